What follows belongs to an exercise in optimizing a design on an open flow for small area; a production flow would make more cautious choices. RTL that was checked went through simulation tests only; none was proved equivalent to the original. Order is by start time. A run may have started before the one above it ended, and the first run may already hold edits. Some runs may be left out. An edit can pass the tests and still lose a function that they never use. Only the layout flow was run in runs 3 to 6; the RTL was not checked for function there. No driver is modelled on the clock port, so clocking that relies on it looks cheaper here than on a real chip. Power is estimated from default activity; no workload was simulated.

<file path="design/flow/design.v">
module fstc (
    input  wire        clk,
    input  wire        rst,
    input  wire        start,
    input  wire        tick,
    input  wire        rsp_valid,
    input  wire [1:0]  rsp_kind,
    input  wire [7:0]  rsp_b0,
    input  wire [7:0]  rsp_b1,
    output reg         rd_req,
    output wire [1:0]  rd_len,
    output wire        busy,
    output wire        valid,
    output wire        failed,
    output wire [2:0]  err,
    output wire [15:0] sr0,
    output wire [15:0] sr1,
    output wire [15:0] sr2,
    output wire [15:0] sr3,
    output wire [15:0] sr4,
    output wire [15:0] sr5,
    output wire [15:0] sr6,
    output wire [15:0] sr7,
    output wire [15:0] sr8,
    output wire [15:0] sr9,
    output wire [15:0] sr10,
    output wire [15:0] sr11,
    output wire [15:0] sr12,
    output wire [15:0] sr13,
    output wire [15:0] sr14,
    output wire [15:0] sr15
);
    localparam [15:0] T_LIMIT     = 16'd5000;
    localparam [15:0] ELAPSED_MAX = 16'hFFFF;
    localparam [15:0] PAYLOAD_LEN = 16'd28;
    localparam [4:0]  CK_OFF      = 5'd26;
    localparam [2:0] PH_IDLE    = 3'd0;
    localparam [2:0] PH_SEARCH  = 3'd1;
    localparam [2:0] PH_LENGTH  = 3'd2;
    localparam [2:0] PH_PAYLOAD = 3'd3;
    localparam [2:0] PH_DONE    = 3'd4;
    localparam [2:0] PH_FAIL    = 3'd5;
    localparam [2:0] ERR_NONE     = 3'd0;
    localparam [2:0] ERR_RECEIVE  = 3'd1;
    localparam [2:0] ERR_TIMEOUT  = 3'd2;
    localparam [2:0] ERR_UNEXPECT = 3'd3;
    localparam [2:0] ERR_CHECKSUM = 3'd4;
    localparam [1:0] K_N0  = 2'd0;
    localparam [1:0] K_N1  = 2'd1;
    localparam [1:0] K_N2  = 2'd2;
    localparam [1:0] K_ERR = 2'd3;
    reg [2:0]   phase_q;
    reg [4:0]   idx_q;
    reg         req_q;
    reg [15:0]  elapsed_q;
    reg [15:0]  cks_q;
    reg [15:0]  cks_exp_q;
    reg [2:0]   err_q;
    reg [223:0] buf_q;           
    reg [2:0]  phase_n;
    reg [4:0]  idx_n;
    reg        req_n;
    reg [15:0] elapsed_n;
    reg [15:0] cks_n;
    reg [15:0] cks_exp_n;
    reg [2:0]  err_n;
    reg        buf_wr;           
    reg        buf_clr;          
    reg [7:0]  p0, p1;           
    reg        busy_q_w;
    reg        busy_n_w;
    always @* begin
        phase_n   = phase_q;
        idx_n     = idx_q;
        req_n     = req_q;
        elapsed_n = elapsed_q;
        cks_n     = cks_q;
        cks_exp_n = cks_exp_q;
        err_n     = err_q;
        buf_wr    = 1'b0;
        buf_clr   = 1'b0;
        rd_req    = 1'b0;
        p0 = rsp_b0;
        p1 = (rsp_kind == K_N2) ? rsp_b1 : 8'h00;
        busy_q_w = (phase_q == PH_SEARCH) || (phase_q == PH_LENGTH) ||
                   (phase_q == PH_PAYLOAD);
        if (tick && busy_q_w && elapsed_q != ELAPSED_MAX)
            elapsed_n = elapsed_q + 16'd1;
        if (rsp_valid && req_q) begin
            req_n = 1'b0;
            if (rsp_kind == K_ERR) begin
                phase_n = PH_FAIL;
                err_n   = ERR_RECEIVE;
            end else if (rsp_kind != K_N0) begin
                case (phase_q)
                    PH_SEARCH: begin
                        if (p0 == 8'h42 && p1 == 8'h4D) begin
                            cks_n   = cks_q + 16'h0042 + 16'h004D;
                            phase_n = PH_LENGTH;
                        end
                    end
                    PH_LENGTH: begin
                        cks_n = cks_q + {8'h00, p0} + {8'h00, p1};
                        if ({p0, p1} == PAYLOAD_LEN) begin
                            phase_n = PH_PAYLOAD;
                        end else begin
                            phase_n = PH_FAIL;
                            err_n   = ERR_UNEXPECT;
                        end
                    end
                    PH_PAYLOAD: begin
                        buf_wr = 1'b1;
                        if (idx_q < CK_OFF)
                            cks_n = cks_q + {8'h00, p0} + {8'h00, p1};
                        idx_n = idx_q + 5'd2;
                        if (idx_q == CK_OFF) begin
                            cks_exp_n = {p0, p1};
                            if ({p0, p1} == cks_q) begin
                                phase_n = PH_DONE;
                            end else begin
                                phase_n = PH_FAIL;
                                err_n   = ERR_CHECKSUM;
                            end
                        end
                    end
                    default: ;
                endcase
            end
        end
        busy_n_w = (phase_n == PH_SEARCH) || (phase_n == PH_LENGTH) ||
                   (phase_n == PH_PAYLOAD);
        if (start && !busy_n_w) begin
            phase_n   = PH_SEARCH;
            idx_n     = 5'd0;
            req_n     = 1'b0;
            elapsed_n = 16'd0;
            cks_n     = 16'd0;
            cks_exp_n = 16'd0;
            err_n     = ERR_NONE;
            buf_wr    = 1'b0;
            buf_clr   = 1'b1;
        end
        busy_n_w = (phase_n == PH_SEARCH) || (phase_n == PH_LENGTH) ||
                   (phase_n == PH_PAYLOAD);
        if (busy_n_w && !req_n) begin
            if (elapsed_n > T_LIMIT) begin
                phase_n = PH_FAIL;
                err_n   = ERR_TIMEOUT;
            end else begin
                req_n  = 1'b1;
                rd_req = 1'b1;
            end
        end
        if (rst)
            rd_req = 1'b0;
    end
    always @(posedge clk) begin
        if (rst) begin
            phase_q   <= PH_IDLE;
            idx_q     <= 5'd0;
            req_q     <= 1'b0;
            elapsed_q <= 16'd0;
            cks_q     <= 16'd0;
            cks_exp_q <= 16'd0;
            err_q     <= ERR_NONE;
        end else begin
            phase_q   <= phase_n;
            idx_q     <= idx_n;
            req_q     <= req_n;
            elapsed_q <= elapsed_n;
            cks_q     <= cks_n;
            cks_exp_q <= cks_exp_n;
            err_q     <= err_n;
        end
    end
    integer i;
    always @(posedge clk) begin
        for (i = 0; i < 28; i = i + 1) begin
            if (rst || buf_clr)
                buf_q[8*i +: 8] <= 8'h00;
            else if (buf_wr && idx_q == i[4:0])
                buf_q[8*i +: 8] <= p0;
            else if (buf_wr && idx_q + 5'd1 == i[4:0])
                buf_q[8*i +: 8] <= p1;
        end
    end
    assign rd_len = 2'd2;
    assign busy   = (phase_q == PH_SEARCH) || (phase_q == PH_LENGTH) ||
                    (phase_q == PH_PAYLOAD);
    assign valid  = (phase_q == PH_DONE);
    assign failed = (phase_q == PH_FAIL);
    assign err    = err_q;
    assign sr0 = {3'b000, idx_q, valid, err_q, req_q, phase_q};
    assign sr1 = cks_q;
    assign sr2 = cks_exp_q;
    assign sr3 = elapsed_q;
    wire [15:0] field [0:11];
    genvar k;
    generate
        for (k = 0; k < 12; k = k + 1) begin : g_field
            assign field[k] = valid ? {buf_q[8*(2*k) +: 8], buf_q[8*(2*k+1) +: 8]}
                                    : 16'h0000;
        end
    endgenerate
    assign sr4  = field[0];
    assign sr5  = field[1];
    assign sr6  = field[2];
    assign sr7  = field[3];
    assign sr8  = field[4];
    assign sr9  = field[5];
    assign sr10 = field[6];
    assign sr11 = field[7];
    assign sr12 = field[8];
    assign sr13 = field[9];
    assign sr14 = field[10];
    assign sr15 = field[11];
endmodule
</file>
<file path="design/flow/run.sh">
#!/bin/bash
# synth_recipe.tcl (not shown) runs the flow's synth.tcl, then flattens the netlist and writes it again
# the make line also repeats each setting of config.mk as NAME=value (left out here)
make -C /OpenROAD-flow-scripts/flow DESIGN_CONFIG=/design/flow/config.mk WORK_HOME=/design/flow/orfs CLKGATE_MAP_FILE= SYNTH_SCRIPT=/design/flow/synth_recipe.tcl finish
</file>
<file path="design/flow/config.mk">
export PLATFORM = sky130hd
export DESIGN_NAME = fstc
export DESIGN_NICKNAME = fstc
export VERILOG_FILES = /design/flow/design.v
export SDC_FILE = /design/flow/constraint.sdc
export NUM_CORES = 4
export LEC_CHECK = 0
export CAP_MARGIN = 20
export CORE_MARGIN = 2
export CORE_UTILIZATION = 40
export PLACE_DENSITY = 0.6
export SLEW_MARGIN = 20
</file>
<file path="design/flow/constraint.sdc">
create_clock -name core_clock -period 12.0 [get_ports {clk}]
set_input_delay 2.4000 -clock core_clock [delete_from_list [all_inputs] [get_ports {clk}]]
set_output_delay 2.4000 -clock core_clock [all_outputs]
set_load 0.01 [all_outputs]
</file>
==> impl_metrics.csv, run 1 <==
group,metric,value,unit
yosys,synth.top_cell.area_share,41.1,%
power,power_density,112,nW/um^2
clocking,clk_path_buf_depth,3,
yosys,synth_warnings,1,
sta,skew,0.0143,ns
finish,post-route-util,53.5,%
yosys,ys_ff_latch,251,
setup_path,arrival,6.57,ns
setup_path,cp_max_fo,14,
place,place_congestion,0.885,
die,start_util,40.9,%
route,drc,0,
clocking,cts_setup_buffers,0,
die,io_pins,288,
sta,fmax,0.112,GHz
sta,final-hold-violation-count,0,
finish,drive_above_1_share,4.11,%
clocking,clkTransAtPathRegs,0.06,ns
die,num_rows,63,
setup_path,start_kind,"primary input",
yosys,synth_ff_type,"dfxtp_1",
route,vias,11400,
clocking,ctsResizeCount,0,
power,leakage,5.44,nW
yosys,syn_inst,1614,
place,io_buffer_count,281,
sta,setup_viol,0,
yosys,synth.avg_cell_area,7.57,um^2
finish,final_cell_mix,"clkdlybuf4s50_1, dfxtp_1, nor2_1",
clocking,cts_buffers,29,
yosys,synth_largest_area_cell,"dfxtp_1",
route,avgViaCountPerCell,5.13,
setup_path,critPathKind,"primary input to output port",
yosys,synth_edf_count,0,
sta,setup_ws,3.03,ns
worst_hold_path,hold_path_class,"register to register",
setup_path,critPathCaptureType,"output port",
finish,fillCellCount,2923,
setup_path,crit_required,9.60,ns
route,wl_per_cell,18.1,um
sta,final.period_utilization,74.7,%
yosys,syn_area,12200,um^2
sta,setup_tns,0,ns
route,drt_iter0_drc,803,
sta,rsz0062_at_grt,"false",
route,wl,40.1,mm
grt,antenna_found_initial,0,
yosys,netlist_top_cells_area,"dfxtp_1, and2_1, a21oi_1, nor2_1, nand2_1",
place,place_ws,3.07,ns
route,dr.pass1.iters,5,
grt,grt_pass1_wl,61.0,mm
power,ir_drop,104,uV
yosys,async_flop_share,0,%
die,fp.dieArea,31900,um^2
sta,period_needed,8.97,ns
die,coreArea,29900,um^2
die,die_h,179,um
clocking,htree_num_levels,1,
outcome,outcome,"no timing/DRC/antenna violations",
grt,grt_max_degree,228,
grt,grt-ovfl-total,0,
sta,slew_headroom,25.4,%
place,dpl.hpwl,26.2,mm
sta,slew_viol_final,0,
grt,grtUsageTotal,24.4,%
finish,final_nets,1852,
yosys,ys_seq_area_share,41.1,%
sta,tightestPinTransition,1.12,ns
finish,areaGrowthSynthToFinish,30.8,%
clocking,hold_buffers,0,
yosys,synth_cell_types,70,
finish,layout_commonest_cell,"clkdlybuf4s50_1",
clocking,cts_tree,"built",
die,die_w,179,um
clocking,clockRootBuffer,"clkbuf_16",
finish,antenna_cells,0,
clocking,clock_latency,0.55,ns
grt,grt_pass1_vias,10700,
clocking,cts.sinks,251,
job,drv_cap,0,
route,drtAntennaViolNets,0,
sta,holdWs,0.449,ns
-- metal layers --
layer  GRT usage (%)  vias up  share of wire, %
li1                -     5691                 -
met1            31.7     5305                44
met2            39.7      317                46
met3            6.55       58               7.4
met4            6.88        0               2.7
met5               0        -                 0
-- cell usage after synthesis, drive strengths merged (4+ instances only) --
| cell type | count |
|---|---|
| and2 | 203 |
| xnor2 | 17 |
| and4 | 4 |
| fa | 9 |
| inv | 29 |
| nor3 | 19 |
| nor3b | 13 |
| nand3 | 73 |
| nor2 | 246 |
| a211oi | 6 |
| o22ai | 5 |
| clkbuf | 90 |
| nor2b | 4 |
| nand2 | 205 |
| nand2b | 6 |
| and3 | 6 |
| nand4b | 4 |
| or3 | 8 |
| ha | 15 |
| nor4 | 8 |
| o31ai | 4 |
| dfxtp | 251 |
| buf | 47 |
| o21ai | 27 |
| xor2 | 17 |
| nand4 | 4 |
| a21oi | 235 |
| a31oi | 10 |
-- flip-flops by register name (all words and copies together) (netlist names) --
register / cells
phase_q: 3
cks_q: 16
buf_q: 192
err_q: 3
elapsed_q: 16
cks_exp_q: 16
req_q: 1
idx_q: 4
-- path summary, 6_finish.rpt --
kind / start / endpoint / slack (ns) / depth (start not counted)
worst min-delay path: buf_q[55]$_SDFFE_PP0P_ / buf_q[55]$_SDFFE_PP0P_ / 0.45 / 2
worst min register to register: buf_q[55]$_SDFFE_PP0P_ / buf_q[55]$_SDFFE_PP0P_ / 0.45 / 2
worst max-delay path: rsp_kind[1] / rd_req / 3.03 / 12
worst max register to register: phase_q[1]$_SDFF_PP0_ / cks_q[7]$_SDFFE_PP0P_ / 7.91 / 9
-- worst max-delay path: stages --
cell	delay, ns
clkdlybuf4s50_1	0.65
and2b_1	0.41
nand2_1	0.58
inv_1	0.26
nand4_1	0.25
o31ai_1	0.42
a31oi_1	0.19
nor2_1	0.23
o31a_1	0.29
nand3_1	0.11
a21oi_1	0.21
clkdlybuf4s50_1	0.57
-- cell families (layout without fill, tap and decap cells) --
kind of cell | count (synthesis) | count (layout) | synth area share (%)
other | 2 | 6 | 0.0615
AOI/OAI and AO/OA | 316 | 316 | 14.4
adders and majority gates | 25 | 25 | 3.09
and+or+nand+nor | 816 | 816 | 32.6
DFF | 251 | 251 | 41.1
buffers and inverters | 166 | 374 | 5.87
xor gates and xnor gates | 34 | 34 | 2.44
muxes | 4 | 4 | 0.379
-- through the flow --
stage / power [mW] / cell area [um^2] / instances
finish: 1.78 / 16000 / 2216
global route: 1.84 / 16000 / 2216
CTS: 1.80 / 16000 / 2216
detailed placement: 0.957 / 15100 / 2164
global placement: 0.955 / 15100 / 2164
floorplan: 0.920 / 12200 / 1618
-- power by group --
part | switching (mW) | internal [mW] | leakage, nW
logic | 0.0726 | 0.0284 | 2.97
registers | 0.00282 | 0.835 | 2.02
clock network | 0.350 | 0.495 | 0.449
-- layout make-up --
type | instances | area [um^2] | share of cell area (%)
multi-input combinational | 1201 | 6520 | 40.8
sequential | 251 | 5020 | 31.5
timing repair buffer | 293 | 2920 | 18.3
clock buffer | 47 | 873 | 5.47
tap | 390 | 488 | 3.06
inverter | 29 | 109 | 0.682
clock inverter | 5 | 38.8 | 0.243
==> inputs of run 2 (changes only) <==
==> design/flow/design.v (replaced) <==
module fstc (
    input  wire        clk,
    input  wire        rst,
    input  wire        start,
    input  wire        tick,
    input  wire        rsp_valid,
    input  wire [1:0]  rsp_kind,
    input  wire [7:0]  rsp_b0,
    input  wire [7:0]  rsp_b1,
    output reg         rd_req,
    output wire [1:0]  rd_len,
    output wire        busy,
    output wire        valid,
    output wire        failed,
    output wire [2:0]  err,
    output wire [15:0] sr0,
    output wire [15:0] sr1,
    output wire [15:0] sr2,
    output wire [15:0] sr3,
    output wire [15:0] sr4,
    output wire [15:0] sr5,
    output wire [15:0] sr6,
    output wire [15:0] sr7,
    output wire [15:0] sr8,
    output wire [15:0] sr9,
    output wire [15:0] sr10,
    output wire [15:0] sr11,
    output wire [15:0] sr12,
    output wire [15:0] sr13,
    output wire [15:0] sr14,
    output wire [15:0] sr15
);
    localparam [2:0] PH_IDLE    = 3'd0;
    localparam [2:0] PH_SEARCH  = 3'd1;
    localparam [2:0] PH_LENGTH  = 3'd2;
    localparam [2:0] PH_PAYLOAD = 3'd3;
    localparam [2:0] PH_DONE    = 3'd4;
    localparam [2:0] PH_FAIL    = 3'd5;
    localparam [2:0] ERR_NONE     = 3'd0;
    localparam [2:0] ERR_RECEIVE  = 3'd1;
    localparam [2:0] ERR_TIMEOUT  = 3'd2;
    localparam [2:0] ERR_UNEXPECT = 3'd3;
    localparam [2:0] ERR_CHECKSUM = 3'd4;
    reg [2:0]   phase_q;
    reg [3:0]   wc_q;            
    reg         req_q;
    reg [15:0]  elapsed_q;
    reg [12:0]  cks_q;
    reg [2:0]   err_q;
    reg [15:0]  w_q [0:11];      
    wire [7:0] p0 = rsp_b0;
    wire [7:0] p1 = rsp_b1 & {8{rsp_kind[1]}};
    wire busy_q = (phase_q == PH_SEARCH) | (phase_q == PH_LENGTH) |
                  (phase_q == PH_PAYLOAD);
    wire acc  = rsp_valid & req_q;
    wire kerr = acc & (rsp_kind == 2'd3);
    wire kdat = acc & (rsp_kind[1] ^ rsp_kind[0]);
    wire sof    = (p0 == 8'h42) & (p1 == 8'h4D);
    wire len_ok = (p0 == 8'h00) & (p1 == 8'h1C);
    wire last   = (wc_q == 4'd13);
    wire cks_eq = ({p0, p1} == {3'b000, cks_q});
    wire in_s = (phase_q == PH_SEARCH);
    wire in_l = (phase_q == PH_LENGTH);
    wire in_p = (phase_q == PH_PAYLOAD);
    wire add   = kdat & ((in_s & sof) | in_l | (in_p & ~last));
    wire shift = kdat & in_p & (~wc_q[3] | ~wc_q[2] | (last & ~cks_eq));
    reg [2:0]  phase_r, phase_n;
    reg [2:0]  err_r, err_n;
    reg        req_n;
    reg        busy_r, go, tmo;
    wire gt_lim = (elapsed_q > 16'd5000);
    wire eq_lim = (elapsed_q == 16'd5000);
    wire inc    = tick & busy_q & ~(&elapsed_q);
    always @* begin
        phase_r = phase_q;
        err_r   = err_q;
        if (kerr) begin
            phase_r = PH_FAIL;
            err_r   = ERR_RECEIVE;
        end else if (kdat) begin
            if (in_s & sof)
                phase_r = PH_LENGTH;
            if (in_l) begin
                if (len_ok) phase_r = PH_PAYLOAD;
                else begin phase_r = PH_FAIL; err_r = ERR_UNEXPECT; end
            end
            if (in_p & last) begin
                if (cks_eq) phase_r = PH_DONE;
                else begin phase_r = PH_FAIL; err_r = ERR_CHECKSUM; end
            end
        end
        busy_r = (phase_r == PH_SEARCH) | (phase_r == PH_LENGTH) |
                 (phase_r == PH_PAYLOAD);
        go = start & ~busy_r;
        if (go) begin
            phase_r = PH_SEARCH;
            err_r   = ERR_NONE;
        end
        tmo     = ~go & (gt_lim | (eq_lim & tick));
        phase_n = phase_r;
        err_n   = err_r;
        req_n   = req_q & ~rsp_valid & ~go;
        rd_req  = 1'b0;
        if ((busy_r | go) & ~req_n) begin
            if (tmo) begin
                phase_n = PH_FAIL;
                err_n   = ERR_TIMEOUT;
            end else begin
                req_n  = 1'b1;
                rd_req = ~rst;
            end
        end
    end
    always @(posedge clk) begin
        if (rst) begin
            phase_q <= PH_IDLE;
            req_q   <= 1'b0;
            err_q   <= ERR_NONE;
        end else begin
            phase_q <= phase_n;
            req_q   <= req_n;
            err_q   <= err_n;
        end
        if (rst | go) begin
            wc_q      <= 4'd0;
            elapsed_q <= 16'd0;
            cks_q     <= 13'd0;
        end else begin
            if (inc)         elapsed_q <= elapsed_q + 16'd1;
            if (add)         cks_q     <= cks_q + {5'd0, p0} + {5'd0, p1};
            if (kdat & in_p) wc_q      <= wc_q + 4'd1;
        end
    end
    integer i;
    always @(posedge clk) begin
        if (shift) begin
            w_q[0] <= ~{p0, p1};    
            for (i = 1; i < 12; i = i + 1)
                w_q[i] <= w_q[i-1];
        end
    end
    assign rd_len = 2'd2;
    assign busy   = busy_q;
    assign valid  = (phase_q == PH_DONE);
    assign failed = (phase_q == PH_FAIL);
    assign err    = err_q;
    assign sr0 = {3'b000, wc_q, 1'b0, valid, err_q, req_q, phase_q};
    assign sr1 = {3'b000, cks_q};
    assign sr2 = err_q[2] ? ~w_q[0] : (valid ? {3'b000, cks_q} : 16'h0000);
    assign sr3 = elapsed_q;
    wire [15:0] vm = {16{valid}};
    assign sr4  = ~(w_q[11] | ~vm);
    assign sr5  = ~(w_q[10] | ~vm);
    assign sr6  = ~(w_q[9] | ~vm);
    assign sr7  = ~(w_q[8] | ~vm);
    assign sr8  = ~(w_q[7] | ~vm);
    assign sr9  = ~(w_q[6] | ~vm);
    assign sr10 = ~(w_q[5] | ~vm);
    assign sr11 = ~(w_q[4] | ~vm);
    assign sr12 = ~(w_q[3] | ~vm);
    assign sr13 = ~(w_q[2] | ~vm);
    assign sr14 = ~(w_q[1] | ~vm);
    assign sr15 = ~(w_q[0] | ~vm);
endmodule
--- a/design/flow/config.mk
+++ b/design/flow/config.mk
@@ -7,6 +7,7 @@
 export LEC_CHECK = 0
+export ABC_AREA = 1
 export CAP_MARGIN = 20
 export CORE_MARGIN = 2
-export CORE_UTILIZATION = 40
-export PLACE_DENSITY = 0.6
+export CORE_UTILIZATION = 55
+export PLACE_DENSITY = 0.7
 export SLEW_MARGIN = 20
==> impl_metrics.csv, run 2 <==
group,metric,value,unit
outcome,outcome,"no timing/DRC/antenna violations",
clocking,cts.sinks,232,
place,placed_area,12800,um^2
yosys,async_flop_share,0,%
finish,layout_commonest_cell,"clkdlybuf4s50_1",
yosys,synth_cell_types,36,
sta,final-hold-violation-count,0,
setup_path,critPathKind,"primary input to output port",
clocking,hold_buffers,0,
grt,antenna_found_initial,0,
finish,fillCellCount,1207,
sta,final.period_utilization,65.6,%
sta,rsz0062_at_grt,"false",
power,switchingPower,356,uW
yosys,synth_largest_area_cell,"edfxtp_1",
sta,slew_viol_final,0,
clocking,clockRootBuffer,"clkbuf_16",
die,die_w,138,um
sta,setup_viol,0,
route,drc,0,
yosys,yosysMostFrequentCell,"nor2_1",
finish,areaGrowthSynthToFinish,37.9,%
route,dr.pass1.iters,6,
die,coreArea,17800,um^2
setup_path,cp_max_fo,16,
yosys,syn_area,9930,um^2
finish,drive_above_1_share,6.97,%
clocking,cts_buffers,24,
power,pwr-share-seq,49.6,%
grt,grt-ovfl-total,0,
setup_path,start_kind,"primary input",
die,fp.dieArea,19100,um^2
route,avgViaCountPerCell,5.17,
finish,top_register,"w_q",
die,num_rows,49,
clocking,htree_num_levels,1,
yosys,synth.top_cell.area_share,58.1,%
setup_path,cp_cell_sequence,"clkdlybuf4s50_1 > ha_1 > nand3_1 > nor2_1 > inv_1 > nor2_1 > nand2_2 > nand3_2 > nor2_4 > nand2_2 > nand2_4 > nand2_1 > nand3_1 > inv_1 > clkdlybuf4s50_1",
place,io_buffer_count,278,
yosys,netlist_top_cells_area,"edfxtp_1, nor2_1, dfxtp_1, nand2_1, inv_1",
finish,antenna_cells,0,
yosys,synth_ff_type,"edfxtp_1",
yosys,syn_inst,918,
finish,top_regs,"w_q (192), elapsed_q (16), cks_q (13)",
power,p_clk_share,46.1,%
finish,final_cell_mix,"clkdlybuf4s50_1, nor2_1, edfxtp_1",
clocking,cts_setup_buffers,0,
power,swShare,20.5,%
sta,slew_headroom,17.7,%
yosys,synth_warnings,2,
sta,fmax,0.127,GHz
route,vias,7414,
clocking,cts_tree,"built",
power,pwr-share-comb,4.2,%
sta,tightestPinTransition,1.23,ns
setup_path,critPathCaptureType,"output port",
setup_path,arrival,5.47,ns
yosys,ys_seq_area_share,66.1,%
die,start_util,55.6,%
finish,final_nets,1232,
setup_path,worst_path_max_delay_cell,"clkdlybuf4s50_1",
power,leakage,4.98,nW
sta,period_needed,7.87,ns
route,drtAntennaViolNets,0,
yosys,ys_ff_latch,232,
route,wl_per_cell,18.2,um
place,dpl.hpwl,18.2,mm
job,drv_cap,0,
grt,grt_pass1_wl,39.7,mm
power,internal_power,1.38,mW
power,power_density,127,nW/um^2
clocking,ctsResizeCount,0,
sta,setup_tns,0,ns
die,io_pins,288,
sta,skew,0.0154,ns
finish,largest_reg_flops,192,
yosys,synth_common_cells,"nor2_1, edfxtp_1, nand2_1",
yosys,synth.avg_cell_area,10.8,um^2
die,die_h,138,um
setup_path,crit_required,9.60,ns
clocking,clock_latency,0.52,ns
clocking,clkTransAtPathRegs,0.06,ns
power,ir_drop,129,uV
clocking,clk_path_buf_depth,3,
grt,grt_pass1_vias,7047,
grt,grtUsageTotal,26.2,%
route,wl,26.1,mm
place,place_congestion,0.944,
yosys,synth_edf_count,192,
setup_path,cpPeakStageDelay,0.80,ns
setup_path,reg2reg_slack,8.94,ns
worst_hold_path,hold_path_class,"register to register",
grt,grt_max_degree,193,
finish,fin_area,13700,um^2
route,drt_iter0_drc,575,
## run 2: path summary, 6_finish.rpt
check	cells after the start	startpoint	endpoint
setup / recovery	15	rsp_kind[1]	rd_req
hold / removal	0	w_q[5][8]$_DFFE_PP_	w_q[6][8]$_DFFE_PP_
setup reg to reg	12	cks_q[2]$_SDFFE_PP0P_	cks_q[10]$_SDFFE_PP0P_
hold reg to reg	0	w_q[5][8]$_DFFE_PP_	w_q[6][8]$_DFFE_PP_
## run 2: power groups by stage
stage / clock network [mW] / logic, mW / registers [mW]
after floorplan: 0 / 0.0452 / 0.880
final: 0.802 / 0.0730 / 0.862
after CTS: 0.812 / 0.0728 / 0.862
after detailed placement: 0 / 0.0723 / 0.880
after global placement: 0 / 0.0726 / 0.880
after global routing: 0.841 / 0.0808 / 0.862
## run 2: layout make-up
type	count	area (um^2)	area share, %
timing repair buffer	281	2820	20.6
sequential	232	6570	48.0
clock buffer	29	639	4.67
tap	229	287	2.09
multi-input combinational	568	2850	20.8
clock inverter	15	225	1.65
inverter	80	300	2.19
## run 2: kinds of logic after synthesis
logic type,synth area share (%)
other,0.0757
AND/OR/NAND/NOR,19.6
AO/OA/AOI/OAI,3.89
adder cells (fa/ha/maj),3.45
XOR/XNOR,1.24
flip-flops,66.1
buffers and inverters,5.56
## run 2: routing by layer
| layer | vias up | wire (um) | track usage, % | part of all wire, % |
|---|---|---|---|---|
| met2 | 308 | 12700 | 42.9 | 49 |
| met5 | - | 0 | 0 | 0 |
| met1 | 3521 | 11000 | 35.9 | 42 |
| li1 | 3549 | - | - | - |
| met3 | 36 | 1980 | 6.17 | 7.6 |
| met4 | 0 | 501 | 6.23 | 1.9 |
## run 2: worst max-delay path, delay by kind of cell
kind / cells / cell delay, ns
adder cells (fa/ha/maj): 1 / 0.49
buffers and inverters: 4 / 1.45
AND/OR/NAND/NOR: 10 / 1.12
## run 2: through the flow
step	cells	power [mW]	setup WS [ns]	utilization [%]	hold slack, ns
4_1_cts	1434	1.75	4.18	76.7	0.437
5_1_grt	1434	1.78	3.87	76.7	0.449
6_report	1434	1.74	4.13	76.7	0.440
2_1_floorplan	925	0.925	0.174	-	0.427
3_3_place_gp	1390	0.952	4.25	71.9	0.429
3_5_place_dp	1390	0.952	4.19	71.9	0.432
==> inputs of run 3 (changes only) <==
--- a/design/flow/design.v
+++ b/design/flow/design.v
@@ -52,4 +52,6 @@
     wire [7:0] p1 = rsp_b1 & {8{rsp_kind[1]}};
-    wire busy_q = (phase_q == PH_SEARCH) | (phase_q == PH_LENGTH) |
-                  (phase_q == PH_PAYLOAD);
+    wire in_s = (phase_q == PH_SEARCH);
+    wire in_l = (phase_q == PH_LENGTH);
+    wire in_p = (phase_q == PH_PAYLOAD);
+    wire busy_q = in_s | in_l | in_p;
     wire acc  = rsp_valid & req_q;
@@ -61,5 +63,2 @@
     wire cks_eq = ({p0, p1} == {3'b000, cks_q});
-    wire in_s = (phase_q == PH_SEARCH);
-    wire in_l = (phase_q == PH_LENGTH);
-    wire in_p = (phase_q == PH_PAYLOAD);
     wire add   = kdat & ((in_s & sof) | in_l | (in_p & ~last));
@@ -72,3 +71,2 @@
     wire eq_lim = (elapsed_q == 16'd5000);
-    wire inc    = tick & busy_q & ~(&elapsed_q);
     always @* begin
@@ -113,2 +111,24 @@
     end
+    wire clr = rst | go;
+    wire [7:0]  ga = p0 & {8{add}};
+    wire [7:0]  gb = p1 & {8{add}};
+    wire [7:0]  s1 = cks_q[7:0] ^ ga ^ gb;
+    wire [8:1]  c1 = (cks_q[7:0] & ga) | (cks_q[7:0] & gb) | (ga & gb);
+    wire [12:0] ax = {cks_q[12:8], s1};
+    wire [12:0] ay = {4'b0000, c1, 1'b0};
+    wire [13:0] ar;
+    wire [12:0] cks_sum;
+    assign ar[0] = 1'b0;
+    wire [16:0] ec;
+    assign ec[0] = tick & busy_q & ~(&elapsed_q);
+    genvar g;
+    generate
+        for (g = 0; g < 13; g = g + 1) begin : g_cks
+            assign cks_sum[g] = ax[g] ^ ay[g] ^ ar[g];
+            assign ar[g+1]    = (ax[g] & ay[g]) | (ax[g] & ar[g]) | (ay[g] & ar[g]);
+        end
+        for (g = 0; g < 16; g = g + 1) begin : g_el
+            assign ec[g+1] = ec[g] & elapsed_q[g];
+        end
+    endgenerate
     always @(posedge clk) begin
@@ -123,11 +143,9 @@
         end
-        if (rst | go) begin
+        if (clr) begin
             wc_q      <= 4'd0;
-            elapsed_q <= 16'd0;
-            cks_q     <= 13'd0;
-        end else begin
-            if (inc)         elapsed_q <= elapsed_q + 16'd1;
-            if (add)         cks_q     <= cks_q + {5'd0, p0} + {5'd0, p1};
-            if (kdat & in_p) wc_q      <= wc_q + 4'd1;
+        end else if (kdat & in_p) begin
+            wc_q      <= wc_q + 4'd1;
         end
+        elapsed_q <= (elapsed_q ^ ec[15:0]) & {16{~clr}};
+        cks_q     <= cks_sum & {13{~clr}};
     end
--- a/design/flow/config.mk
+++ b/design/flow/config.mk
@@ -7,3 +7,2 @@
 export LEC_CHECK = 0
-export ABC_AREA = 1
 export CAP_MARGIN = 20
==> impl_metrics.csv, run 3 <==
group,metric,value,unit
outcome,outcome,"no timing/DRC/antenna violations",
sta,skew,0.0188,ns
place,dpl.hpwl,17.2,mm
yosys,synthAdderAreaFrac,6.02,%
finish,areaGrowthSynthToFinish,39.0,%
place,place_congestion,0.928,
sta,holdWs,0.443,ns
power,swShare,19.6,%
clocking,clkTransAtPathRegs,0.06,ns
route,wl_per_cell,19.2,um
yosys,synth-compound-area-share,3.48,%
setup_path,crit_family,"adder cells",
grt,grt_pass1_wl,35.7,mm
grt,grt_pass1_vias,6287,
power,pwr-share-seq,52.8,%
worst_hold_path,min_from,"w_q[1][3]$_DFFE_PP_",
power,pwr-share-comb,2.8,%
sta,setup_tns,0,ns
finish,largest_reg_flops,192,
die,start_util,55.7,%
sta,setup_ws,2.93,ns
sta,slew_viol_final,0,
route,drc,0,
setup_path,critical_path_buf_inv_count,2,
sta,setup_viol,0,
yosys,synth.top_cell.area_share,60.3,%
route,drtAntennaViolNets,0,
setup_path,crit_required,12.40,ns
finish,fin_area,13300,um^2
die,die_h,136,um
yosys,synth_comb_area_leader,"simple AND/OR/NAND/NOR gates",
yosys,netlist_top_cells_area,"edfxtp_1, dfxtp_1, nor2_1, fa_1, ha_1",
yosys,yosysMostFrequentCell,"nor2_1",
yosys,synth.avg_cell_area,13.0,um^2
clocking,cts.sinks,232,
setup_path,reg2reg_from,"phase_q[0]$_SDFF_PP0_",
place,dp.cells,1204,
finish,final_nets,1065,
yosys,synthMuxAreaShare,1.36,%
yosys,synth_common_cells,"nor2_1, edfxtp_1, dfxtp_1",
sta,period_needed,9.07,ns
job,drv_cap,0,
worst_hold_path,whs_path_depth,0,
grt,grtUsageTotal,25.2,%
place,placed_area,12500,um^2
sta,slew_headroom,34.7,%
power,p_clk_share,44.5,%
clocking,clk_path_buf_depth,3,
yosys,synth_edf_count,192,
route,drt_iter0_drc,408,
power,power,1.64,mW
yosys,synth_warnings,2,
place,place_ws,2.40,ns
finish,top_register,"w_q",
clocking,ctsResizeCount,0,
finish,final_cell_mix,"clkdlybuf4s50_1, nor2_1, edfxtp_1",
clocking,cts_setup_buffers,0,
yosys,synth_cell_types,58,
power,power_density,123,nW/um^2
setup_path,start_kind,"primary input",
finish,antenna_cells,0,
route,avgViaCountPerCell,5.37,
die,io_pins,288,
setup_path,worst_path_max_delay_cell,"clkdlybuf4s50_1",
route,vias,6702,
setup_path,cp_cell_sequence,"clkdlybuf4s50_1 > ha_1 > nand3b_2 > or2_4 > a21oi_1 > a31o_2 > nand3_1 > fa_1 > inv_1 > ha_1 > fa_1 > fa_1 > fa_1 > fa_1 > fa_1 > fa_1 > fa_1 > ha_1 > ha_1 > ha_1 > and2_1",
yosys,ys_ff_latch,232,
die,die_w,136,um
clocking,clock_latency,0.51,ns
setup_path,reg2reg_slack,5.20,ns
grt,grt_max_degree,94,
yosys,synth_ff_type,"edfxtp_1",
sta,final-hold-violation-count,0,
setup_path,reg2reg_depth,18,
yosys,synth_largest_area_cell,"edfxtp_1",
route,wl,24.0,mm
finish,top_regs,"w_q (192), elapsed_q (16), cks_q (13)",
setup_path,reg2reg_to,"cks_q[11]$_DFF_P_",
clocking,clockRootBuffer,"clkbuf_16",
yosys,syn_area,9560,um^2
clocking,hold_buffers,0,
die,fp.dieArea,18500,um^2
power,switchingPower,320,uW
power,leakage,4.79,nW
finish,drive_above_1_share,5.77,%
sta,fmax,0.110,GHz
clocking,htree_num_levels,1,
power,internal_power,1.32,mW
setup_path,cpPeakStageDelay,0.77,ns
setup_path,critPathKind,"primary input to register",
setup_path,crit_top_cell,"fa_1",
grt,antenna_found_initial,0,
die,coreArea,17200,um^2
sta,final.period_utilization,75.6,%
clocking,cts_buffers,24,
sta,tightestPinTransition,0.978,ns
yosys,synth_xor_area_share,1.19,%
worst_hold_path,min_to,"w_q[2][3]$_DFFE_PP_",
finish,post-route-util,77.4,%
yosys,yosys.area_share.simple,16.1,%
finish,layout_commonest_cell,"clkdlybuf4s50_1",
setup_path,arrival,9.47,ns
place,io_buffer_count,278,
worst_hold_path,hold_path_class,"register to register",
yosys,ys_seq_area_share,68.7,%
route,dr.pass1.iters,6,
yosys,async_flop_share,0,%
sta,rsz0062_at_grt,"false",
setup_path,critPathCaptureType,"register",
finish,final_cells,1248,
yosys,syn_inst,735,
die,num_rows,48,
clocking,cts_tree,"built",
setup_path,cp_max_fo,23,
power,ir_drop,103,uV
grt,grt-ovfl-total,0,
[run 3: cell types whose count changed in the layout (fill, tap and decap cells not counted), sizes merged, moves of 10 or more]
cell    previous run  this run
nand3             49         8
nor3              17         7
nand2            126        30
nor2             249       210
clkbuf            29        40
o21ai             23         8
and2               3        32
inv               81        18
a21oi             35         7
mux2i              0        13
[run 3: worst max path at each step]
stage,depth (start not counted),start,end
after CTS,22,rsp_kind[1],cks_q[12]$_DFF_P_
final,21,rsp_kind[1],cks_q[11]$_DFF_P_
after detailed placement,22,rsp_kind[1],cks_q[12]$_DFF_P_
after global routing,20,rsp_kind[1],cks_q[12]$_DFF_P_
after global placement,22,rsp_kind[1],cks_q[12]$_DFF_P_
after floorplan,5,rsp_b1[2],w_q[0][0]$_DFFE_PP_
[run 3: cell type report]
cell class	count	area [um^2]
timing repair buffer	283	2820
clock buffer	40	762
tap	225	282
clock inverter	4	38.8
multi-input combinational	447	2750
sequential	232	6570
inverter	17	63.8
fill	1044	3890
[run 3: power by group through the flow]
| stage | Sequential (mW) | Clock (mW) | Combinational (mW) |
|---|---|---|---|
| 2_1_floorplan | 0.879 | 0 | 0.0232 |
| 3_3_place_gp | 0.880 | 0 | 0.0444 |
| 3_5_place_dp | 0.880 | 0 | 0.0450 |
| 4_1_cts | 0.863 | 0.740 | 0.0451 |
| 5_1_grt | 0.862 | 0.769 | 0.0493 |
| 6_report | 0.863 | 0.727 | 0.0455 |
[run 3: metal layers]
metal  global-route usage [%]  vias to the layer above  part of all wire (%)
li1                         -                     3085                     -
met1                     31.9                     3246                    39
met2                     43.1                      319                    50
met3                     7.01                       52                   9.1
met4                     6.89                        0                   2.6
met5                        0                        -                     0
[run 3: kinds of logic (layout without fill, tap and decap cells)]
group	after synthesis	after routing
other	2	9
xor gates and xnor gates	13	13
buffers and inverters	63	344
DFF	232	232
muxes	13	13
AOI/OAI and AO/OA	44	44
adders and majority gates	37	37
and+or+nand+nor	331	331
==> inputs of run 4 (changes only) <==
--- a/design/flow/config.mk
+++ b/design/flow/config.mk
@@ -10,2 +10,3 @@
 export CORE_UTILIZATION = 55
+export CTS_BUF_LIST = sky130_fd_sc_hd__clkbuf_4
 export PLACE_DENSITY = 0.7
==> impl_metrics.csv, run 4 <==
group,metric,value,unit
sta,setup_viol,0,
sta,slew_viol_final,0,
sta,rsz0062_at_grt,"false",
clocking,clock_latency,0.64,ns
worst_hold_path,hold_path_class,"register to register",
setup_path,cp_max_fo,23,
yosys,yosysMostFrequentCell,"nor2_1",
clocking,htree_num_levels,2,
setup_path,arrival,9.49,ns
clocking,clkTransAtPathRegs,0.07,ns
finish,top_register,"w_q",
job,drv_cap,0,
route,drt_iter0_drc,440,
grt,grtUsageTotal,25.6,%
sta,final-hold-violation-count,0,
finish,areaGrowthSynthToFinish,37.7,%
setup_path,critPathKind,"primary input to register",
clocking,cts.sinks,232,
sta,slew_headroom,33.8,%
finish,largest_reg_flops,192,
power,pwr-share-seq,57.2,%
yosys,ys_ff_latch,232,
sta,setup_tns,0,ns
grt,antenna_found_initial,1,
setup_path,crit_required,12.53,ns
route,drc,0,
power,power,1.51,mW
route,vias,6796,
worst_hold_path,min_to,"w_q[2][6]$_DFFE_PP_",
worst_hold_path,min_from,"w_q[1][6]$_DFFE_PP_",
place,io_buffer_count,278,
power,swShare,20.6,%
yosys,ys_seq_area_share,68.7,%
finish,drive_above_1_share,10.1,%
finish,final_cell_mix,"clkdlybuf4s50_1, nor2_1, edfxtp_1",
yosys,synth.top_cell.area_share,60.3,%
route,wl_per_cell,18.5,um
sta,skew,0.0331,ns
die,num_rows,48,
finish,layout_commonest_cell,"clkdlybuf4s50_1",
finish,fillCellCount,1096,
clocking,cts_buffers,55,
worst_hold_path,whs_path_depth,0,
clocking,hold_buffers,0,
sta,fmax,0.112,GHz
finish,fin_area,13200,um^2
power,ir_drop,109,uV
clocking,clockRootBuffer,"clkbuf_4",
route,drtAntennaViolNets,0,
sta,period_needed,8.97,ns
setup_path,cp-startpoint,"rsp_kind[1]",
clocking,cts_tree,"built",
setup_path,reg2reg_depth,18,
clocking,clk_path_buf_depth,3,
yosys,syn_area,9560,um^2
place,place_ws,2.40,ns
yosys,synth_ff_type,"edfxtp_1",
yosys,syn_inst,735,
power,switchingPower,311,uW
die,coreArea,17200,um^2
sta,setup_ws,3.03,ns
route,wl,24.0,mm
place,placed_area,12500,um^2
power,internal_power,1.20,mW
route,dr.pass1.iters,6,
setup_path,start_kind,"primary input",
yosys,synth_cell_types,58,
power,leakage,4.80,nW
sta,tightestPinTransition,0.992,ns
route,avgViaCountPerCell,5.23,
yosys,async_flop_share,0,%
place,place_congestion,0.928,
outcome,outcome,"no timing/DRC/antenna violations",
sta,final.period_utilization,74.7,%
yosys,synth_largest_area_cell,"edfxtp_1",
die,die_w,136,um
yosys,synth.avg_cell_area,13.0,um^2
grt,grt_pass1_wl,35.8,mm
power,p_clk_share,39.8,%
grt,grt_max_degree,94,
die,fp.dieArea,18500,um^2
yosys,synth_common_cells,"nor2_1, edfxtp_1, dfxtp_1",
setup_path,reg2reg_to,"cks_q[11]$_DFF_P_",
setup_path,reg2reg_from,"phase_q[0]$_SDFF_PP0_",
finish,top_regs,"w_q (192), elapsed_q (16), cks_q (13)",
die,start_util,55.7,%
die,die_h,136,um
power,pwr-share-comb,3.0,%
clocking,cts_setup_buffers,0,
finish,final_nets,1096,
die,io_pins,288,
setup_path,reg2reg_slack,5.22,ns
grt,grt-ovfl-total,0,
yosys,synth_warnings,2,
yosys,netlist_top_cells_area,"edfxtp_1, dfxtp_1, nor2_1, fa_1, ha_1",
power,power_density,115,nW/um^2
place,dpl.hpwl,17.2,mm
setup_path,critPathCaptureType,"register",
grt,grt_pass1_vias,6549,
clocking,ctsResizeCount,0,
yosys,synth_edf_count,192,
[run 4: cell counts after synthesis]
Identical to the previous run, type by type.
[run 4: per-stage QoR]
stage,cells,util [%],hold slack (ns)
final,1300,76.7,0.441
after global routing,1300,76.7,0.450
after CTS,1299,76.6,0.439
after detailed placement,1204,72.7,0.432
after global placement,1204,72.7,0.429
after floorplan,742,-,0.427
[run 4: worst max path at each step]
stage	to	slack [ns]	depth (start not counted)
floorplan	w_q[0][0]$_DFFE_PP_	0.19	5
detailed placement	cks_q[12]$_DFF_P_	2.40	22
CTS	cks_q[12]$_DFF_P_	3.13	22
global route	cks_q[12]$_DFF_P_	2.71	20
global placement	cks_q[12]$_DFF_P_	2.50	22
finish	cks_q[11]$_DFF_P_	3.03	21
[run 4: power groups by stage]
stage	Clock [mW]	Combinational (mW)	Sequential [mW]
floorplan	0	0.0232	0.879
global placement	0	0.0444	0.880
detailed placement	0	0.0450	0.880
CTS	0.621	0.0451	0.862
global route	0.657	0.0491	0.862
finish	0.601	0.0453	0.862
[run 4: layout make-up]
cell class	instances	area (um^2)	area share (%)
timing repair buffer	283	2820	21.4
antenna	1	2.50	0.0190
sequential	232	6570	49.9
clock buffer	84	631	4.79
inverter	17	63.8	0.485
tap	225	282	2.14
multi-input combinational	447	2750	20.9
clock inverter	11	46.3	0.352
[run 4: critical path: stages]
cell	delay, ns
clkdlybuf4s50_1	0.79
ha_1	0.51
nand3b_2	0.17
or2_4	0.31
a21oi_1	0.13
a31o_2	0.28
nand3_1	0.15
fa_1	0.55
inv_1	0.04
ha_1	0.21
fa_1	0.46
fa_1	0.47
fa_1	0.46
fa_1	0.46
fa_1	0.46
fa_1	0.46
fa_1	0.42
ha_1	0.20
ha_1	0.18
ha_1	0.26
and2_1	0.13
[run 4: cells by family (layout without fill, tap and decap cells)]
group,count (synthesis),after routing,share of synthesized area (%)
compound gates,44,44,3.48
xor+xnor,13,13,1.19
fa+ha+maj,37,37,6.02
buf+inv,63,395,3.10
flops,232,232,68.7
mux,13,13,1.36
other cells,2,10,0.0785
simple gates,331,331,16.1
[run 4: metal layers]
layer  part of all wire [%]  wire [um]  vias to the layer above  track usage, %
met4                    3.1        740                        0            10.2
met2                     50      11900                      306            42.6
met3                    8.5       2040                       53            7.94
met5                      0          0                        -               0
li1                       -          -                     3177               -
met1                     39       9330                     3260            31.2
==> inputs of run 5 (changes only) <==
--- a/design/flow/config.mk
+++ b/design/flow/config.mk
@@ -10,3 +10,5 @@
 export CORE_UTILIZATION = 55
-export CTS_BUF_LIST = sky130_fd_sc_hd__clkbuf_4
+export CTS_BUF_LIST = sky130_fd_sc_hd__clkbuf_8
+export CTS_CLUSTER_DIAMETER = 60
+export CTS_CLUSTER_SIZE = 20
 export PLACE_DENSITY = 0.7
==> impl_metrics.csv, run 5 <==
group,metric,value,unit
outcome,outcome,"no timing/DRC/antenna violations",
clocking,cts_setup_buffers,0,
grt,grt-ovfl-total,0,
grt,grtUsageTotal,24.7,%
clocking,clockRootBuffer,"clkbuf_8",
yosys,synth.avg_cell_area,13.0,um^2
yosys,async_flop_share,0,%
yosys,synth_warnings,2,
sta,setup_tns,0,ns
finish,final_cells,1229,
power,power_density,102,nW/um^2
yosys,ys_ff_latch,232,
finish,fin_area,12800,um^2
sta,slew_viol_final,0,
sta,slew_headroom,34.2,%
die,coreArea,17200,um^2
setup_path,start_kind,"primary input",
sta,period_needed,9.08,ns
yosys,synth_common_cells,"nor2_1, edfxtp_1, dfxtp_1",
setup_path,crit_required,12.41,ns
clocking,cts.sinks,232,
die,die_w,136,um
clocking,clkTransAtPathRegs,0.12,ns
die,num_rows,48,
power,power,1.30,mW
worst_hold_path,whs_path_depth,0,
setup_path,reg2reg_slack,5.23,ns
worst_hold_path,min_to,"w_q[2][2]$_DFFE_PP_",
setup_path,critPathKind,"primary input to register",
die,start_util,55.7,%
setup_path,arrival,9.48,ns
clocking,clk_path_buf_depth,3,
finish,multi_input_area,2750,um^2
setup_path,reg2reg_from,"phase_q[0]$_SDFF_PP0_",
clocking,clock_latency,0.52,ns
yosys,synth.top_cell.area_share,60.3,%
route,wl_per_cell,19.2,um
sta,fmax,0.110,GHz
finish,top_regs,"w_q (192), elapsed_q (16), cks_q (13)",
finish,final_cell_mix,"clkdlybuf4s50_1, nor2_1, edfxtp_1",
finish,top_register,"w_q",
setup_path,reg2reg_to,"cks_q[11]$_DFF_P_",
yosys,ys_seq_area_share,68.7,%
place,io_buffer_count,278,
finish,largest_reg_flops,192,
yosys,syn_area,9560,um^2
route,dr.pass1.iters,5,
sta,skew,0.0277,ns
grt,grt_pass1_vias,6204,
yosys,synth_cell_types,58,
die,io_pins,288,
place,placed_area,12500,um^2
yosys,syn_inst,735,
job,drv_cap,0,
clocking,cts_buffers,17,
place,place_ws,2.40,ns
sta,tightestPinTransition,0.986,ns
sta,setup_ws,2.92,ns
route,drt_iter0_drc,493,
sta,final-hold-violation-count,0,
place,place_congestion,0.928,
setup_path,reg2reg_depth,18,
setup_path,critPathCaptureType,"register",
grt,antenna_found_initial,0,
finish,final_nets,1058,
route,vias,6570,
worst_hold_path,min_from,"w_q[1][2]$_DFFE_PP_",
grt,grt_pass1_wl,34.9,mm
route,wl,23.6,mm
place,dpl.hpwl,17.2,mm
power,leakage,4.56,nW
yosys,synth_edf_count,192,
clocking,ctsResizeCount,0,
finish,final-seq-area,6570,um^2
route,drc,0,
clocking,cts_tree,"built",
place,dp.cells,1204,
route,avgViaCountPerCell,5.35,
clocking,hold_buffers,0,
yosys,yosysMostFrequentCell,"nor2_1",
die,die_h,136,um
worst_hold_path,hold_path_class,"register to register",
finish,areaGrowthSynthToFinish,33.7,%
power,ir_drop,100,uV
die,fp.dieArea,18500,um^2
yosys,synth_largest_area_cell,"edfxtp_1",
yosys,netlist_top_cells_area,"edfxtp_1, dfxtp_1, nor2_1, fa_1, ha_1",
grt,grt_max_degree,94,
finish,layout_commonest_cell,"clkdlybuf4s50_1",
yosys,synth_ff_type,"edfxtp_1",
sta,setup_viol,0,
sta,rsz0062_at_grt,"false",
finish,drive_above_1_share,4.38,%
finish,antenna_cells,0,
sta,final.period_utilization,75.6,%
clocking,htree_num_levels,1,
route,drtAntennaViolNets,0,
finish,fillCellCount,1099,
setup_path,cp_max_fo,23,
==> run 5: worst max path at each step <==
| stage | start | endpoint | slack (ns) |
|---|---|---|---|
| finish | rsp_kind[1] | cks_q[11]$_DFF_P_ | 2.92 |
| CTS | rsp_kind[1] | cks_q[12]$_DFF_P_ | 2.96 |
| global route | rsp_kind[1] | cks_q[12]$_DFF_P_ | 2.54 |
| floorplan | rsp_b1[2] | w_q[0][0]$_DFFE_PP_ | 0.19 |
| global placement | rsp_kind[1] | cks_q[12]$_DFF_P_ | 2.50 |
| detailed placement | rsp_kind[1] | cks_q[12]$_DFF_P_ | 2.40 |
==> run 5: logic make-up (layout without fill, tap and decap cells) <==
| kind of cell | count (synthesis) | in the layout | share of synthesized area, % |
|---|---|---|---|
| other cells | 2 | 9 | 0.0785 |
| flops | 232 | 232 | 68.7 |
| compound gates | 44 | 44 | 3.48 |
| xor+xnor | 13 | 13 | 1.19 |
| simple gates | 331 | 331 | 16.1 |
| fa+ha+maj | 37 | 37 | 6.02 |
| buf+inv | 63 | 325 | 3.10 |
| mux | 13 | 13 | 1.36 |
==> run 5: critical path, cell delays in order <==
cell and delay [ns]:
clkdlybuf4s50_1 0.79, ha_1 0.52, nand3b_2 0.17, or2_4 0.31, a21oi_1 0.13, a31o_2 0.27, nand3_1 0.15, fa_1 0.55
inv_1 0.04, ha_1 0.21, fa_1 0.46, fa_1 0.46, fa_1 0.46, fa_1 0.46, fa_1 0.46, fa_1 0.46
fa_1 0.42, ha_1 0.20, ha_1 0.18, ha_1 0.26, and2_1 0.13
==> run 5: cell type report <==
class / count / share of cell area, %
sequential: 232 / 51.3
multi-input combinational: 447 / 21.5
timing repair buffer: 283 / 22.1
inverter: 17 / 0.499
clock buffer: 17 / 1.83
tap: 225 / 2.20
clock inverter: 8 / 0.519
==> run 5: power by group <==
group          total (mW)  internal, mW  leakage, nW  switching [mW]
Sequential          0.861         0.860         2.05         0.00169
Clock               0.392         0.142        0.164           0.250
Combinational      0.0454        0.0199         2.35          0.0255
Total                1.30          1.02         4.56           0.277
==> run 5: metrics by stage <==
stage | hold slack, ns | util (%)
floorplan | 0.427 | -
global placement | 0.429 | 72.7
detailed placement | 0.432 | 72.7
CTS | 0.448 | 74.4
global route | 0.458 | 74.5
finish | 0.446 | 74.5
==> run 5: layer usage <==
| metal | wire length [um] | vias to the layer above | track usage (%) | part of all wire, % |
|---|---|---|---|---|
| met5 | 0 | - | 0 | 0 |
| met4 | 784 | 0 | 8.33 | 3.3 |
| met3 | 2160 | 45 | 6.38 | 9.2 |
| met2 | 11400 | 297 | 41.4 | 48 |
| met1 | 9270 | 3180 | 31.4 | 39 |
| li1 | - | 3048 | - | - |
==> inputs of run 6 (changes only) <==
==> design/flow/flow/run.sh (new file) <==
#!/bin/bash
# Standard synthesis and layout (standard.sh), with two layout choices changed:
#  - each port gets a buf_1 as its port buffer instead of the default pick;
#  - CTS builds the tree from clkbuf_4 cells and adds no dummy loads.
# make's full output goes to flow.log here; ORFS keeps each step's log under orfs/logs/.
set -euo pipefail
bash standard.sh \
  "BUFFER_PORTS_ARGS=-buffer_cell sky130_fd_sc_hd__buf_1" \
  "CTS_ARGS=-sink_clustering_enable -repair_clock_nets -buf_list sky130_fd_sc_hd__clkbuf_4 -dont_use_dummy_load" \
  finish > flow.log 2>&1
==> design/flow/standard.sh (new file) <==
#!/bin/bash
# synth_recipe.tcl (not shown) runs the flow's synth.tcl, then flattens the netlist and writes it again
# the make line also repeats each setting of config.mk as NAME=value (left out here)
make -C /OpenROAD-flow-scripts/flow DESIGN_CONFIG=/design/flow/config.mk WORK_HOME=/design/flow/orfs CLKGATE_MAP_FILE= SYNTH_SCRIPT=/design/flow/synth_recipe.tcl "${@:-finish}"
--- a/design/flow/config.mk
+++ b/design/flow/config.mk
@@ -10,5 +10,2 @@
 export CORE_UTILIZATION = 55
-export CTS_BUF_LIST = sky130_fd_sc_hd__clkbuf_8
-export CTS_CLUSTER_DIAMETER = 60
-export CTS_CLUSTER_SIZE = 20
 export PLACE_DENSITY = 0.7
removed: design/flow/run.sh
==> impl_metrics.csv, run 6 <==
group,metric,value,unit
sta,slew_viol_final,0,
clocking,hold_buffers,0,
sta,tightestPinTransition,1.10,ns
yosys,synth_ff_type,"edfxtp_1",
finish,post-route-util,65.1,%
power,power,1.38,mW
grt,grt_pass1_wl,32.8,mm
sta,setup_ws,3.68,ns
worst_hold_path,hold_path_class,"register to register",
sta,rsz0062_at_grt,"false",
die,fp.dieArea,18500,um^2
sta,holdWs,0.394,ns
route,drc,0,
route,dr.pass1.iters,5,
yosys,ys_seq_area_share,68.7,%
place,io_buffer_count,278,
yosys,yosysMostFrequentCell,"nor2_1",
grt,grt_max_degree,193,
place,place_ws,3.02,ns
finish,largest_reg_flops,192,
finish,final_nets,1097,
setup_path,arrival,8.78,ns
job,drv_cap,0,
grt,grt_pass1_vias,6130,
setup_path,start_kind,"primary input",
sta,skew,0.0733,ns
sta,fmax,0.120,GHz
die,coreArea,17200,um^2
sta,setup_tns,0,ns
finish,top_regs,"w_q (192), elapsed_q (16), cks_q (13)",
finish,layout_commonest_cell,"buf_1",
sta,period_needed,8.32,ns
setup_path,critPathKind,"primary input to register",
sta,slew_headroom,26.4,%
finish,final_cell_mix,"buf_1, nor2_1, edfxtp_1",
clocking,clkTransAtPathRegs,0.06,ns
grt,antenna_found_initial,1,
setup_path,cp_max_fo,16,
die,die_h,136,um
sta,setup_viol,0,
power,leakage,4.02,nW
yosys,synth_common_cells,"nor2_1, edfxtp_1, dfxtp_1",
clocking,cts_setup_buffers,0,
yosys,synth.top_cell.area_share,60.3,%
finish,top_register,"w_q",
clocking,clockRootBuffer,"clkbuf_4",
yosys,syn_inst,735,
finish,fin_area,11200,um^2
setup_path,reg2reg_slack,5.30,ns
yosys,ys_ff_latch,232,
yosys,synth_largest_area_cell,"edfxtp_1",
yosys,syn_area,9560,um^2
die,num_rows,48,
setup_path,crit_required,12.46,ns
sta,final-hold-violation-count,0,
yosys,synth_edf_count,192,
yosys,synth.avg_cell_area,13.0,um^2
power,ir_drop,82.8,uV
route,drt_iter0_drc,490,
sta,final.period_utilization,69.4,%
clocking,cts_buffers,58,
die,start_util,55.7,%
finish,drive_above_1_share,7.54,%
clocking,ctsResizeCount,0,
place,placed_area,10700,um^2
clocking,cts_tree,"built",
setup_path,critPathCaptureType,"register",
route,wl,22.4,mm
place,dp.cells,1202,
clocking,clock_latency,0.65,ns
place,place_congestion,0.873,
die,die_w,136,um
die,io_pins,288,
finish,areaGrowthSynthToFinish,16.9,%
grt,grt-ovfl-total,0,
grt,grtUsageTotal,23.4,%
yosys,synth_cell_types,58,
outcome,outcome,"no timing/DRC/antenna violations",
route,drtAntennaViolNets,0,
yosys,synth_warnings,2,
route,avgViaCountPerCell,5.23,
clocking,cts.sinks,232,
route,wl_per_cell,17.8,um
yosys,netlist_top_cells_area,"edfxtp_1, dfxtp_1, nor2_1, fa_1, ha_1",
yosys,async_flop_share,0,%
clocking,htree_num_levels,2,
finish,final_cells,1261,
power,power_density,123,nW/um^2
route,vias,6593,
place,dpl.hpwl,15.6,mm
clocking,clk_path_buf_depth,3,
-- run 6: cell families (layout without fill, tap and decap cells) --
family	Yosys count	in the layout	share of synthesized area, %
compound gates	44	44	3.48
xor+xnor	13	13	1.19
fa+ha+maj	37	37	6.02
buf+inv	63	356	3.10
flops	232	232	68.7
mux	13	13	1.36
other cells	2	10	0.0785
simple gates	331	331	16.1
-- run 6: report_power, final --
part | switching, mW | internal [mW]
logic | 0.0254 | 0.0101
clock network | 0.259 | 0.218
registers | 0.00169 | 0.861
total | 0.286 | 1.09
-- run 6: worst paths after layout --
| path | start | cells past startpoint | to |
|---|---|---|---|
| setup / recovery | rsp_b0[3] | 20 | cks_q[12]$_DFF_P_ |
| hold / removal | w_q[4][7]$_DFFE_PP_ | 0 | w_q[5][7]$_DFFE_PP_ |
| setup reg to reg | phase_q[0]$_SDFF_PP0_ | 19 | cks_q[12]$_DFF_P_ |
| hold reg to reg | w_q[4][7]$_DFFE_PP_ | 0 | w_q[5][7]$_DFFE_PP_ |
-- run 6: worst max-delay path: stages --
cell and delay [ns]:
buf_1 0.15, or4_4 0.58, nor4_2 0.43, a31o_2 0.40, nand3_1 0.16, fa_1 0.52, inv_1 0.04, ha_1 0.20
fa_1 0.46, fa_1 0.47, fa_1 0.46, fa_1 0.46, fa_1 0.46, fa_1 0.45, fa_1 0.40, ha_1 0.19
ha_1 0.18, ha_1 0.19, xnor2_1 0.13, nor2_1 0.05
-- run 6: area by class of cell --
class,instances,area [um^2]
Inverter,17,63.8
Antenna cell,1,2.50
Timing Repair Buffer,281,1080
Clock buffer,58,435
Fill cell,1399,6000
Sequential cell,232,6570
Multi-Input combinational cell,447,2750
Tap cell,225,282
-- run 6: metal layers --
layer	up-vias	wire (um)	track usage (%)
li1	3144	-	-
met1	3137	9130	29.4
met2	285	10900	38.3
met3	27	1960	7.20
met4	0	409	9.03
met5	-	0	0
==> inputs of run 7 (changes only) <==
--- a/design/flow/design.v
+++ b/design/flow/design.v
@@ -43,3 +43,5 @@
     localparam [2:0] ERR_CHECKSUM = 3'd4;
-    reg [2:0]   phase_q;
+    reg         f_q;
+    reg [2:0]   x_q;
+    wire [2:0]  phase_q = f_q ? PH_FAIL : x_q;
     reg [3:0]   wc_q;            
@@ -48,3 +50,3 @@
     reg [12:0]  cks_q;
-    reg [2:0]   err_q;
+    wire [2:0]  err_q = f_q ? x_q : ERR_NONE;
     reg [15:0]  w_q [0:11];      
@@ -135,9 +137,9 @@
         if (rst) begin
-            phase_q <= PH_IDLE;
+            f_q     <= 1'b0;
+            x_q     <= PH_IDLE;
             req_q   <= 1'b0;
-            err_q   <= ERR_NONE;
         end else begin
-            phase_q <= phase_n;
+            f_q     <= (phase_n == PH_FAIL);
+            x_q     <= (phase_n == PH_FAIL) ? err_n : phase_n;
             req_q   <= req_n;
-            err_q   <= err_n;
         end
==> design/flow/flow/run.sh (replaced) <==
#!/bin/bash
# Standard synthesis and layout (standard.sh), with two layout choices changed:
#  - each port gets a buf_1 as its port buffer instead of the default pick;
#  - CTS builds the tree from clkbuf_8 cells in clusters of up to 16 sinks
#    and adds no dummy loads.
# make's full output goes to flow.log here; ORFS keeps each step's log under orfs/logs/.
set -euo pipefail
bash standard.sh \
  "BUFFER_PORTS_ARGS=-buffer_cell sky130_fd_sc_hd__buf_1" \
  "CTS_ARGS=-sink_clustering_enable -repair_clock_nets -buf_list sky130_fd_sc_hd__clkbuf_8 -sink_clustering_size 16 -sink_clustering_max_diameter 80 -dont_use_dummy_load" \
  finish > flow.log 2>&1
==> impl_metrics.csv, run 7 <==
group,metric,value,unit
setup_path,worst_path_max_delay_cell,"fa_1",
finish,top_register,"w_q",
sta,final-hold-violation-count,0,
yosys,syn_area,9400,um^2
yosys,synth.avg_cell_area,12.8,um^2
die,fp.dieArea,18100,um^2
power,ir_drop,95.0,uV
finish,antenna_cells,0,
sta,holdWs,0.440,ns
place,place_ws,3.33,ns
clocking,clock_latency,0.52,ns
finish,areaGrowthSynthToFinish,15.3,%
die,start_util,56.5,%
finish,layout_commonest_cell,"buf_1",
yosys,async_flop_share,0,%
route,wl_per_cell,17.9,um
die,die_w,135,um
sta,setup_tns,0,ns
die,num_rows,47,
outcome,outcome,"no timing/DRC/antenna violations",
clocking,cts_buffers,18,
yosys,synth.top_cell.area_share,61.4,%
clocking,cts_setup_buffers,0,
clocking,clk_path_buf_depth,3,
setup_path,crit_required,12.39,ns
yosys,synth_ff_type,"edfxtp_1",
route,wl,21.9,mm
power,internal_power,1.00,mW
power,pwr-share-seq,67.4,%
finish,post-route-util,65.1,%
worst_hold_path,hold_path_class,"register to register",
place,io_buffer_count,278,
power,pwr-share-comb,3.6,%
finish,top_regs,"w_q (192), elapsed_q (16), cks_q (13)",
grt,grt_max_degree,88,
yosys,ys_ff_latch,230,
grt,antenna_found_initial,0,
setup_path,critical_path_buf_inv_count,4,
clocking,clockRootBuffer,"clkbuf_8",
finish,final_cells,1222,
route,avgViaCountPerCell,5.16,
sta,setup_viol,0,
grt,grt-ovfl-total,0,
sta,final.period_utilization,67.5,%
setup_path,critPathKind,"primary input to register",
sta,setup_ws,3.90,ns
setup_path,start_kind,"primary input",
yosys,synth_edf_count,192,
sta,tightestPinTransition,1.00,ns
sta,slew_headroom,33.1,%
power,switchingPower,268,uW
grt,grt_pass1_vias,5889,
power,swShare,21.1,%
clocking,clkTransAtPathRegs,0.10,ns
yosys,synth_warnings,2,
setup_path,arrival,8.50,ns
clocking,cts_tree,"built",
place,dpl.hpwl,15.7,mm
yosys,netlist_top_cells_area,"edfxtp_1, nor2_1, dfxtp_1, fa_1, ha_1",
finish,final_cell_mix,"buf_1, nor2_1, edfxtp_1",
sta,skew,0.0282,ns
clocking,hold_buffers,0,
route,dr.pass1.iters,7,
die,io_pins,288,
sta,fmax,0.123,GHz
route,drtAntennaViolNets,0,
finish,fin_area,10800,um^2
route,drt_iter0_drc,495,
yosys,synth_cell_types,55,
yosys,syn_inst,735,
setup_path,cpPeakStageDelay,0.51,ns
power,leakage,4.03,nW
setup_path,crit_top_cell,"fa_1",
setup_path,cp_max_fo,23,
yosys,synth_common_cells,"nor2_1, edfxtp_1, dfxtp_1",
finish,drive_above_1_share,3.59,%
power,power,1.27,mW
place,place_congestion,0.949,
clocking,cts.sinks,230,
sta,period_needed,8.10,ns
yosys,ys_seq_area_share,69.5,%
setup_path,critPathCaptureType,"register",
route,drc,0,
route,vias,6306,
sta,slew_viol_final,0,
place,dp.cells,1204,
power,power_density,117,nW/um^2
clocking,ctsResizeCount,0,
grt,grt_pass1_wl,32.9,mm
yosys,synth_largest_area_cell,"edfxtp_1",
setup_path,crit_family,"adder cells",
sta,rsz0062_at_grt,"false",
finish,largest_reg_flops,192,
setup_path,cp_cell_sequence,"buf_1 > buf_4 > ha_1 > and3_1 > nand3_1 > o21ai_0 > buf_4 > nand3_1 > fa_1 > inv_1 > ha_1 > fa_1 > fa_1 > fa_1 > fa_1 > fa_1 > fa_1 > fa_1 > ha_1 > ha_1 > ha_1 > xnor2_1 > nor2_1",
finish,final_nets,1064,
grt,grtUsageTotal,23.7,%
die,coreArea,16600,um^2
die,die_h,135,um
power,p_clk_share,29.0,%
yosys,yosysMostFrequentCell,"nor2_1",
clocking,htree_num_levels,1,
job,drv_cap,0,
place,placed_area,10600,um^2
[run 7: cell types whose count changed after synthesis, sizes merged, moves of 4 or more]
cell,delta
nor2,+4
xnor2,-6
mux2i,-12
and3,+6
xor2,+6
nor2b,-6
o21ai,+12
o31ai,-4
inv,+6
[run 7: worst register-to-register path, cell delays in order (launching register included)]
cell     delay, ns
dfxtp_1       0.56
nand4_1       0.17
nor3_1        0.16
nand4_1       0.18
o21ai_0       0.13
buf_4         0.22
nand3_1       0.12
fa_1          0.51
inv_1         0.04
ha_1          0.19
fa_1          0.45
fa_1          0.46
fa_1          0.47
fa_1          0.46
fa_1          0.46
fa_1          0.45
fa_1          0.40
ha_1          0.19
ha_1          0.18
ha_1          0.19
xnor2_1       0.15
nor2_1        0.05
[run 7: path summary, 6_finish.rpt]
| check | start | endpoint | slack, ns | cells past startpoint |
|---|---|---|---|---|
| setup reg to reg | x_q[0]$_SDFF_PP0_ | cks_q[12]$_DFF_P_ | 5.69 | 21 |
| hold reg to reg | w_q[1][7]$_DFFE_PP_ | w_q[2][7]$_DFFE_PP_ | 0.44 | 0 |
| setup / recovery | rsp_kind[1] | cks_q[12]$_DFF_P_ | 3.90 | 23 |
| hold / removal | w_q[1][7]$_DFFE_PP_ | w_q[2][7]$_DFFE_PP_ | 0.44 | 0 |
[run 7: per-layer routing]
| layer | up-vias | GRT usage (%) | routed length [um] |
|---|---|---|---|
| met5 | - | 0 | 0 |
| met4 | 0 | 7.02 | 458 |
| met3 | 30 | 6.01 | 1810 |
| met2 | 241 | 38.9 | 10500 |
| met1 | 2991 | 31.5 | 9130 |
| li1 | 3044 | - | - |
[run 7: cell type report]
class                   instances  area [um^2]
repair buffers                285         1100
inverters                      23         86.3
clock buffers                  18          248
well taps                     220          275
multi-input cells             446         2600
fillers                      1352         5810
flip-flops and latches        230         6530
[run 7: power by group through the flow]
| stage | registers, mW | logic [mW] | clock network [mW] |
|---|---|---|---|
| after floorplan | 0.873 | 0.0326 | 0 |
| final | 0.856 | 0.0459 | 0.369 |
| after CTS | 0.856 | 0.0457 | 0.381 |
| after detailed placement | 0.874 | 0.0456 | 0 |
| after global routing | 0.857 | 0.0507 | 0.408 |
| after global placement | 0.874 | 0.0457 | 0 |
[run 7: cell families after synthesis]
kind of cell	Yosys count	synth area share (%)
compound gates	49	3.44
fa+ha+maj	37	6.13
simple gates	337	16.2
flops	230	69.5
mux	1	0.107
buf+inv	66	3.40
other cells	2	0.0799
xor+xnor	13	1.21
==> inputs of run 8 (changes only) <==
==> design/flow/run.sh (new file) <==
#!/bin/bash
# synth_recipe.tcl (not shown) runs the flow's synth.tcl, then flattens the netlist and writes it again
# the make line also repeats each setting of config.mk as NAME=value (left out here)
make -C /OpenROAD-flow-scripts/flow DESIGN_CONFIG=/design/flow/config.mk WORK_HOME=/design/flow/orfs CLKGATE_MAP_FILE= SYNTH_SCRIPT=/design/flow/synth_recipe.tcl finish
--- a/design/flow/config.mk
+++ b/design/flow/config.mk
@@ -10,2 +10,5 @@
 export CORE_UTILIZATION = 55
+export CTS_BUF_LIST = sky130_fd_sc_hd__clkbuf_8
+export CTS_CLUSTER_DIAMETER = 60
+export CTS_CLUSTER_SIZE = 16
 export PLACE_DENSITY = 0.7
removed: design/flow/flow/run.sh
removed: design/flow/standard.sh
==> impl_metrics.csv, run 8 <==
group,metric,value,unit
die,fp.dieArea,18100,um^2
power,pwr-share-seq,65.9,%
worst_hold_path,whs_path_depth,0,
worst_hold_path,min_from,"w_q[5][6]$_DFFE_PP_",
grt,grt_max_degree,101,
setup_path,reg2reg_depth,21,
power,ir_drop,82.4,uV
worst_hold_path,min_to,"w_q[6][6]$_DFFE_PP_",
setup_path,critPathCaptureType,"register",
clocking,cts_buffers,18,
clocking,hold_buffers,0,
die,start_util,56.5,%
yosys,yosys.area_share.simple,16.2,%
yosys,synth_ff_type,"edfxtp_1",
sta,final.period_utilization,74.5,%
die,num_rows,47,
yosys,ys_ff_latch,230,
job,drv_cap,0,
power,p_clk_share,29.7,%
sta,setup_viol,0,
yosys,ys_seq_area_share,69.5,%
worst_hold_path,hold_path_class,"register to register",
setup_path,reg2reg_to,"cks_q[11]$_DFF_P_",
yosys,synth_warnings,2,
route,avgViaCountPerCell,5.33,
sta,final-hold-violation-count,0,
yosys,synth_edf_count,192,
yosys,synth_common_cells,"nor2_1, edfxtp_1, dfxtp_1",
grt,antenna_found_initial,0,
route,vias,6564,
grt,grt_pass1_wl,35.3,mm
finish,multi_input_area,2600,um^2
yosys,syn_area,9400,um^2
finish,top_register,"w_q",
yosys,synth.avg_cell_area,12.8,um^2
yosys,async_flop_share,0,%
yosys,synthAdderAreaFrac,6.13,%
route,drt_iter0_drc,493,
finish,final-seq-area,6530,um^2
sta,period_needed,8.94,ns
outcome,outcome,"no timing/DRC/antenna violations",
yosys,netlist_top_cells_area,"edfxtp_1, nor2_1, dfxtp_1, fa_1, ha_1",
setup_path,start_kind,"primary input",
route,drtAntennaViolNets,0,
finish,layout_commonest_cell,"clkdlybuf4s50_1",
clocking,htree_num_levels,1,
yosys,synth_largest_area_cell,"edfxtp_1",
finish,final_cell_mix,"clkdlybuf4s50_1, nor2_1, edfxtp_1",
clocking,clk_path_buf_depth,3,
yosys,synthMuxAreaShare,0.107,%
place,io_buffer_count,278,
finish,fillCellCount,1026,
setup_path,reg2reg_from,"f_q$_SDFF_PP0_",
finish,top_regs,"w_q (192), elapsed_q (16), cks_q (13)",
sta,fmax,0.112,GHz
route,drc,0,
die,die_h,135,um
setup_path,reg2reg_slack,5.58,ns
sta,slew_headroom,29.1,%
sta,skew,0.0225,ns
yosys,synth_cell_types,55,
setup_path,critPathKind,"primary input to register",
clocking,clock_latency,0.52,ns
finish,antenna_cells,0,
route,dr.pass1.iters,5,
sta,rsz0062_at_grt,"false",
die,coreArea,16600,um^2
setup_path,cp_max_fo,23,
sta,setup_ws,3.06,ns
finish,largest_reg_flops,192,
clocking,cts_setup_buffers,0,
setup_path,crit_required,12.42,ns
yosys,syn_inst,735,
grt,grt-ovfl-total,0,
finish,areaGrowthSynthToFinish,34.2,%
yosys,synth.top_cell.area_share,61.4,%
route,wl,23.7,mm
clocking,clockRootBuffer,"clkbuf_8",
place,place_ws,2.56,ns
finish,drive_above_1_share,3.46,%
clocking,ctsResizeCount,0,
clocking,clkTransAtPathRegs,0.10,ns
grt,grt_pass1_vias,6279,
sta,slew_viol_final,0,
power,leakage,4.71,nW
yosys,synth-compound-area-share,3.44,%
power,internal_power,1.02,mW
power,pwr-share-comb,4.4,%
power,power_density,103,nW/um^2
setup_path,arrival,9.35,ns
grt,grtUsageTotal,25.4,%
place,dpl.hpwl,17.6,mm
sta,tightestPinTransition,1.06,ns
die,io_pins,288,
yosys,synth_xor_area_share,1.21,%
die,die_w,135,um
power,swShare,21.3,%
finish,final_nets,1061,
place,place_congestion,0.933,
yosys,yosysMostFrequentCell,"nor2_1",
clocking,cts.sinks,230,
power,power,1.30,mW
yosys,synth_comb_area_leader,"simple AND/OR/NAND/NOR gates",
sta,setup_tns,0,ns
power,switchingPower,277,uW
clocking,cts_tree,"built",
route,wl_per_cell,19.3,um
-- run 8: cell counts after synthesis --
No cell type changed its count.
-- run 8: final cells by class --
class                           instances  area share [%]
Sequential cell                       230            51.7
Timing Repair Buffer                  282            22.3
Multi-Input combinational cell        446            20.6
Tap cell                              220            2.18
Clock buffer                           18            1.96
Inverter                               23           0.685
Clock inverter                         13           0.486
-- run 8: per-layer routing --
layer	vias to the layer above	wire, um	track usage [%]
li1	3046	-	-
met1	3192	9050	31.6
met2	287	11900	43.5
met3	39	2150	6.94
met4	0	651	8.07
met5	-	0	0
-- run 8: worst max path at each step --
stage	slack [ns]	cells past startpoint	from	end
5_1_grt	2.86	22	rsp_kind[1]	cks_q[12]$_DFF_P_
3_5_place_dp	2.56	22	rsp_kind[1]	cks_q[12]$_DFF_P_
6_report	3.06	21	rsp_kind[1]	cks_q[11]$_DFF_P_
3_3_place_gp	2.69	22	rsp_kind[1]	cks_q[12]$_DFF_P_
2_1_floorplan	2.43	5	rsp_kind[0]	w_q[0][0]$_DFFE_PP_
4_1_cts	3.11	22	rsp_kind[1]	cks_q[12]$_DFF_P_
-- run 8: power groups by stage --
stage | Sequential, mW | Combinational [mW] | Clock (mW)
2_1_floorplan | 0.873 | 0.0326 | 0
3_3_place_gp | 0.874 | 0.0559 | 0
3_5_place_dp | 0.874 | 0.0567 | 0
4_1_cts | 0.856 | 0.0569 | 0.395
5_1_grt | 0.857 | 0.0621 | 0.424
6_report | 0.856 | 0.0570 | 0.386
-- run 8: cell families after synthesis --
kind of cell | count (synthesis)
AO/OA/AOI/OAI | 49
flip-flops | 230
adder cells (fa/ha/maj) | 37
buffers and inverters | 66
XOR/XNOR | 13
multiplexers | 1
AND/OR/NAND/NOR | 337
other | 2
-- run 8: critical path: stages --
cell and delay (ns):
clkdlybuf4s50_1 0.83, ha_1 0.50, and3_1 0.22, nand3_1 0.14, o21ai_0 0.20, buf_4 0.22, nand3_1 0.12, fa_1 0.55
inv_1 0.04, ha_1 0.19, fa_1 0.45, fa_1 0.46, fa_1 0.48, fa_1 0.47, fa_1 0.46, fa_1 0.46
fa_1 0.40, ha_1 0.19, ha_1 0.18, ha_1 0.26, and2_1 0.13
-- run 8: through the flow --
step	instances	cell area, um^2	hold slack [ns]	utilization [%]
6_report	1232	12600	0.453	75.8
5_1_grt	1232	12600	0.459	75.8
4_1_cts	1232	12600	0.450	75.8
3_5_place_dp	1201	12300	0.432	73.9
3_3_place_gp	1201	12300	0.429	73.9
2_1_floorplan	742	9430	0.427	-
==> inputs of run 9 (changes only) <==
==> design/flow/flow/run.sh (new file) <==
#!/bin/bash
# Standard synthesis and layout (standard.sh), with these choices changed:
#  - synthesis maps the combinational logic with an area-oriented ABC script
#    (flow/abc.script, used in place of ORFS's abc_speed.script; every other
#    synthesis step, and so every register, is the standard one);
#  - each port gets a buf_1 as its port buffer instead of the default pick;
#  - CTS builds the tree from clkbuf_8 cells in clusters of up to 16 sinks
#    and adds no dummy loads;
#  - after CTS, cells with spare slack are downsized (flow/post_cts.tcl).
# make's full output goes to synth.log and flow.log here; ORFS keeps each
# step's log under orfs/logs/.
set -euo pipefail
F=$(pwd)/flow
cp -r "$FLOW_HOME/scripts" scripts_abc
cp "$F/abc.script" scripts_abc/abc_speed.script
bash standard.sh "SCRIPTS_DIR=$(pwd)/scripts_abc" synth > synth.log 2>&1
bash standard.sh \
  "BUFFER_PORTS_ARGS=-buffer_cell sky130_fd_sc_hd__buf_1" \
  "CTS_ARGS=-sink_clustering_enable -repair_clock_nets -buf_list sky130_fd_sc_hd__clkbuf_8 -sink_clustering_size 16 -sink_clustering_max_diameter 80 -dont_use_dummy_load" \
  "POST_CTS_TCL=$F/post_cts.tcl" \
  finish > flow.log 2>&1
==> design/flow/flow/abc.script (new file) <==
&get -n
&st
&dch -f
&nf -R 1000 -p -a -F 8 -A 4
&put
topo
dnsize -c
==> design/flow/flow/post_cts.tcl (new file) <==
# Swap cells that have slack to spare for smaller ones.
estimate_parasitics -placement
repair_timing -recover_power 100 -setup_margin 0
report_design_area
==> design/flow/standard.sh (new file) <==
#!/bin/bash
# synth_recipe.tcl (not shown) runs the flow's synth.tcl, then flattens the netlist and writes it again
# the make line also repeats each setting of config.mk as NAME=value (left out here)
make -C /OpenROAD-flow-scripts/flow DESIGN_CONFIG=/design/flow/config.mk WORK_HOME=/design/flow/orfs CLKGATE_MAP_FILE= SYNTH_SCRIPT=/design/flow/synth_recipe.tcl "${@:-finish}"
--- a/design/flow/config.mk
+++ b/design/flow/config.mk
@@ -10,5 +10,2 @@
 export CORE_UTILIZATION = 55
-export CTS_BUF_LIST = sky130_fd_sc_hd__clkbuf_8
-export CTS_CLUSTER_DIAMETER = 60
-export CTS_CLUSTER_SIZE = 16
 export PLACE_DENSITY = 0.7
removed: design/flow/run.sh
==> impl_metrics.csv, run 9 <==
group,metric,value,unit
finish,fillCellCount,1355,
grt,grt_max_degree,193,
finish,layout_commonest_cell,"buf_1",
place,io_buffer_count,278,
die,coreArea,16400,um^2
yosys,synth_edf_count,192,
sta,holdWs,0.426,ns
sta,period_needed,8.91,ns
place,place_congestion,0.946,
power,ir_drop,75.9,uV
finish,top_register,"w_q",
finish,largest_reg_flops,192,
finish,areaGrowthSynthToFinish,17.9,%
finish,final_nets,1052,
yosys,synthMuxAreaShare,0,%
die,num_rows,47,
sta,final.period_utilization,74.2,%
grt,grt_pass1_wl,31.4,mm
sta,skew,0.0629,ns
sta,final-hold-violation-count,0,
setup_path,cp_max_fo,14,
yosys,synth_ff_type,"edfxtp_1",
power,leakage,3.78,nW
die,start_util,55.5,%
setup_path,arrival,9.26,ns
setup_path,reg2reg_slack,4.49,ns
yosys,synth-compound-area-share,3.12,%
yosys,yosysMostFrequentCell,"nor2_1",
sta,rsz0062_at_grt,"false",
outcome,outcome,"no timing/DRC/antenna violations",
finish,post-route-util,65.4,%
yosys,synth.top_cell.area_share,63.3,%
grt,grtUsageTotal,22.8,%
die,io_pins,288,
die,fp.dieArea,17600,um^2
setup_path,start_kind,"primary input",
grt,top_usage_layer,"met2",
finish,top_regs,"w_q (192), elapsed_q (16), cks_q (13)",
yosys,async_flop_share,0,%
yosys,synth_common_cells,"nor2_1, edfxtp_1, nand2_1",
route,avgViaCountPerCell,5.16,
worst_hold_path,hold_path_class,"register to register",
route,vias,6247,
sta,slew_viol_final,0,
yosys,synth_warnings,2,
clocking,cts.sinks,230,
yosys,ys_seq_area_share,71.7,%
finish,final_cells,1210,
sta,slew_headroom,51.7,%
yosys,syn_inst,694,
grt,grt_pass1_vias,5682,
yosys,synth_largest_area_cell,"edfxtp_1",
route,wl_per_cell,17.4,um
yosys,syn_area,9110,um^2
sta,fmax,0.112,GHz
route,dr.pass1.iters,6,
yosys,synth_cell_types,35,
yosys,synth_xor_area_share,1.44,%
yosys,synth_comb_area_leader,"simple AND/OR/NAND/NOR gates",
clocking,clkTransAtPathRegs,0.10,ns
job,drv_cap,0,
grt,antenna_found_initial,0,
clocking,clock_latency,0.52,ns
route,wl,21.1,mm
yosys,ys_ff_latch,230,
setup_path,crit_required,12.35,ns
sta,tightestPinTransition,0.723,ns
sta,setup_viol,0,
finish,drive_above_1_share,2.83,%
route,drtAntennaViolNets,0,
route,drc,0,
power,power_density,118,nW/um^2
place,place_ws,2.60,ns
setup_path,critPathKind,"primary input to register",
grt,grtUsageMet2,38.1,%
finish,final_cell_mix,"buf_1, nor2_1, edfxtp_1",
yosys,synthAdderAreaFrac,6.32,%
sta,setup_tns,0,ns
route,drt_iter0_drc,515,
yosys,netlist_top_cells_area,"edfxtp_1, nor2_1, dfxtp_1, fa_1, ha_1",
finish,antenna_cells,0,
place,dpl.hpwl,14.8,mm
die,die_h,133,um
grt,use_met1,31.3,%
place,dp.cells,1188,
clocking,cts_tree,"built",
sta,setup_ws,3.09,ns
grt,met3_usage,3.64,%
die,die_w,133,um
yosys,yosys.area_share.simple,15.3,%
grt,grt-ovfl-total,0,
setup_path,critPathCaptureType,"register",
yosys,synth.avg_cell_area,13.1,um^2
==> run 9: cell families (layout without fill, tap and decap cells) <==
logic type / after synthesis / after routing
compound gates: 49 / 49
fa+ha+maj: 37 / 37
simple gates: 326 / 326
flops: 230 / 230
other cells: 2 / 9
buf+inv: 35 / 324
xor+xnor: 15 / 15
==> run 9: per-layer routing <==
metal	vias to the layer above	wire (um)
met5	-	0
met3	35	1380
li1	2984	-
met1	2953	8890
met4	0	568
met2	275	10300
==> run 9: final timing paths <==
check	from	endpoint	cells past startpoint
setup / recovery	rsp_kind[1]	cks_q[11]$_DFF_P_	22
hold / removal	w_q[3][5]$_DFFE_PP_	w_q[4][5]$_DFFE_PP_	0
setup reg to reg	x_q[2]$_SDFF_PP0_	cks_q[11]$_DFF_P_	22
hold reg to reg	w_q[3][5]$_DFFE_PP_	w_q[4][5]$_DFFE_PP_	0
==> run 9: report_power, final <==
part           leakage (nW)  internal (mW)  switching (mW)  total [mW]
registers              2.03          0.854         0.00198       0.856
clock network         0.129          0.135           0.228       0.364
logic                  1.62         0.0143          0.0377      0.0520
==> run 9: area by class of cell <==
cell class              instances  area [um^2]  share of cell area, %
well taps                     220          275                   2.56
multi-input cells             436         2450                   22.8
flip-flops and latches        230         6530                   60.8
inverters                      21         78.8                  0.734
clock buffers                  18          248                   2.31
repair buffers                285         1160                   10.8
==> run 9: through the flow <==
step	instance area, um^2	total power, mW
detailed placement	10400	0.924
global placement	10400	0.925
floorplan	9140	0.906
global route	10700	1.31
finish	10700	1.27
==> run 9: worst max-delay path, stage by stage <==
cell and delay [ns]:
clkbuf_1 0.40, nand2_1 0.23, nor3_1 0.20, nand4b_1 0.14
nor4_1 0.42, nand2_1 0.37, nand2_1 0.25, nand3_1 0.13
fa_1 0.54, clkinv_1 0.06, ha_1 0.19, fa_1 0.46
fa_1 0.46, fa_1 0.46, fa_1 0.46, fa_1 0.47
fa_1 0.46, fa_1 0.40, ha_1 0.19, ha_1 0.19
ha_1 0.26, and2_0 0.13
==> inputs of run 10 (changes only) <==
--- a/design/flow/config.mk
+++ b/design/flow/config.mk
@@ -7,6 +7,6 @@
 export LEC_CHECK = 0
-export CAP_MARGIN = 20
+export CAP_MARGIN = 0
 export CORE_MARGIN = 2
-export CORE_UTILIZATION = 55
-export PLACE_DENSITY = 0.7
-export SLEW_MARGIN = 20
+export CORE_UTILIZATION = 70
+export PLACE_DENSITY = 0.85
+export SLEW_MARGIN = 0
==> impl_metrics.csv, run 10 <==
group,metric,value,unit
outcome,outcome,"no timing/DRC/antenna violations",
die,die_h,118,um
clocking,cts_tree,"built",
route,drtAntennaViolNets,0,
yosys,synth_ff_type,"edfxtp_1",
setup_path,critPathCaptureType,"register",
sta,setup_ws,3.04,ns
yosys,synth_largest_area_cell,"edfxtp_1",
yosys,synth_cell_types,35,
sta,slew_headroom,33.2,%
yosys,ys_seq_area_share,71.7,%
sta,fmax,0.112,GHz
setup_path,start_kind,"primary input",
sta,setup_viol,0,
grt,grt_pass1_vias,6215,
yosys,synth_common_cells,"nor2_1, edfxtp_1, nand2_1",
grt,grt_max_degree,160,
sta,slew_viol_final,0,
place,place_ws,2.56,ns
job,drv_cap,0,
yosys,syn_area,9110,um^2
clocking,cts.sinks,230,
setup_path,arrival,9.29,ns
finish,largest_reg_flops,192,
route,dr.pass1.iters,6,
finish,antenna_cells,0,
sta,rsz0062_at_grt,"false",
sta,setup_tns,0,ns
sta,final.period_utilization,74.7,%
yosys,synth.avg_cell_area,13.1,um^2
sta,tightestPinTransition,1.00,ns
finish,fillCellCount,635,
finish,multi_input_area,2440,um^2
grt,grt-ovfl-total,0,
die,die_w,118,um
die,num_rows,41,
finish,top_register,"w_q",
yosys,syn_inst,694,
route,wl,22.9,mm
setup_path,cp_max_fo,14,
finish,drive_above_1_share,2.82,%
route,wl_per_cell,19.6,um
yosys,async_flop_share,0,%
die,coreArea,12700,um^2
clocking,clock_latency,0.51,ns
power,power_density,118,nW/um^2
grt,antenna_found_initial,0,
sta,final-hold-violation-count,0,
place,io_buffer_count,278,
finish,areaGrowthSynthToFinish,17.3,%
worst_hold_path,hold_path_class,"register to register",
yosys,synth.top_cell.area_share,63.3,%
place,place_congestion,0.952,
route,avgViaCountPerCell,5.74,
finish,top_regs,"w_q (192), elapsed_q (16), cks_q (13)",
finish,final_cell_mix,"buf_1, nor2_1, edfxtp_1",
sta,period_needed,8.96,ns
finish,layout_commonest_cell,"buf_1",
route,drt_iter0_drc,783,
place,dpl.hpwl,16.4,mm
die,fp.dieArea,13900,um^2
finish,final-seq-area,6530,um^2
setup_path,crit_required,12.33,ns
setup_path,critPathKind,"primary input to register",
die,io_pins,288,
yosys,yosysMostFrequentCell,"nor2_1",
sta,skew,0.0512,ns
yosys,synth_warnings,2,
die,start_util,71.9,%
power,leakage,3.78,nW
clocking,clkTransAtPathRegs,0.09,ns
grt,grt_pass1_wl,33.7,mm
route,vias,6683,
yosys,ys_ff_latch,230,
yosys,netlist_top_cells_area,"edfxtp_1, nor2_1, dfxtp_1, fa_1, ha_1",
power,ir_drop,76.3,uV
route,drc,0,
finish,final_nets,1054,
grt,grtUsageTotal,31.2,%
yosys,synth_edf_count,192,
-- run 10: report_power, final --
part | switching, mW | internal, mW | total (mW)
registers | 0.00215 | 0.854 | 0.856
clock network | 0.223 | 0.135 | 0.358
logic | 0.0363 | 0.0139 | 0.0503
total | 0.261 | 1.00 | 1.26
-- run 10: through the flow --
step | area (um^2) | util (%) | hold slack, ns | total power, mW | std cells
after floorplan | 9140 | - | 0.427 | 0.906 | 701
after global routing | 10700 | 84.3 | 0.415 | 1.30 | 1164
after global placement | 10400 | 81.7 | 0.429 | 0.922 | 1141
final | 10700 | 84.3 | 0.410 | 1.26 | 1164
after detailed placement | 10400 | 81.7 | 0.435 | 0.923 | 1141
-- run 10: routing by layer --
layer  GRT usage, %  part of all wire, %
met1           40.1                   36
met2           54.7                   51
met3           5.33                  9.0
met4           9.79                  3.7
met5              0                    0
-- run 10: path summary, 6_finish.rpt --
path	from	cells past startpoint	slack, ns	endpoint
max	rsp_kind[1]	23	3.04	cks_q[12]$_DFF_P_
min	w_q[1][12]$_DFFE_PP_	0	0.41	w_q[2][12]$_DFFE_PP_
max reg2reg	x_q[2]$_SDFF_PP0_	23	4.54	cks_q[12]$_DFF_P_
min reg2reg	w_q[1][12]$_DFFE_PP_	0	0.41	w_q[2][12]$_DFFE_PP_
-- run 10: cell families (layout without fill, tap and decap cells) --
kind of cell    after synthesis  in the layout  share of synthesized area (%)
simple gates                326            326                           15.3
flops                       230            230                           71.7
compound gates               49             49                           3.12
fa+ha+maj                    37             37                           6.32
buf+inv                      35            326                           2.02
xor+xnor                     15             15                           1.44
other cells                   2              9                         0.0825
-- run 10: area by class of cell --
class,count,share of cell area [%]
multi-input combinational,436,22.8
timing repair buffer,287,11.0
inverter,21,0.738
sequential,230,61.1
tap,172,2.01
clock buffer,18,2.32
-- run 10: critical path, stage by stage --
cell	delay, ns
clkbuf_1	0.40
nand2_1	0.23
nor3_1	0.19
nand4b_1	0.14
nor4_1	0.41
nand2_1	0.37
nand2_1	0.25
nand3_1	0.13
fa_1	0.54
clkinv_1	0.06
ha_1	0.20
fa_1	0.47
fa_1	0.48
fa_1	0.46
fa_1	0.46
fa_1	0.47
fa_1	0.45
fa_1	0.40
ha_1	0.19
ha_1	0.18
ha_1	0.19
xnor2_1	0.15
nor2_1	0.06
==> inputs of run 11 (changes only) <==
--- a/design/flow/config.mk
+++ b/design/flow/config.mk
@@ -9,4 +9,4 @@
 export CORE_MARGIN = 2
-export CORE_UTILIZATION = 70
-export PLACE_DENSITY = 0.85
+export CORE_UTILIZATION = 55
+export PLACE_DENSITY = 0.7
 export SLEW_MARGIN = 0
==> impl_metrics.csv, run 11 <==
group,metric,value,unit
route,avgViaCountPerCell,5.13,
place,placed_area,10400,um^2
setup_path,critPathCaptureType,"register",
finish,post-route-util,65.2,%
yosys,synth_warnings,2,
finish,fillCellCount,1359,
sta,rsz0062_at_grt,"false",
finish,fin_area,10700,um^2
yosys,synth_edf_count,192,
finish,final_cells,1208,
setup_path,crit_family,"adder cells",
place,dp.cells,1188,
power,internal_power,1.00,mW
setup_path,critical_path_buf_inv_count,2,
setup_path,start_kind,"primary input",
grt,antenna_found_initial,0,
power,leakage,3.76,nW
place,place_congestion,0.946,
route,vias,6195,
setup_path,reg2reg_to,"cks_q[11]$_DFF_P_",
route,wl_per_cell,17.4,um
yosys,async_flop_share,0,%
grt,grt_pass1_wl,31.4,mm
job,drv_cap,0,
power,pwr-share-comb,4.0,%
finish,largest_reg_flops,192,
yosys,synth_common_cells,"nor2_1, edfxtp_1, nand2_1",
sta,slew_headroom,29.0,%
setup_path,reg2reg_slack,4.47,ns
place,io_buffer_count,278,
yosys,synth_cell_types,35,
sta,setup_tns,0,ns
finish,top_register,"w_q",
worst_hold_path,whs_path_depth,0,
sta,holdWs,0.432,ns
die,coreArea,16400,um^2
finish,drive_above_1_share,2.63,%
sta,skew,0.0597,ns
setup_path,cp_max_fo,14,
sta,fmax,0.112,GHz
die,io_pins,288,
yosys,netlist_top_cells_area,"edfxtp_1, nor2_1, dfxtp_1, fa_1, ha_1",
power,ir_drop,76.9,uV
route,wl,21.1,mm
sta,period_needed,8.92,ns
finish,final_cell_mix,"buf_1, nor2_1, edfxtp_1",
die,die_h,133,um
die,num_rows,47,
worst_hold_path,hold_path_class,"register to register",
sta,slew_viol_final,0,
route,dr.pass1.iters,5,
setup_path,cp_cell_sequence,"clkbuf_1 > nand2_1 > nor3_1 > nand4b_1 > nor4_1 > nand2_1 > nand2_1 > nand3_1 > fa_1 > clkinv_1 > ha_1 > fa_1 > fa_1 > fa_1 > fa_1 > fa_1 > fa_1 > fa_1 > ha_1 > ha_1 > ha_1 > and2_0",
yosys,synth_ff_type,"edfxtp_1",
setup_path,reg2reg_from,"x_q[2]$_SDFF_PP0_",
yosys,ys_seq_area_share,71.7,%
sta,tightestPinTransition,1.06,ns
setup_path,worst_path_max_delay_cell,"fa_1",
die,fp.dieArea,17600,um^2
finish,areaGrowthSynthToFinish,17.6,%
outcome,outcome,"no timing/DRC/antenna violations",
setup_path,cpPeakStageDelay,0.54,ns
setup_path,reg2reg_depth,22,
yosys,syn_area,9110,um^2
route,drt_iter0_drc,490,
grt,grt_pass1_vias,5682,
power,swShare,21.3,%
place,dpl.hpwl,14.8,mm
setup_path,critPathKind,"primary input to register",
setup_path,crit_required,12.35,ns
worst_hold_path,min_from,"w_q[3][5]$_DFFE_PP_",
finish,antenna_cells,0,
worst_hold_path,min_to,"w_q[4][5]$_DFFE_PP_",
setup_path,crit_top_cell,"fa_1",
die,start_util,55.5,%
sta,setup_viol,0,
route,drc,0,
grt,grt_max_degree,193,
sta,final-hold-violation-count,0,
finish,final-seq-area,6530,um^2
finish,multi_input_area,2450,um^2
yosys,syn_inst,694,
grt,grtUsageTotal,22.8,%
yosys,ys_ff_latch,230,
finish,final_nets,1050,
finish,top_regs,"w_q (192), elapsed_q (16), cks_q (13)",
finish,layout_commonest_cell,"buf_1",
route,drtAntennaViolNets,0,
clocking,clock_latency,0.52,ns
power,pwr-share-seq,67.2,%
clocking,clkTransAtPathRegs,0.09,ns
setup_path,arrival,9.28,ns
yosys,synth.avg_cell_area,13.1,um^2
sta,final.period_utilization,74.4,%
yosys,synth.top_cell.area_share,63.3,%
power,p_clk_share,28.8,%
power,power_density,119,nW/um^2
yosys,synth_largest_area_cell,"edfxtp_1",
grt,grt-ovfl-total,0,
power,switchingPower,271,uW
clocking,cts_tree,"built",
yosys,yosysMostFrequentCell,"nor2_1",
clocking,cts.sinks,230,
die,die_w,133,um
run 11: cell counts after synthesis:
Identical to the previous run, type by type.
run 11: cell families (layout without fill, tap and decap cells):
kind of cell,Yosys count,after routing,share of synthesized area [%]
other,2,9,0.0825
xor gates and xnor gates,15,15,1.44
AOI/OAI and AO/OA,49,49,3.12
DFF,230,230,71.7
buffers and inverters,35,322,2.02
and+or+nand+nor,326,326,15.3
adders and majority gates,37,37,6.32
run 11: metal layers:
| metal | vias up | wire (um) | track usage [%] | share of wire, % |
|---|---|---|---|---|
| li1 | 2975 | - | - | - |
| met1 | 2937 | 8950 | 31.3 | 42 |
| met2 | 248 | 10300 | 38.1 | 49 |
| met3 | 35 | 1290 | 3.64 | 6.1 |
| met4 | 0 | 568 | 6.87 | 2.7 |
| met5 | - | 0 | 0 | 0 |
run 11: final cells by class:
cell class	instances	area share (%)
sequential	230	61.0
multi-input combinational	436	22.9
timing repair buffer	283	10.5
tap	220	2.57
clock buffer	18	2.31
inverter	21	0.736
run 11: metrics by stage:
stage,power [mW],setup WS (ns)
after floorplan,0.906,2.00
after global placement,0.925,2.76
after detailed placement,0.924,2.60
after global routing,1.31,2.59
final,1.27,3.08
run 11: power by group through the flow:
stage / Clock [mW] / Sequential [mW] / Combinational, mW
global route: 0.401 / 0.856 / 0.0554
global placement: 0 / 0.874 / 0.0507
floorplan: 0 / 0.873 / 0.0324
detailed placement: 0 / 0.874 / 0.0501
finish: 0.367 / 0.856 / 0.0510
run 11: worst max path at each step:
stage                            from             endpoint  slack (ns)  depth (start not counted)
after floorplan           rsp_kind[0]  w_q[0][0]$_DFFE_PP_        2.00                          6
after global placement    rsp_kind[1]    cks_q[12]$_DFF_P_        2.76                         23
after detailed placement  rsp_kind[1]    cks_q[11]$_DFF_P_        2.60                         22
after global routing      rsp_kind[1]    cks_q[11]$_DFF_P_        2.59                         22
final                     rsp_kind[1]    cks_q[11]$_DFF_P_        3.08                         22
==> inputs of run 12 (changes only) <==
--- a/design/flow/config.mk
+++ b/design/flow/config.mk
@@ -10,2 +10,4 @@
 export CORE_UTILIZATION = 55
+export GPL_ROUTABILITY_DRIVEN = 0
+export GPL_TIMING_DRIVEN = 0
 export PLACE_DENSITY = 0.7
==> impl_metrics.csv, run 12 <==
group,metric,value,unit
grt,grtUsageTotal,22.0,%
job,drv_cap,0,
finish,fillCellCount,1344,
place,dpl.hpwl,14.9,mm
sta,skew,0.0355,ns
yosys,synth_cell_types,35,
yosys,synth_warnings,2,
route,drc,0,
sta,period_needed,9.02,ns
setup_path,cp-startpoint,"rsp_kind[1]",
die,die_h,133,um
setup_path,critPathKind,"primary input to register",
yosys,netlist_top_cells_area,"edfxtp_1, nor2_1, dfxtp_1, fa_1, ha_1",
clocking,clock_latency,0.50,ns
setup_path,crit_top_cell,"fa_1",
yosys,syn_area,9110,um^2
die,fp.dieArea,17600,um^2
route,wl_per_cell,16.6,um
die,die_w,133,um
finish,areaGrowthSynthToFinish,18.9,%
clocking,cts_tree,"built",
power,leakage,3.85,nW
route,drtAntennaViolNets,0,
sta,final-hold-violation-count,0,
route,vias,6243,
outcome,outcome,"no timing/DRC/antenna violations",
finish,top_register,"w_q",
setup_path,critPathCaptureType,"register",
clocking,clkTransAtPathRegs,0.10,ns
sta,setup_tns,0,ns
yosys,ys_seq_area_share,71.7,%
setup_path,cp_max_fo,14,
yosys,ys_ff_latch,230,
finish,layout_commonest_cell,"buf_1",
route,dr.pass1.iters,5,
power,power_density,117,nW/um^2
yosys,synth.top_cell.area_share,63.3,%
setup_path,crit_required,12.36,ns
route,avgViaCountPerCell,5.07,
route,wl,20.5,mm
yosys,synth_edf_count,192,
finish,final_cell_mix,"buf_1, nor2_1, edfxtp_1",
finish,drive_above_1_share,3.96,%
grt,antenna_found_initial,0,
worst_hold_path,min_from,"w_q[1][12]$_DFFE_PP_",
die,num_rows,47,
sta,rsz0062_at_grt,"false",
finish,final_nets,1073,
sta,slew_headroom,15.0,%
setup_path,reg2reg_slack,4.69,ns
grt,grt-ovfl-total,0,
die,io_pins,288,
sta,tightestPinTransition,1.27,ns
yosys,synth_ff_type,"edfxtp_1",
power,ir_drop,90.5,uV
worst_hold_path,hold_path_class,"register to register",
setup_path,cp_cell_sequence,"clkbuf_1 > nand2_1 > nor3_1 > nand4b_1 > nor4_1 > nand2_1 > nand2_1 > nand3_1 > fa_1 > clkinv_1 > ha_1 > fa_1 > fa_1 > fa_1 > fa_1 > fa_1 > fa_1 > fa_1 > ha_1 > ha_1 > ha_1 > and2_0",
yosys,yosysMostFrequentCell,"nor2_1",
yosys,syn_inst,694,
clocking,cts.sinks,230,
finish,largest_reg_flops,192,
finish,fin_area,10800,um^2
setup_path,worst_path_max_delay_cell,"fa_1",
yosys,synth.avg_cell_area,13.1,um^2
finish,post-route-util,66.0,%
setup_path,cpPeakStageDelay,0.54,ns
yosys,async_flop_share,0,%
die,coreArea,16400,um^2
place,io_buffer_count,278,
finish,antenna_cells,0,
sta,slew_viol_final,0,
sta,fmax,0.111,GHz
yosys,synth_largest_area_cell,"edfxtp_1",
die,start_util,55.5,%
finish,top_regs,"w_q (192), elapsed_q (16), cks_q (13)",
grt,grt_pass1_wl,30.4,mm
grt,grt_max_degree,72,
yosys,synth_common_cells,"nor2_1, edfxtp_1, nand2_1",
setup_path,arrival,9.39,ns
grt,grt_pass1_vias,5702,
place,placed_area,10700,um^2
sta,setup_viol,0,
sta,final.period_utilization,75.2,%
setup_path,reg2reg_from,"x_q[2]$_SDFF_PP0_",
setup_path,start_kind,"primary input",
route,drt_iter0_drc,401,
-- run 12: per-stage QoR --
stage	total power, mW	cells	worst slack (ns)	hold slack [ns]
after floorplan	0.906	701	2.00	0.427
after global placement	0.927	1199	-0.874	0.429
after detailed placement	0.928	1210	2.53	0.432
after global routing	1.31	1231	2.57	0.451
final	1.27	1231	2.98	0.452
-- run 12: report_power, final --
group	total (mW)	leakage (nW)	switching (mW)	internal, mW
clock network	0.361	0.129	0.226	0.135
registers	0.856	2.03	0.00184	0.854
logic	0.0527	1.69	0.0362	0.0166
total	1.27	3.85	0.264	1.01
-- run 12: critical path, delay by kind of cell --
family,cells,cell delay [ns]
AND/OR/NAND/NOR,8,1.89
buffers and inverters,2,0.44
adder cells (fa/ha/maj),12,4.65
-- run 12: layout make-up --
class	count	area (um^2)	share of cell area [%]
Sequential cell	230	6530	60.3
Multi-Input combinational cell	436	2420	22.4
Timing Repair Buffer	292	1170	10.8
Buffer	14	105	0.971
Clock buffer	18	248	2.29
Tap cell	220	275	2.54
Inverter	21	78.8	0.728
-- run 12: per-layer routing --
layer | wire (um) | vias to the layer above | global-route usage (%)
met1 | 8320 | 2948 | 27.9
met3 | 1440 | 32 | 4.52
li1 | - | 3032 | -
met4 | 448 | 0 | 6.33
met2 | 10300 | 231 | 38.5
met5 | 0 | - | 0
-- run 12: kinds of logic (layout without fill, tap and decap cells) --
logic type	after synthesis	in the layout	share of synthesized area (%)
flops	230	230	71.7
simple gates	326	326	15.3
fa+ha+maj	37	37	6.32
compound gates	49	49	3.12
buf+inv	35	345	2.02
other cells	2	9	0.0825
xor+xnor	15	15	1.44
-- run 12: path summary, 6_finish.rpt --
kind	end	cells past startpoint
max	cks_q[11]$_DFF_P_	22
min reg2reg	w_q[2][12]$_DFFE_PP_	0
min	w_q[2][12]$_DFFE_PP_	0
max reg2reg	cks_q[11]$_DFF_P_	22
==> inputs of run 13 (changes only) <==
==> design/flow/run.sh (new file) <==
#!/bin/bash
# synth_recipe.tcl (not shown) runs the flow's synth.tcl, then flattens the netlist and writes it again
# the make line also repeats each setting of config.mk as NAME=value (left out here)
make -C /OpenROAD-flow-scripts/flow DESIGN_CONFIG=/design/flow/config.mk WORK_HOME=/design/flow/orfs CLKGATE_MAP_FILE= SYNTH_SCRIPT=/design/flow/synth_recipe.tcl finish
--- a/design/flow/config.mk
+++ b/design/flow/config.mk
@@ -10,4 +10,5 @@
 export CORE_UTILIZATION = 55
-export GPL_ROUTABILITY_DRIVEN = 0
-export GPL_TIMING_DRIVEN = 0
+export CTS_BUF_LIST = sky130_fd_sc_hd__clkbuf_8
+export CTS_CLUSTER_DIAMETER = 60
+export CTS_CLUSTER_SIZE = 16
 export PLACE_DENSITY = 0.7
removed: design/flow/flow/run.sh
removed: design/flow/flow/abc.script
removed: design/flow/flow/post_cts.tcl
removed: design/flow/standard.sh
==> impl_metrics.csv, run 13 <==
group,metric,value,unit
sta,slew_viol_final,0,
finish,final_nets,1061,
grt,grt_pass1_wl,35.3,mm
yosys,yosys.area_share.simple,16.2,%
yosys,synth-compound-area-share,3.44,%
yosys,synthMuxAreaShare,0.107,%
sta,rsz0062_at_grt,"false",
place,placed_area,12300,um^2
sta,final.period_utilization,74.2,%
route,drt_iter0_drc,487,
yosys,async_flop_share,0,%
yosys,ys_seq_area_share,69.5,%
clocking,cts.sinks,230,
route,dr.pass1.iters,4,
yosys,ys_ff_latch,230,
clocking,clk_path_buf_depth,3,
route,dr_wl_met2,11.9,mm
die,start_util,56.5,%
yosys,synth.avg_cell_area,12.8,um^2
clocking,ctsResizeCount,0,
finish,fin_area,12600,um^2
finish,final_cell_mix,"clkdlybuf4s50_1, nor2_1, edfxtp_1",
clocking,hold_buffers,0,
sta,setup_viol,0,
worst_hold_path,hold_path_class,"register to register",
die,fp.dieArea,18100,um^2
clocking,clock_latency,0.52,ns
grt,grt_pass1_vias,6279,
setup_path,start_kind,"primary input",
clocking,clockRootBuffer,"clkbuf_8",
yosys,netlist_top_cells_area,"edfxtp_1, nor2_1, dfxtp_1, fa_1, ha_1",
yosys,synth_largest_area_cell,"edfxtp_1",
sta,skew,0.0277,ns
setup_path,critPathKind,"primary input to register",
place,io_buffer_count,278,
worst_hold_path,min_to,"w_q[6][0]$_DFFE_PP_",
grt,grtUsageTotal,25.4,%
job,drv_cap,0,
route,vias,6520,
die,coreArea,16600,um^2
sta,setup_tns,0,ns
yosys,syn_area,9400,um^2
finish,largest_reg_flops,192,
route,drc,0,
sta,tightestPinTransition,1.20,ns
power,power_density,103,nW/um^2
route,wl_met1,9.08,mm
place,place_congestion,0.933,
sta,slew_headroom,20.2,%
yosys,synth_common_cells,"nor2_1, edfxtp_1, dfxtp_1",
setup_path,cp_max_fo,23,
route,drtAntennaViolNets,0,
setup_path,arrival,9.33,ns
finish,areaGrowthSynthToFinish,34.2,%
yosys,synth_warnings,2,
clocking,cts_tree,"built",
finish,top_regs,"w_q (192), elapsed_q (16), cks_q (13)",
finish,antenna_cells,0,
yosys,synth_cell_types,55,
worst_hold_path,whs_path_depth,0,
yosys,synth.top_cell.area_share,61.4,%
power,ir_drop,82.4,uV
grt,grt-ovfl-total,0,
route,wl,23.7,mm
setup_path,crit_required,12.42,ns
yosys,synth_edf_count,192,
yosys,syn_inst,735,
grt,antenna_found_initial,0,
yosys,synth_comb_area_leader,"simple AND/OR/NAND/NOR gates",
route,wl_met3,2.05,mm
setup_path,reg2reg_to,"cks_q[11]$_DFF_P_",
yosys,synthAdderAreaFrac,6.13,%
setup_path,reg2reg_depth,21,
die,die_w,135,um
die,io_pins,288,
clocking,cts_buffers,18,
route,wl_per_cell,19.2,um
yosys,synth_ff_type,"edfxtp_1",
power,power,1.30,mW
sta,final-hold-violation-count,0,
sta,period_needed,8.91,ns
outcome,outcome,"no timing/DRC/antenna violations",
clocking,cts_setup_buffers,0,
finish,layout_commonest_cell,"clkdlybuf4s50_1",
sta,fmax,0.112,GHz
route,top_layer_used,"met4",
place,dpl.hpwl,17.6,mm
route,avgViaCountPerCell,5.29,
setup_path,critPathCaptureType,"register",
yosys,synth_xor_area_share,1.21,%
die,die_h,135,um
die,num_rows,47,
setup_path,reg2reg_from,"f_q$_SDFF_PP0_",
setup_path,reg2reg_slack,5.59,ns
finish,drive_above_1_share,3.46,%
finish,final_cells,1232,
worst_hold_path,min_from,"w_q[5][0]$_DFFE_PP_",
finish,top_register,"w_q",
place,dp.cells,1201,
clocking,htree_num_levels,1,
grt,grt_max_degree,101,
clocking,clkTransAtPathRegs,0.10,ns
power,leakage,4.71,nW
yosys,yosysMostFrequentCell,"nor2_1",
==> run 13: changes by cell type after synthesis, sizes merged, moves of 7 or more <==
cell / previous run / this run
clkinv: 21 / 0
inv: 0 / 23
and3: 2 / 11
xnor2: 12 / 4
nand2: 39 / 32
clkbuf: 0 / 23
a21oi: 20 / 7
==> run 13: where the power goes <==
group	internal (mW)	total (mW)	switching [mW]
Combinational	0.0252	0.0568	0.0316
Clock	0.144	0.387	0.242
Sequential	0.853	0.856	0.00275
Total	1.02	1.30	0.277
==> run 13: cell families (layout without fill, tap and decap cells) <==
logic type | Yosys count | after routing
adders and majority gates | 37 | 37
AOI/OAI and AO/OA | 49 | 49
xor gates and xnor gates | 13 | 13
muxes | 1 | 1
and+or+nand+nor | 337 | 337
buffers and inverters | 66 | 336
other | 2 | 9
DFF | 230 | 230
==> run 13: layout make-up <==
type                       instances  area, um^2
sequential                       230        6530
multi-input combinational        446        2600
inverter                          23        86.3
clock inverter                    13        61.3
tap                              220         275
timing repair buffer             282        2810
fill                            1028        4030
clock buffer                      18         248
==> run 13: per-stage QoR <==
step / hold slack (ns) / utilization [%] / setup slack [ns]
6_report: 0.453 / 75.8 / 3.09
2_1_floorplan: 0.427 / - / 2.43
5_1_grt: 0.459 / 75.8 / 2.86
4_1_cts: 0.450 / 75.8 / 3.11
3_5_place_dp: 0.432 / 73.9 / 2.56
3_3_place_gp: 0.429 / 73.9 / 2.69
==> run 13: layer usage <==
metal	vias to the layer above	GRT usage, %
met4	0	8.07
li1	3044	-
met2	272	43.5
met5	-	0
met1	3163	31.6
met3	41	6.94
==> run 13: worst max-delay path by stage <==
stage,start,endpoint,slack [ns],cells past startpoint
6_report,rsp_kind[1],cks_q[11]$_DFF_P_,3.09,21
5_1_grt,rsp_kind[1],cks_q[12]$_DFF_P_,2.86,22
4_1_cts,rsp_kind[1],cks_q[12]$_DFF_P_,3.11,22
3_5_place_dp,rsp_kind[1],cks_q[12]$_DFF_P_,2.56,22
3_3_place_gp,rsp_kind[1],cks_q[12]$_DFF_P_,2.69,22
2_1_floorplan,rsp_kind[0],w_q[0][0]$_DFFE_PP_,2.43,5
==> run 13: critical path, cell delays in order <==
cell,delay (ns)
clkdlybuf4s50_1,0.82
ha_1,0.49
and3_1,0.21
nand3_1,0.14
o21ai_0,0.20
buf_4,0.22
nand3_1,0.12
fa_1,0.55
inv_1,0.04
ha_1,0.19
fa_1,0.45
fa_1,0.46
fa_1,0.48
fa_1,0.47
fa_1,0.46
fa_1,0.46
fa_1,0.40
ha_1,0.19
ha_1,0.18
ha_1,0.26
and2_1,0.13
==> inputs of run 14 (changes only) <==
--- a/design/flow/design.v
+++ b/design/flow/design.v
@@ -45,3 +45,2 @@
     reg [2:0]   x_q;
-    wire [2:0]  phase_q = f_q ? PH_FAIL : x_q;
     reg [3:0]   wc_q;            
@@ -50,12 +49,14 @@
     reg [12:0]  cks_q;
-    wire [2:0]  err_q = f_q ? x_q : ERR_NONE;
     reg [15:0]  w_q [0:11];      
+    wire [2:0] phase_q = {f_q | x_q[2], ~f_q & x_q[1], f_q | x_q[0]};
+    wire [2:0] err_q   = x_q & {3{f_q}};
     wire [7:0] p0 = rsp_b0;
     wire [7:0] p1 = rsp_b1 & {8{rsp_kind[1]}};
-    wire in_s = (phase_q == PH_SEARCH);
-    wire in_l = (phase_q == PH_LENGTH);
-    wire in_p = (phase_q == PH_PAYLOAD);
-    wire busy_q = in_s | in_l | in_p;
+    wire nf     = ~f_q & ~x_q[2];           
+    wire in_s   = nf & ~x_q[1] &  x_q[0];
+    wire in_l   = nf &  x_q[1] & ~x_q[0];
+    wire in_p   = nf &  x_q[1] &  x_q[0];
+    wire busy_q = nf & (x_q[1] | x_q[0]);
     wire acc  = rsp_valid & req_q;
-    wire kerr = acc & (rsp_kind == 2'd3);
+    wire kerr = acc & rsp_kind[1] & rsp_kind[0];
     wire kdat = acc & (rsp_kind[1] ^ rsp_kind[0]);
@@ -63,51 +64,30 @@
     wire len_ok = (p0 == 8'h00) & (p1 == 8'h1C);
-    wire last   = (wc_q == 4'd13);
+    wire hi     = wc_q[3] & wc_q[2];        
+    wire last   = hi & wc_q[0];             
     wire cks_eq = ({p0, p1} == {3'b000, cks_q});
     wire add   = kdat & ((in_s & sof) | in_l | (in_p & ~last));
-    wire shift = kdat & in_p & (~wc_q[3] | ~wc_q[2] | (last & ~cks_eq));
-    reg [2:0]  phase_r, phase_n;
-    reg [2:0]  err_r, err_n;
-    reg        req_n;
-    reg        busy_r, go, tmo;
+    wire shift = kdat & in_p & (~hi | (wc_q[0] & ~cks_eq));
+    wire e_sof  = kdat & in_s & sof;
+    wire e_len  = kdat & in_l;
+    wire e_last = kdat & in_p & last;
+    wire busy_r = busy_q & ~kerr & ~(e_len & ~len_ok) & ~e_last;
+    wire go = start & ~busy_r;
     wire gt_lim = (elapsed_q > 16'd5000);
     wire eq_lim = (elapsed_q == 16'd5000);
+    wire req_r  = req_q & ~rsp_valid & ~go;
+    wire poll   = (busy_r | go) & ~req_r;
+    wire tmo    = poll & ~go & (gt_lim | (eq_lim & tick));
+    wire req_n  = req_r | (poll & ~tmo);
+    always @* rd_req = poll & ~tmo & ~rst;
+    reg       f_n;
+    reg [2:0] x_n;
     always @* begin
-        phase_r = phase_q;
-        err_r   = err_q;
-        if (kerr) begin
-            phase_r = PH_FAIL;
-            err_r   = ERR_RECEIVE;
-        end else if (kdat) begin
-            if (in_s & sof)
-                phase_r = PH_LENGTH;
-            if (in_l) begin
-                if (len_ok) phase_r = PH_PAYLOAD;
-                else begin phase_r = PH_FAIL; err_r = ERR_UNEXPECT; end
-            end
-            if (in_p & last) begin
-                if (cks_eq) phase_r = PH_DONE;
-                else begin phase_r = PH_FAIL; err_r = ERR_CHECKSUM; end
-            end
-        end
-        busy_r = (phase_r == PH_SEARCH) | (phase_r == PH_LENGTH) |
-                 (phase_r == PH_PAYLOAD);
-        go = start & ~busy_r;
-        if (go) begin
-            phase_r = PH_SEARCH;
-            err_r   = ERR_NONE;
-        end
-        tmo     = ~go & (gt_lim | (eq_lim & tick));
-        phase_n = phase_r;
-        err_n   = err_r;
-        req_n   = req_q & ~rsp_valid & ~go;
-        rd_req  = 1'b0;
-        if ((busy_r | go) & ~req_n) begin
-            if (tmo) begin
-                phase_n = PH_FAIL;
-                err_n   = ERR_TIMEOUT;
-            end else begin
-                req_n  = 1'b1;
-                rd_req = ~rst;
-            end
-        end
+        f_n = f_q;
+        x_n = x_q;
+        if (kerr)   begin f_n = 1'b1; x_n = ERR_RECEIVE; end
+        if (e_sof)  begin f_n = 1'b0; x_n = PH_LENGTH; end
+        if (e_len)  begin f_n = ~len_ok; x_n = len_ok ? PH_PAYLOAD : ERR_UNEXPECT; end
+        if (e_last) begin f_n = ~cks_eq; x_n = cks_eq ? PH_DONE : ERR_CHECKSUM; end
+        if (go)     begin f_n = 1'b0; x_n = PH_SEARCH; end
+        if (tmo)    begin f_n = 1'b1; x_n = ERR_TIMEOUT; end
     end
@@ -141,4 +121,4 @@
         end else begin
-            f_q     <= (phase_n == PH_FAIL);
-            x_q     <= (phase_n == PH_FAIL) ? err_n : phase_n;
+            f_q     <= f_n;
+            x_q     <= x_n;
             req_q   <= req_n;
@@ -163,4 +143,4 @@
     assign busy   = busy_q;
-    assign valid  = (phase_q == PH_DONE);
-    assign failed = (phase_q == PH_FAIL);
+    assign valid  = ~f_q & x_q[2];
+    assign failed = f_q;
     assign err    = err_q;
==> design/flow/flow/run.sh (new file) <==
#!/bin/bash
# Standard synthesis and layout (standard.sh), with these choices changed:
#  - synthesis maps the combinational logic with an area-oriented ABC script
#    (flow/abc.script, used in place of ORFS's abc_speed.script; every other
#    synthesis step, and so every register, is the standard one);
#  - each port gets a buf_1 as its port buffer instead of the default pick;
#  - CTS builds the tree from clkbuf_8 cells in clusters of up to 16 sinks
#    and adds no dummy loads;
#  - after CTS, cells with spare slack are downsized (flow/post_cts.tcl).
# make's full output goes to synth.log and flow.log here; ORFS keeps each
# step's log under orfs/logs/.
set -euo pipefail
F=$(pwd)/flow
cp -r "$FLOW_HOME/scripts" scripts_abc
cp "$F/abc.script" scripts_abc/abc_speed.script
bash standard.sh "SCRIPTS_DIR=$(pwd)/scripts_abc" synth > synth.log 2>&1
bash standard.sh \
  "BUFFER_PORTS_ARGS=-buffer_cell sky130_fd_sc_hd__buf_1" \
  "CTS_ARGS=-sink_clustering_enable -repair_clock_nets -buf_list sky130_fd_sc_hd__clkbuf_8 -sink_clustering_size 16 -sink_clustering_max_diameter 80 -dont_use_dummy_load" \
  "POST_CTS_TCL=$F/post_cts.tcl" \
  finish > flow.log 2>&1
==> design/flow/flow/abc.script (new file) <==
&get -n
&st
&dch -f
&nf -R 1000 -p -a -F 8 -A 4
&put
topo
dnsize -c
==> design/flow/flow/post_cts.tcl (new file) <==
# Swap cells that have slack to spare for smaller ones.
estimate_parasitics -placement
repair_timing -recover_power 100 -setup_margin 0
report_design_area
==> design/flow/standard.sh (new file) <==
#!/bin/bash
# synth_recipe.tcl (not shown) runs the flow's synth.tcl, then flattens the netlist and writes it again
# the make line also repeats each setting of config.mk as NAME=value (left out here)
make -C /OpenROAD-flow-scripts/flow DESIGN_CONFIG=/design/flow/config.mk WORK_HOME=/design/flow/orfs CLKGATE_MAP_FILE= SYNTH_SCRIPT=/design/flow/synth_recipe.tcl "${@:-finish}"
--- a/design/flow/config.mk
+++ b/design/flow/config.mk
@@ -10,5 +10,2 @@
 export CORE_UTILIZATION = 55
-export CTS_BUF_LIST = sky130_fd_sc_hd__clkbuf_8
-export CTS_CLUSTER_DIAMETER = 60
-export CTS_CLUSTER_SIZE = 16
 export PLACE_DENSITY = 0.7
removed: design/flow/run.sh
==> impl_metrics.csv, run 14 <==
group,metric,value,unit
setup_path,crit_top_cell,"fa_1",
finish,fillCellCount,1292,
die,die_w,132,um
yosys,yosys.area_share.simple,15.8,%
die,fp.dieArea,17500,um^2
setup_path,arrival,8.74,ns
sta,fmax,0.119,GHz
finish,drive_above_1_share,2.56,%
finish,final-seq-area,6530,um^2
die,num_rows,46,
finish,areaGrowthSynthToFinish,17.4,%
clocking,cts_tree,"built",
route,wl,20.6,mm
grt,grt-ovfl-total,0,
route,drc,0,
route,dr.pass1.iters,5,
yosys,async_flop_share,0,%
die,coreArea,16000,um^2
setup_path,cpPeakStageDelay,0.51,ns
route,drtAntennaViolNets,0,
die,start_util,56.6,%
yosys,synth_comb_area_leader,"simple AND/OR/NAND/NOR gates",
worst_hold_path,whs_path_depth,0,
finish,final_nets,1036,
outcome,outcome,"no timing/DRC/antenna violations",
setup_path,crit_required,12.35,ns
yosys,synth_ff_type,"edfxtp_1",
power,power_density,116,nW/um^2
setup_path,cp_max_fo,14,
finish,top_register,"w_q",
sta,setup_tns,0,ns
clocking,clkTransAtPathRegs,0.10,ns
job,drv_cap,0,
sta,tightestPinTransition,0.949,ns
finish,top_regs,"w_q (192), elapsed_q (16), cks_q (13)",
route,avgViaCountPerCell,5.16,
grt,grt_max_degree,94,
worst_hold_path,min_to,"w_q[4][13]$_DFFE_PP_",
route,wl_per_cell,17.3,um
yosys,synth.avg_cell_area,13.3,um^2
yosys,yosysMostFrequentCell,"nor2_1",
grt,grt_pass1_vias,5637,
grt,grt_pass1_wl,30.8,mm
grt,antenna_found_initial,0,
setup_path,start_kind,"primary input",
route,drt_iter0_drc,536,
finish,multi_input_area,2380,um^2
place,io_buffer_count,278,
sta,slew_headroom,36.7,%
yosys,synth.top_cell.area_share,63.7,%
yosys,ys_seq_area_share,72.1,%
yosys,synth_common_cells,"nor2_1, edfxtp_1, dfxtp_1",
yosys,syn_area,9050,um^2
place,place_congestion,1.01,
setup_path,reg2reg_to,"cks_q[12]$_DFF_P_",
yosys,synth_edf_count,192,
route,vias,6152,
finish,final_cell_mix,"buf_1, nor2_1, edfxtp_1",
sta,skew,0.0480,ns
finish,antenna_cells,0,
yosys,netlist_top_cells_area,"edfxtp_1, nor2_1, dfxtp_1, fa_1, ha_1",
sta,final.period_utilization,69.9,%
clocking,cts.sinks,230,
yosys,synth_warnings,2,
yosys,synth_cell_types,37,
finish,largest_reg_flops,192,
setup_path,reg2reg_from,"f_q$_SDFFE_PP0P_",
setup_path,critPathKind,"primary input to register",
sta,setup_viol,0,
power,ir_drop,72.2,uV
yosys,synth_largest_area_cell,"edfxtp_1",
yosys,synth-compound-area-share,2.35,%
setup_path,cp_cell_sequence,"clkbuf_1 > clkinv_1 > nor4b_1 > nand3_1 > nor4_1 > and4_1 > nor2_1 > or2_0 > fa_1 > clkinv_1 > ha_1 > fa_1 > fa_1 > fa_1 > fa_1 > fa_1 > fa_1 > fa_1 > ha_1 > ha_1 > ha_1 > xnor2_1 > nor2_1",
sta,period_needed,8.39,ns
yosys,synthMuxAreaShare,0.111,%
worst_hold_path,hold_path_class,"register to register",
setup_path,worst_path_max_delay_cell,"fa_1",
place,placed_area,10300,um^2
sta,final-hold-violation-count,0,
grt,grtUsageTotal,22.3,%
finish,fin_area,10600,um^2
setup_path,critical_path_buf_inv_count,3,
sta,slew_viol_final,0,
yosys,synth_xor_area_share,1.55,%
setup_path,reg2reg_slack,5.24,ns
die,die_h,132,um
sta,rsz0062_at_grt,"false",
setup_path,critPathCaptureType,"register",
setup_path,crit_family,"adder cells",
worst_hold_path,min_from,"w_q[3][13]$_DFFE_PP_",
clocking,clock_latency,0.50,ns
yosys,ys_ff_latch,230,
finish,layout_commonest_cell,"buf_1",
die,io_pins,288,
power,leakage,3.72,nW
setup_path,reg2reg_depth,21,
yosys,syn_inst,680,
yosys,synthAdderAreaFrac,6.08,%
place,dpl.hpwl,14.5,mm
run 14: changes by cell type in the layout (fill, tap and decap cells not counted), moves of 9 or more:
cell             previous run  this run
clkdlybuf4s50_1           278         0
and3_1                     11         2
buf_1                       0       275
clkinv_1                    0        19
inv_1                      34         0
nor2_1                    213       224
and2_1                     33         0
and2_0                      0        28
run 14: cells by family after synthesis:
group / after synthesis
AND/OR/NAND/NOR: 327
AO/OA/AOI/OAI: 36
other: 2
flip-flops: 230
XOR/XNOR: 16
multiplexers: 1
adder cells (fa/ha/maj): 35
buffers and inverters: 33
run 14: worst max path at each step:
stage               cells past startpoint             endpoint  slack, ns   startpoint
floorplan                               5  w_q[0][0]$_DFFE_PP_       2.55  rsp_kind[0]
global placement                       23    cks_q[12]$_DFF_P_       3.15    rsp_b0[1]
detailed placement                     23    cks_q[12]$_DFF_P_       3.09    rsp_b0[1]
global route                           23    cks_q[12]$_DFF_P_       3.23    rsp_b0[1]
finish                                 23    cks_q[12]$_DFF_P_       3.61    rsp_b0[1]
run 14: layer usage:
layer	global-route usage, %	routed length [um]	vias up
met3	4.65	1480	25
met5	0	0	-
met4	5.20	339	0
li1	-	-	2934
met1	29.3	8410	2938
met2	38.6	10400	255
run 14: per-stage QoR:
step	util [%]	instances	total power, mW	hold slack (ns)	setup slack [ns]
after floorplan	-	687	0.888	0.427	2.55
after global placement	64.7	1172	0.897	0.429	3.15
after detailed placement	64.7	1172	0.897	0.433	3.09
after global routing	66.4	1192	1.28	0.455	3.23
final	66.4	1192	1.24	0.448	3.61
run 14: where the power goes:
group | internal (mW) | leakage (nW) | total, mW | switching, mW
sequential | 0.853 | 2.03 | 0.855 | 0.00156
combinational | 0.00702 | 1.56 | 0.0247 | 0.0177
clock | 0.135 | 0.129 | 0.357 | 0.222
total | 0.995 | 3.72 | 1.24 | 0.241
run 14: layout make-up:
cell class | instances | area share, %
clock buffer | 18 | 2.33
inverter | 19 | 0.671
multi-input combinational | 424 | 22.4
sequential | 230 | 61.4
tap | 216 | 2.54
timing repair buffer | 285 | 10.7
==> inputs of run 15 (changes only) <==
==> design/flow/flow/abc.script (replaced) <==
strash
dc2
&get -n
&st
&dch -f
&nf -R 1000 -p -a -F 8 -A 4
&put
topo
dnsize -c
==> impl_metrics.csv, run 15 <==
group,metric,value,unit
worst_hold_path,hold_path_class,"register to register",
power,power_density,116,nW/um^2
finish,antenna_cells,0,
job,drv_cap,0,
finish,layout_commonest_cell,"buf_1",
place,place_ws,2.72,ns
clocking,clkTransAtPathRegs,0.10,ns
yosys,yosysMostFrequentCell,"nor2_1",
power,ir_drop,76.3,uV
setup_path,critPathCaptureType,"register",
finish,top_register,"w_q",
yosys,ys_seq_area_share,72.5,%
power,power,1.23,mW
route,wl,20.0,mm
sta,skew,0.0436,ns
route,vias,6086,
finish,final_cells,1187,
yosys,synth_edf_count,192,
grt,grt-ovfl-total,0,
yosys,ys_ff_latch,230,
route,drc,0,
route,drtAntennaViolNets,0,
route,drt_iter0_drc,403,
outcome,outcome,"no timing/DRC/antenna violations",
place,place_congestion,0.912,
sta,setup_ws,3.07,ns
sta,slew_viol_final,0,
die,start_util,56.5,%
power,leakage,3.73,nW
grt,grt_pass1_wl,30.2,mm
setup_path,crit_required,12.40,ns
sta,slew_headroom,35.7,%
die,die_h,132,um
sta,final-hold-violation-count,0,
yosys,synth_ff_type,"edfxtp_1",
route,avgViaCountPerCell,5.13,
setup_path,cp_max_fo,16,
grt,antenna_found_initial,0,
setup_path,arrival,9.33,ns
finish,largest_reg_flops,192,
place,dp.cells,1166,
place,dpl.hpwl,14.0,mm
die,num_rows,46,
die,io_pins,288,
sta,tightestPinTransition,0.965,ns
grt,grtUsageTotal,22.0,%
die,fp.dieArea,17400,um^2
finish,fillCellCount,1281,
yosys,synth_common_cells,"nor2_1, edfxtp_1, dfxtp_1",
yosys,syn_inst,675,
finish,final_cell_mix,"buf_1, nor2_1, edfxtp_1",
place,io_buffer_count,278,
grt,grt_pass1_vias,5541,
sta,setup_viol,0,
die,coreArea,15900,um^2
route,wl_per_cell,16.8,um
finish,drive_above_1_share,2.68,%
yosys,netlist_top_cells_area,"edfxtp_1, nor2_1, dfxtp_1, fa_1, ha_1",
finish,top_regs,"w_q (192), elapsed_q (16), cks_q (13)",
yosys,async_flop_share,0,%
yosys,synth.avg_cell_area,13.3,um^2
yosys,synth_largest_area_cell,"edfxtp_1",
finish,areaGrowthSynthToFinish,18.0,%
yosys,synth_warnings,2,
grt,met3_usage,4.08,%
yosys,syn_area,9000,um^2
sta,setup_tns,0,ns
route,dr.pass1.iters,5,
sta,rsz0062_at_grt,"false",
grt,top_usage_layer,"met2",
sta,period_needed,8.93,ns
clocking,clock_latency,0.49,ns
grt,grt_max_degree,172,
sta,fmax,0.112,GHz
die,die_w,132,um
grt,grtUsageMet2,37.0,%
yosys,synth.top_cell.area_share,64.1,%
grt,use_met1,29.0,%
setup_path,critPathKind,"primary input to register",
setup_path,start_kind,"primary input",
yosys,synth_cell_types,39,
sta,final.period_utilization,74.4,%
clocking,cts_tree,"built",
finish,final_nets,1031,
clocking,cts.sinks,230,
-- run 15: where the power goes --
| group | switching (mW) | leakage, nW | internal [mW] |
|---|---|---|---|
| sequential | 0.00145 | 2.03 | 0.853 |
| combinational | 0.0168 | 1.57 | 0.00624 |
| clock | 0.222 | 0.129 | 0.135 |
| total | 0.240 | 3.73 | 0.995 |
-- run 15: final cells by class --
type                       instances  area (um^2)  area share [%]
inverter                          17         63.8           0.601
sequential                       230         6530            61.5
clock buffer                      18          248            2.33
multi-input combinational        421         2350            22.1
tap                              216          270            2.55
timing repair buffer             285         1160            10.9
-- run 15: logic make-up after synthesis --
logic type	share of synthesized area, %
AOI/OAI and AO/OA	2.73
other	0.0834
and+or+nand+nor	15.2
adders and majority gates	6.12
muxes	0.111
DFF	72.5
xor gates and xnor gates	1.36
buffers and inverters	1.88
-- run 15: layer usage --
metal / vias up / share of wire, %
met3: 42 / 8.0
met2: 261 / 49
li1: 2911 / -
met4: 0 / 3.2
met5: - / 0
met1: 2872 / 40
-- run 15: worst max-delay path, cell delays in order --
cell and delay (ns):
clkbuf_1 0.34, o21ai_0 0.24, or4_1 0.54, nor4_1 0.37, a21oi_1 0.08, clkbuf_1 0.30, or2_0 0.32, fa_1 0.51
clkinv_1 0.06, ha_1 0.19, fa_1 0.46, fa_1 0.46, fa_1 0.46, fa_1 0.47, fa_1 0.48, fa_1 0.45
fa_1 0.42, ha_1 0.19, ha_1 0.18, ha_1 0.26, and2_0 0.13
-- run 15: stage by stage --
step           util (%)  area (um^2)  hold slack [ns]
6_report           66.6        10600            0.455
3_5_place_dp       64.6        10300            0.432
2_1_floorplan         -         9030            0.427
5_1_grt            66.6        10600            0.461
3_3_place_gp       64.6        10300            0.429
-- run 15: path summary, 6_finish.rpt --
path                            cells after the start  slack [ns]                 from                  end
worst max-delay path                               21        3.07          rsp_kind[1]    cks_q[11]$_DFF_P_
worst min-delay path                                0        0.46  w_q[1][0]$_DFFE_PP_  w_q[2][0]$_DFFE_PP_
worst max register to register                     22        4.86     req_q$_SDFF_PP0_    cks_q[11]$_DFF_P_
worst min register to register                      0        0.46  w_q[1][0]$_DFFE_PP_  w_q[2][0]$_DFFE_PP_
==> inputs of run 16 (changes only) <==
==> design/flow/run.sh (new file) <==
#!/bin/bash
# synth_recipe.tcl (not shown) runs the flow's synth.tcl, then flattens the netlist and writes it again
# the make line also repeats each setting of config.mk as NAME=value (left out here)
make -C /OpenROAD-flow-scripts/flow DESIGN_CONFIG=/design/flow/config.mk WORK_HOME=/design/flow/orfs CLKGATE_MAP_FILE= SYNTH_SCRIPT=/design/flow/synth_recipe.tcl finish
--- a/design/flow/config.mk
+++ b/design/flow/config.mk
@@ -10,2 +10,5 @@
 export CORE_UTILIZATION = 55
+export CTS_BUF_LIST = sky130_fd_sc_hd__clkbuf_8
+export CTS_CLUSTER_DIAMETER = 60
+export CTS_CLUSTER_SIZE = 16
 export PLACE_DENSITY = 0.7
removed: design/flow/flow/run.sh
removed: design/flow/flow/abc.script
removed: design/flow/flow/post_cts.tcl
removed: design/flow/standard.sh
==> impl_metrics.csv, run 16 <==
group,metric,value,unit
outcome,outcome,"no timing/DRC/antenna violations",
clocking,clockRootBuffer,"clkbuf_8",
die,num_rows,47,
setup_path,cp-startpoint,"rsp_kind[1]",
place,place_ws,2.10,ns
sta,skew,0.0228,ns
yosys,syn_inst,725,
setup_path,crit_top_cell,"fa_1",
setup_path,reg2reg_to,"cks_q[12]$_DFF_P_",
grt,met3_usage,7.36,%
grt,grtUsageMet2,42.9,%
yosys,synth_cell_types,49,
setup_path,crit_end,"cks_q[12]$_DFF_P_",
power,p_clk_share,31.4,%
yosys,synth_largest_area_cell,"edfxtp_1",
yosys,syn_area,9410,um^2
grt,grt-ovfl-total,0,
finish,layout_commonest_cell,"clkdlybuf4s50_1",
yosys,synth_edf_count,192,
setup_path,crit_cells,21,
die,io_pins,288,
finish,final_cell_mix,"clkdlybuf4s50_1, nor2_1, edfxtp_1",
finish,final_nets,1047,
power,leakage,4.62,nW
clocking,clock_latency,0.51,ns
route,avgViaCountPerCell,5.27,
sta,final.period_utilization,78.1,%
yosys,synth.top_cell.area_share,61.3,%
sta,setup_tns,0,ns
sta,fmax,0.107,GHz
setup_path,critical_path_buf_inv_count,2,
die,die_h,135,um
grt,grt_pass1_vias,6361,
sta,tightestPinTransition,1.01,ns
route,drc,0,
die,die_w,135,um
setup_path,cp_max_fo,24,
setup_path,crit_required,12.38,ns
clocking,cts_setup_buffers,0,
route,dr.pass1.iters,5,
setup_path,arrival,9.76,ns
setup_path,crit_family,"adder cells",
route,vias,6429,
yosys,async_flop_share,0,%
finish,final-seq-area,6530,um^2
job,drv_cap,0,
clocking,cts_buffers,18,
sta,rsz0062_at_grt,"false",
yosys,ys_ff_latch,230,
finish,areaGrowthSynthToFinish,34.5,%
yosys,synth_common_cells,"nor2_1, edfxtp_1, and2_1",
finish,top_regs,"w_q (192), elapsed_q (16), cks_q (13)",
yosys,netlist_top_cells_area,"edfxtp_1, nor2_1, dfxtp_1, fa_1, and2_1",
power,pwr-share-comb,2.7,%
grt,top_usage_layer,"met2",
worst_hold_path,hold_path_class,"register to register",
yosys,synth_ff_type,"edfxtp_1",
die,start_util,56.6,%
sta,final-hold-violation-count,0,
sta,setup_ws,2.62,ns
yosys,ys_seq_area_share,69.3,%
finish,antenna_cells,0,
power,internal_power,1.04,mW
yosys,synth_warnings,2,
clocking,cts.sinks,230,
grt,antenna_found_initial,0,
setup_path,cp_cell_sequence,"clkdlybuf4s50_1 > xor2_1 > nand2_1 > nor4_1 > o21bai_1 > nand3_1 > fa_1 > inv_1 > ha_1 > fa_1 > fa_1 > fa_1 > fa_1 > fa_1 > fa_1 > fa_1 > ha_1 > ha_1 > ha_1 > xnor2_1 > nor2_1",
power,ir_drop,109,uV
place,dpl.hpwl,17.1,mm
finish,top_register,"w_q",
grt,grt_pass1_wl,35.4,mm
power,switchingPower,258,uW
sta,period_needed,9.38,ns
setup_path,critPathCaptureType,"register",
route,drt_iter0_drc,431,
power,swShare,19.9,%
finish,drive_above_1_share,3.50,%
setup_path,critPathKind,"primary input to register",
place,place_congestion,0.948,
sta,setup_viol,0,
setup_path,reg2reg_from,"x_q[2]$_SDFFE_PP0P_",
clocking,hold_buffers,0,
setup_path,reg2reg_depth,20,
clocking,clkTransAtPathRegs,0.10,ns
clocking,ctsResizeCount,0,
yosys,synth.avg_cell_area,13.0,um^2
clocking,cts_tree,"built",
setup_path,worst_path_max_delay_cell,"clkdlybuf4s50_1",
die,fp.dieArea,18200,um^2
grt,use_met1,31.7,%
grt,grtUsageTotal,25.4,%
setup_path,cpPeakStageDelay,0.97,ns
finish,multi_input_area,2590,um^2
clocking,clk_path_buf_depth,3,
grt,grt_max_degree,193,
power,pwr-share-seq,65.9,%
route,wl_per_cell,19.5,um
sta,slew_headroom,32.6,%
power,power_density,102,nW/um^2
yosys,yosysMostFrequentCell,"nor2_1",
finish,largest_reg_flops,192,
die,coreArea,16600,um^2
finish,fillCellCount,1047,
place,io_buffer_count,278,
setup_path,reg2reg_slack,4.89,ns
setup_path,start_kind,"primary input",
sta,slew_viol_final,0,
route,drtAntennaViolNets,0,
clocking,htree_num_levels,1,
route,wl,23.8,mm
-- run 16: changes by cell type after synthesis, sizes merged, moves of 4 or more --
cell    previous run  this run
inv                0        30
clkbuf             0        26
nor2             227       207
and2              28        47
clkinv            17         0
mux2i              1        14
o21ai             14         5
nand2             27        19
a21oi             10         5
buf               14        18
-- run 16: power by group through the flow --
stage          registers (mW)  logic, mW  clock network (mW)
2_1_floorplan           0.872     0.0196                   0
3_3_place_gp            0.872     0.0344                   0
3_5_place_dp            0.872     0.0351                   0
4_1_cts                 0.854     0.0351               0.418
5_1_grt                 0.854     0.0380               0.442
6_report                0.854     0.0352               0.408
-- run 16: kinds of logic after synthesis --
| group | Yosys count | synth area share, % |
|---|---|---|
| flip-flops | 230 | 69.3 |
| other | 2 | 0.0798 |
| AO/OA/AOI/OAI | 24 | 1.91 |
| adder cells (fa/ha/maj) | 35 | 5.85 |
| XOR/XNOR | 16 | 1.49 |
| AND/OR/NAND/NOR | 330 | 16.2 |
| buffers and inverters | 74 | 3.68 |
| multiplexers | 14 | 1.49 |
-- run 16: metrics by stage --
step	instance area [um^2]	hold WS (ns)	total power, mW	util, %	cells
6_report	12700	0.440	1.30	76.1	1221
5_1_grt	12700	0.464	1.33	76.1	1221
4_1_cts	12700	0.433	1.31	76.1	1221
3_5_place_dp	12300	0.433	0.907	74.0	1189
3_3_place_gp	12300	0.429	0.907	74.0	1189
2_1_floorplan	9450	0.427	0.892	-	732
-- run 16: worst min path at each step --
stage                                    start              endpoint  slack (ns)  cells after the start
after floorplan            w_q[9][0]$_DFFE_PP_  w_q[10][0]$_DFFE_PP_        0.43                      0
after global placement     w_q[8][6]$_DFFE_PP_   w_q[9][6]$_DFFE_PP_        0.43                      0
after detailed placement  w_q[10][9]$_DFFE_PP_  w_q[11][9]$_DFFE_PP_        0.43                      0
after CTS                  w_q[2][1]$_DFFE_PP_   w_q[3][1]$_DFFE_PP_        0.43                      0
after global routing       w_q[4][9]$_DFFE_PP_   w_q[5][9]$_DFFE_PP_        0.46                      0
final                      w_q[2][1]$_DFFE_PP_   w_q[3][1]$_DFFE_PP_        0.44                      0
-- run 16: cell type report --
class | instances | area share, %
Timing Repair Buffer | 281 | 22.2
Tap cell | 220 | 2.17
Multi-Input combinational cell | 428 | 20.5
Clock inverter | 13 | 0.632
Inverter | 30 | 0.889
Sequential cell | 230 | 51.5
Clock buffer | 19 | 2.06
-- run 16: layer usage --
layer | vias up | wire length [um]
met2 | 298 | 11500
met1 | 3102 | 9420
met5 | - | 0
li1 | 2977 | -
met3 | 52 | 2090
met4 | 0 | 725

-- re-timing with driven ports --
The flow's constraints put no driver on any port. The routed layouts listed below were extracted and timed again, unchanged, in two steps. Step 1: set_driving_cell puts a clkbuf_16 on clk and a buf_2 on each other input, an assumption about the parent block. Step 2 adds t to the input delays and takes it off the output delays; t is the mean of the earliest and latest rising clock arrival at the registers after step 1. Input paths then give back, and output paths get back, about the clock's delay inside the block. a / b / c = no drivers / after step 1 / after step 2; a / b = the first two.
run	t, ns	setup slack, ns	hold slack, ns
run 1	0.589	3.034 / 2.999 / 2.999	0.449 / 0.449 / 0.449
run 2	0.557	4.129 / 4.097 / 4.097	0.440 / 0.440 / 0.440
run 3	0.546	2.929 / 2.951 / 2.406	0.443 / 0.443 / 0.443
run 4	0.664	3.035 / 3.054 / 2.390	0.441 / 0.441 / 0.441
run 5	0.541	2.924 / 2.941 / 2.400	0.446 / 0.446 / 0.446
run 6	0.653	3.677 / 3.695 / 3.042	0.394 / 0.394 / 0.394
run 7	0.542	3.897 / 3.918 / 3.376	0.440 / 0.440 / 0.440
run 8	0.544	3.064 / 3.080 / 2.537	0.453 / 0.453 / 0.453
run 9	0.526	3.090 / 3.099 / 2.574	0.426 / 0.426 / 0.426
run 10	0.522	3.040 / 3.055 / 2.532	0.410 / 0.410 / 0.410
run 11	0.526	3.077 / 3.087 / 2.561	0.432 / 0.432 / 0.432
run 12	0.524	2.978 / 2.989 / 2.465	0.452 / 0.452 / 0.452
run 13	0.546	3.093 / 3.109 / 2.564	0.453 / 0.453 / 0.453
run 14	0.516	3.614 / 3.628 / 3.112	0.448 / 0.448 / 0.448
run 15	0.510	3.069 / 3.083 / 2.573	0.455 / 0.455 / 0.455
run 16	0.538	2.625 / 2.633 / 2.095	0.440 / 0.440 / 0.440
After both steps every run listed still meets setup and hold. The setup slack of run 4, which loses most, moves by +0.019 ns with the drivers and by -0.645 ns with both steps.
